Context: an optimization exercise on an open-source flow, tuned for small area, a short achievable clock period and few clock cycles. The choices shown serve that exercise and are no tape-out recipe. In this exercise RTL edits were held to simulation tests only and were not proved equivalent to the original. Order is by start time. A run may have started before the one above it ended, and the first run may already hold edits. The series may have gaps, and a smaller design here may also do less where the tests do not look. Power and IR drop assume default switching activity.

`run.sh`:
```
#!/bin/bash
# synth_recipe.tcl (not shown) runs the flow's synth.tcl, then flattens the netlist and writes it again
# the make line also repeats each setting of config.mk as NAME=value (left out here)
make -C /OpenROAD-flow-scripts/flow DESIGN_CONFIG=/design/flow/config.mk WORK_HOME=/design/flow/orfs CLKGATE_MAP_FILE= SYNTH_SCRIPT=/design/flow/synth_recipe.tcl finish
```
`config.mk`:
```
export PLATFORM = sky130hd
export DESIGN_NAME = bvx
export DESIGN_NICKNAME = bvx
export VERILOG_FILES = /design/flow/design.v
export SDC_FILE = /design/flow/constraint.sdc
export NUM_CORES = 4
export LEC_CHECK = 0
export CAP_MARGIN = 20
export CELL_PAD_IN_SITES_GLOBAL_PLACEMENT = 2
export CORE_MARGIN = 2
export CORE_UTILIZATION = 30
export PLACE_DENSITY = 0.38
export SLEW_MARGIN = 20
```
`constraint.sdc`:
```
create_clock -name core_clock -period 10.0 [get_ports {clk}]
set_input_delay 2.0000 -clock core_clock [delete_from_list [all_inputs] [get_ports {clk}]]
set_output_delay 2.0000 -clock core_clock [all_outputs]
set_load 0.01 [all_outputs]
```
`design.v`:
```
module bvx (
    input  wire        clk,
    input  wire        rst,          
    input  wire        req_valid,
    input  wire        req_write,
    input  wire        req_word,     
    input  wire [9:0]  req_addr,
    input  wire [31:0] req_wdata,
    output reg         rsp_valid,
    output reg         rsp_err,
    output reg  [31:0] rsp_rdata
);
    localparam [3:0] C_OK       = 4'd0;
    localparam [3:0] C_FORMAT   = 4'd1;
    localparam [3:0] C_OVERFLOW = 4'd2;
    localparam [3:0] C_UNIMPL   = 4'd3;
    localparam [3:0] C_CONTRACT = 4'd4;
    localparam [3:0] C_ILLEGAL  = 4'd5;
    localparam [3:0] C_SIGN     = 4'd6;
    localparam [1:0] S_IDLE  = 2'd0;
    localparam [1:0] S_PARSE = 2'd1;
    localparam [1:0] S_PFIN  = 2'd2;
    localparam [1:0] S_TOSTR = 2'd3;
    localparam [1:0] P_LEAD = 2'd0;    
    localparam [1:0] P_SIGN = 2'd1;    
    localparam [1:0] P_BODY = 2'd2;    
    reg [7:0]  store    [0:15];        
    reg [7:0]  text_in  [0:255];       
    reg [7:0]  text_out [0:127];       
    reg [3:0]  st_code;
    reg        st_fault;
    reg [7:0]  result;
    reg [31:0] fault_info;
    reg [8:0]  text_len;               
    reg [7:0]  out_len;                
    reg [1:0]   state;
    reg [7:0]   base;                  
    reg [8:0]   pos;                   
    reg [1:0]   phase;
    reg         neg;
    reg         seen_delim;
    reg         tail_ws;               
    reg         perr;
    reg [8:0]   ndig;                  
    reg [127:0] acc;                   
    reg [6:0]   q;                     
    reg [3:0]   grp;                   
    reg [1:0]   sub;                   
    integer i;
    wire [9:0] a      = req_addr;
    wire       a_reg  = (a[9:8] == 2'b00);
    wire       a_tin  = (a[9:8] == 2'b01);
    wire       a_tout = (a[9:8] == 2'b10);
    wire       w_ok   = ~req_word | (a[1:0] == 2'b00);
    wire acc_cmd     = a_reg & req_word & (a[7:0] == 8'h00);
    wire acc_status  = a_reg & req_word & (a[7:0] == 8'h04);
    wire acc_result  = a_reg & req_word & (a[7:0] == 8'h08);
    wire acc_finfo   = a_reg & req_word & (a[7:0] == 8'h0C);
    wire acc_textlen = a_reg & req_word & (a[7:0] == 8'h10);
    wire acc_outlen  = a_reg & req_word & (a[7:0] == 8'h14);
    wire acc_config  = a_reg & req_word & (a[7:0] == 8'h18);
    wire tlen_ok     = (req_wdata <= 32'd256);
    reg legal;
    always @* begin
        if (req_write)
            legal = acc_cmd | (acc_textlen & tlen_ok) | (a_tin & w_ok);
        else
            legal = acc_status | acc_result | acc_finfo | acc_textlen |
                    acc_outlen | acc_config | ((a_tin | a_tout) & w_ok);
    end
    wire [7:0]  tin_idx  = (state == S_IDLE) ? a[7:0] : pos[7:0];
    wire [31:0] tin_word = {text_in[{tin_idx[7:2], 2'd3}], text_in[{tin_idx[7:2], 2'd2}],
                            text_in[{tin_idx[7:2], 2'd1}], text_in[{tin_idx[7:2], 2'd0}]};
    wire [7:0]  tin_byte = tin_word[8*tin_idx[1:0] +: 8];
    wire [31:0] tout_word = a[7] ? 32'd0 :
                            {text_out[{a[6:2], 2'd3}], text_out[{a[6:2], 2'd2}],
                             text_out[{a[6:2], 2'd1}], text_out[{a[6:2], 2'd0}]};
    wire [7:0]  tout_byte = tout_word[8*a[1:0] +: 8];
    reg [31:0] rd;
    always @* begin
        rd = 32'd0;
        if (acc_status)       rd = {24'd0, st_fault, 3'd0, st_code};
        else if (acc_result)  rd = {24'd0, result};
        else if (acc_finfo)   rd = fault_info;
        else if (acc_textlen) rd = {23'd0, text_len};
        else if (acc_outlen)  rd = {24'd0, out_len};
        else if (acc_config)  rd = 32'h0010_0080;
        else if (a_tin)       rd = req_word ? tin_word  : {24'd0, tin_byte};
        else if (a_tout)      rd = req_word ? tout_word : {24'd0, tout_byte};
    end
    wire [31:0] w       = req_wdata;
    wire [3:0]  w_op    = w[3:0];
    wire        w_rev   = w[4];
    wire        w_state = w[5];
    wire [7:0]  w_imm   = w[15:8];
    wire [15:0] w_index = w[31:16];
    reg cmd_legal;
    always @* begin
        case (w_op)
            4'h1, 4'h2:             cmd_legal = (w[31:4] == 28'd0);
            4'h3, 4'h5, 4'h7, 4'h8: cmd_legal = (w[15:5] == 11'd0);
            4'h4:                   cmd_legal = (w[7:5] == 3'd0);
            4'h6:                   cmd_legal = (w[15:6] == 10'd0);
            4'h9, 4'hA:             cmd_legal = (w[31:16] == 16'd0) && (w[7:4] == 4'd0);
            default:                cmd_legal = 1'b0;
        endcase
    end
    wire base_ok = (w_imm == 8'd2) || (w_imm == 8'd10) || (w_imm == 8'd16);
    wire [3:0] byte_j    = w_index[3:0];
    wire [3:0] byte_addr = w_rev ? (4'd15 - byte_j) : byte_j;
    wire [6:0] bit_k     = w_index[6:0];
    wire [3:0] bit_addr  = w_rev ? (4'd15 - bit_k[6:3]) : bit_k[6:3];
    wire [2:0] bit_pos   = w_rev ? bit_k[2:0] : (3'd7 - bit_k[2:0]);
    wire [7:0] bit_mask  = 8'd1 << bit_pos;
    wire [7:0] bit_byte  = store[bit_addr];
    wire [7:0] pc       = tin_byte;
    wire       pc_ws    = (pc == 8'h20) || (pc >= 8'h09 && pc <= 8'h0D);
    wire       pc_sign  = (pc == 8'h2B) || (pc == 8'h2D);
    wire       pc_delim = (pc == 8'h2C) || (pc == 8'h2E);
    reg        pc_isdig;
    reg [4:0]  pc_val;
    always @* begin
        pc_isdig = 1'b0;
        pc_val   = 5'd0;
        if (pc >= 8'h30 && pc <= 8'h39) begin
            pc_isdig = 1'b1;
            pc_val   = {1'b0, pc[3:0]};
        end else if (pc >= 8'h41 && pc <= 8'h46) begin
            pc_isdig = 1'b1;
            pc_val   = pc[4:0] - 5'd1 + 5'd10;
        end
    end
    wire pc_digit = pc_isdig && ({3'd0, pc_val} < base);
    wire pc_last  = (pos == text_len - 9'd1);
    function [7:0] hex_char(input [3:0] v);
        hex_char = (v <= 4'd9) ? (8'h30 + {4'd0, v}) : (8'h41 + {4'd0, v} - 8'd10);
    endfunction
    wire [7:0] fmt_byte = store[grp];
    wire [7:0] bin_byte = store[q[6:3]];
    wire       bin_bit  = bin_byte[3'd7 - q[2:0]];
    always @(posedge clk) begin
        if (rst) begin
            for (i = 0; i < 16; i = i + 1) store[i] <= 8'h00;
            st_code    <= C_OK;
            st_fault   <= 1'b0;
            result     <= 8'h00;
            fault_info <= 32'd0;
            text_len   <= 9'd0;
            out_len    <= 8'd0;
            state      <= S_IDLE;
            rsp_valid  <= 1'b0;
            rsp_err    <= 1'b0;
            rsp_rdata  <= 32'd0;
        end else begin
            rsp_valid <= 1'b0;
            case (state)
            S_IDLE: if (req_valid) begin
                rsp_err   <= ~legal;
                rsp_rdata <= rd;
                rsp_valid <= 1'b1;
                if (legal && req_write) begin
                    if (a_tin) begin
                        if (req_word) begin
                            text_in[{a[7:2], 2'd0}] <= req_wdata[7:0];
                            text_in[{a[7:2], 2'd1}] <= req_wdata[15:8];
                            text_in[{a[7:2], 2'd2}] <= req_wdata[23:16];
                            text_in[{a[7:2], 2'd3}] <= req_wdata[31:24];
                        end else begin
                            text_in[a[7:0]] <= req_wdata[7:0];
                        end
                    end else if (acc_textlen) begin
                        text_len <= req_wdata[8:0];
                    end else if (acc_cmd && !st_fault) begin
                        if (!cmd_legal) begin
                            st_code    <= C_ILLEGAL;
                            st_fault   <= 1'b1;
                            fault_info <= w;
                        end else begin
                            case (w_op)
                            4'h1: begin
                                for (i = 0; i < 16; i = i + 1) store[i] <= 8'h00;
                                st_code <= C_OK;
                            end
                            4'h2: begin
                                for (i = 0; i < 16; i = i + 1) store[i] <= 8'hFF;
                                st_code <= C_OK;
                            end
                            4'h3: begin
                                result  <= store[byte_addr];
                                st_code <= C_OK;
                            end
                            4'h4: begin
                                store[byte_addr] <= w_imm;
                                st_code <= C_OK;
                            end
                            4'h5: begin
                                result  <= {7'd0, |(bit_byte & bit_mask)};
                                st_code <= C_OK;
                            end
                            4'h6: begin
                                store[bit_addr] <= w_state ? (bit_byte | bit_mask)
                                                           : (bit_byte & ~bit_mask);
                                st_code <= C_OK;
                            end
                            4'h7: begin
                                store[bit_addr] <= bit_byte | bit_mask;
                                st_code <= C_OK;
                            end
                            4'h8: begin
                                store[bit_addr] <= bit_byte & ~bit_mask;
                                st_code <= C_OK;
                            end
                            4'h9: begin
                                if (!base_ok) begin
                                    st_code    <= C_CONTRACT;
                                    st_fault   <= 1'b1;
                                    fault_info <= w;
                                end else begin
                                    rsp_valid  <= 1'b0;
                                    base       <= w_imm;
                                    pos        <= 9'd0;
                                    phase      <= P_LEAD;
                                    neg        <= 1'b0;
                                    seen_delim <= 1'b0;
                                    tail_ws    <= 1'b0;
                                    perr       <= 1'b0;
                                    ndig       <= 9'd0;
                                    acc        <= 128'd0;
                                    state      <= (text_len == 9'd0) ? S_PFIN : S_PARSE;
                                end
                            end
                            4'hA: begin
                                if (!base_ok) begin
                                    st_code    <= C_CONTRACT;
                                    st_fault   <= 1'b1;
                                    fault_info <= w;
                                end else if (w_imm == 8'd10) begin
                                    st_code <= C_UNIMPL;
                                end else begin
                                    rsp_valid <= 1'b0;
                                    base      <= w_imm;
                                    q         <= 7'd0;
                                    grp       <= 4'd0;
                                    sub       <= 2'd0;
                                    state     <= S_TOSTR;
                                end
                            end
                            default: ;
                            endcase
                        end
                    end
                end
            end
            S_PARSE: begin
                if (tail_ws) begin
                    if (!pc_ws) perr <= 1'b1;
                end else begin
                    case (phase)
                    P_LEAD: begin
                        if (pc_ws) begin
                        end else if (pc_sign) begin
                            phase <= P_SIGN;
                            neg   <= (pc == 8'h2D);
                        end else if (pc_digit) begin
                            phase <= P_BODY;
                            ndig  <= ndig + 9'd1;
                            acc   <= (base == 8'd2) ? {acc[126:0], pc_val[0]}
                                                    : {acc[123:0], pc_val[3:0]};
                        end else if (pc_delim && base == 8'd10) begin
                            phase      <= P_BODY;
                            seen_delim <= 1'b1;
                            ndig       <= ndig + 9'd1;
                        end else begin
                            perr <= 1'b1;
                        end
                    end
                    P_SIGN: begin
                        if (pc_ws) begin
                            tail_ws <= 1'b1;
                        end else if (pc_sign) begin
                            if (pc == 8'h2D) neg <= ~neg;
                        end else if (pc_digit) begin
                            phase <= P_BODY;
                            ndig  <= ndig + 9'd1;
                            acc   <= (base == 8'd2) ? {acc[126:0], pc_val[0]}
                                                    : {acc[123:0], pc_val[3:0]};
                        end else if (pc_delim && base == 8'd10) begin
                            phase      <= P_BODY;
                            seen_delim <= 1'b1;
                            ndig       <= ndig + 9'd1;
                        end else begin
                            perr <= 1'b1;
                        end
                    end
                    default: begin  
                        if (pc_ws) begin
                            tail_ws <= 1'b1;
                        end else if (pc_digit) begin
                            ndig <= ndig + 9'd1;
                            acc  <= (base == 8'd2) ? {acc[126:0], pc_val[0]}
                                                   : {acc[123:0], pc_val[3:0]};
                        end else if (pc_delim && base == 8'd10 && !seen_delim) begin
                            seen_delim <= 1'b1;
                            ndig       <= ndig + 9'd1;
                        end else begin
                            perr <= 1'b1;
                        end
                    end
                    endcase
                end
                pos <= pos + 9'd1;
                if (pc_last) state <= S_PFIN;
            end
            S_PFIN: begin
                if (perr || phase == P_LEAD)
                    st_code <= C_FORMAT;
                else if (base == 8'd10)
                    st_code <= C_UNIMPL;
                else if ({1'b0, ndig} + {9'd0, neg} >
                         ((base == 8'd2) ? 10'd128 : 10'd32))
                    st_code <= C_OVERFLOW;
                else if (neg)
                    st_code <= C_SIGN;
                else begin
                    for (i = 0; i < 16; i = i + 1)
                        store[i] <= acc[127 - 8*i -: 8];
                    st_code <= C_OK;
                end
                rsp_valid <= 1'b1;
                rsp_err   <= 1'b0;
                state     <= S_IDLE;
            end
            S_TOSTR: begin
                if (base == 8'd2) begin
                    text_out[q] <= bin_bit ? 8'h31 : 8'h30;
                    q <= q + 7'd1;
                    if (q == 7'd127) begin
                        out_len   <= 8'd128;
                        st_code   <= C_OK;
                        rsp_valid <= 1'b1;
                        rsp_err   <= 1'b0;
                        state     <= S_IDLE;
                    end
                end else begin
                    case (sub)
                    2'd0: text_out[q] <= hex_char(fmt_byte[7:4]);
                    2'd1: text_out[q] <= hex_char(fmt_byte[3:0]);
                    default: text_out[q] <= 8'h20;
                    endcase
                    q <= q + 7'd1;
                    if (sub == 2'd2) begin
                        sub <= 2'd0;
                        grp <= grp + 4'd1;
                    end else begin
                        sub <= sub + 2'd1;
                    end
                    if (q == 7'd46) begin
                        out_len   <= 8'd47;
                        st_code   <= C_OK;
                        rsp_valid <= 1'b1;
                        rsp_err   <= 1'b0;
                        state     <= S_IDLE;
                    end
                end
            end
            endcase
        end
    end
endmodule
```
==> impl_metrics.tcl, run 1 <==
set metrics [dict create \
    placed_cell_area_um2 187000 \
    fin_crit_sh_pct 92.5 \
    holdPathStages 2 \
    power_mw 34.0 \
    postCtsResizedCells 0 \
    synth_top_area_cell "edfxtp_1" \
    grt.overflow.total 0 \
    first_global_vias 129000 \
    rows 279 \
    synth.area.top_cells "edfxtp_1 (55%), mux2_2 (10%), mux4_2 (5.1%)" \
    power_frac_seq_pct 44.9 \
    status "finished clean" \
    drive_gt1_share_pct 25.7 \
    floorplan.initialDensity_pct 30.1 \
    antenna_found_initial 129 \
    clkPwrFrac_pct 44.8 \
    grt_usage_pct 32.4 \
    hold_path_end "rsp_rdata[7]" \
    reg2regPathDepth 28 \
    reg2reg_slack_ns 0.75 \
    num_io_pins 81 \
    slowest_stage "a211oi_1" \
    cpPeakStageDelay_ns 1.06 \
    yosysMostFrequentCell "edfxtp_1" \
    cts_made_buffers 411 \
    design_area_um2 200000 \
    relSlewSlack_pct 5.92 \
    num_vias 135000 \
    rsz0062_at_grt "false" \
    p_leak_nw 64.8 \
    ys_seq_elements 3344 \
    fin_worst_skew_ns 0.0698 \
    ir_worst_vdd_v 0.000141 \
    sw_frac_of_total_pct 27.0 \
    p_int_mw 24.8 \
    synth-edff-count 3189 \
    numPortBuffers 80 \
    synthTopCellsByCount "edfxtp_1 (3189), mux2_2 (1548), nor2_1 (1420)" \
    critPathArrivalTime_ns 10.01 \
    clock_latency_ns 1.06 \
    grt_pass1_wl_um 1290000 \
    setup_tns_ns 0 \
    hold_violations 0 \
    dpl.hpwl_um 650000 \
    drc 0 \
    clk_pin_slew_worst_paths_ns 0.06 \
    synth_seq_area_share_pct 57.0 \
    crit_buf_inv 9 \
    pre_cts_slack_ns 0.145 \
    setup_slack_ns 0.747 \
    finalWirelength_um 979000 \
    grt_max_degree 104 \
    fill_cells 56900 \
    critPathKind "register to register" \
    holdWs_ns 0.471 \
    area_growth_pct 15.4 \
    worstReg2RegEnd "ndig[1]" \
    synth_area_um2 173000 \
    p_switching_mw 9.20 \
    hold_start "rsp_rdata[7]" \
    cts_tree "done" \
    root_buffer "clkbuf_16" \
    cts_hold_buf 0 \
    die_h_um 764 \
    power.density_nw_per_um2 170 \
    layout.nets 14100 \
    max_freq_mhz 108 \
    critPathMaxFanout 37 \
    worstHoldPathType "register to register" \
    ys.warnings.count 1 \
    netlist_instances 14000 \
    cp_top_family "compound AO/OA/AOI/OAI gates" \
    synth_cell_types 108 \
    syn_nets 14100 \
    maxCapViolations 0 \
    synth_top_area_share_pct 55.2 \
    combPwrFrac_pct 10.3 \
    numClockSinks 3344 \
    syn-mean-instance-area_um2 12.4 \
    htree_levels 5 \
    cts_setup_buffers 0 \
    drt_iter0_markers 18300 \
    viasPerCell 6.10 \
    period_needed_ns 9.25 \
    antenna_left 0 \
    die_area_um2 584000 \
    coreArea_um2 577000 \
    path_common_cell "buf_4" \
    gp_congestion 0.901 \
    wl_per_cell_um 44.2 \
    timing.rr.start "state[0]" \
    startpoint_type "register" \
    worstMarginPinSlew_ns 1.41 \
    first_pass_iters 5 \
    die_w_um 764 \
    critPathCaptureType "register" \
    cp.required_ns 10.76 \
    setup_viol 0 \
    report.final.slew_viol_count 0 \
    synth-main-ff-cell "edfxtp_1" \
    synth-async-reset-ratio_pct 0 \
    clockBufferDepth 4 \
]
worst max-delay path by stage:
| stage | end | slack, ns | cells past startpoint | startpoint |
|---|---|---|---|---|
| finish | ndig[1] | 0.75 | 28 | state[0] |
| global route | ndig[2] | 0.66 | 28 | state[0] |
| CTS | ndig[2] | 0.98 | 28 | state[0] |
| detailed placement | ndig[6] | 0.15 | 31 | req_addr[2] |
| global placement | acc[46] | 0.19 | 30 | req_addr[2] |
| floorplan | text_out[0][1] | 0.41 | 11 | register |
worst reg2reg max path, delay by kind of cell, from the launching register on:
family	cells	cell delay, ns
AOI/OAI and AO/OA	13	4.66
buffers and inverters	9	2.22
adders and majority gates	2	0.89
and+or+nand+nor	4	0.87
DFF	1	0.34
power groups by stage:
stage | registers [mW] | logic, mW | clock network (mW)
after floorplan | 15.6 | 1.52 | 0
after global placement | 15.6 | 3.40 | 0
after detailed placement | 15.6 | 3.41 | 0
after CTS | 15.3 | 3.42 | 15.5
after global routing | 15.3 | 3.53 | 15.9
final | 15.3 | 3.50 | 15.3
cell usage in the layout, fill, tap and decap left out, drive strengths merged, types with 140 or more instances in the layout:
cell / Yosys / routed
edfxtp: 3189 / 3189
mux2: 1550 / 1550
nor2: 1424 / 1424
nand2: 1272 / 1272
buf: 547 / 903
a21oi: 737 / 737
o21ai: 693 / 693
clkbuf: 805 / 525
mux4: 394 / 394
mux2i: 365 / 365
o22ai: 278 / 278
a211oi: 276 / 276
nor2b: 201 / 201
clkinv: 1 / 183
a22oi: 182 / 182
o211ai: 174 / 174
dfxtp: 155 / 155
nand3: 140 / 140
metal layers:
metal	vias up	track usage (%)	wire length, µm	part of all wire, %
li1	54100	-	-	-
met1	72600	46.6	436000	45
met2	7006	48.9	427000	44
met3	1353	6.14	78400	8.0
met4	52	11.0	37600	3.8
met5	-	0	351	0.036
logic make-up after synthesis:
group / after synthesis / synth area share (%)
AO/OA/AOI/OAI: 3331 / 12.7
multiplexers: 2309 / 17.3
buffers and inverters: 1408 / 3.58
AND/OR/NAND/NOR: 3563 / 8.94
XOR/XNOR: 44 / 0.222
flip-flops: 3344 / 57.0
adder cells (fa/ha/maj): 34 / 0.245
area by class of cell:
cell class	instances	area (µm²)	area share, %
diodes	40	100	0.0500
clock buffers	525	10900	5.47
clock inverters	236	2260	1.13
inverters	56	245	0.123
multi-input cells	9281	69600	34.8
flip-flops and latches	3344	98900	49.4
well taps	7727	9670	4.83
repair buffers	944	8450	4.22
sequential cells by signal, indices dropped and copies added (netlist names), 8 cells and up, named ones only:
| register | cells |
|---|---|
| result | 8 |
| rsp_rdata | 32 |
| store | 128 |
| text_in | 2048 |
| pos | 9 |
| text_len | 9 |
| ndig | 9 |
| acc | 128 |
| fault_info | 32 |
| text_out | 896 |
| base | 8 |
through the flow:
| step | util [%] | std cells |
|---|---|---|
| floorplan | - | 14000 |
| global placement | 32.3 | 21300 |
| detailed placement | 32.4 | 21400 |
| CTS | 34.7 | 22100 |
| global route | 34.7 | 22100 |
| finish | 34.7 | 22200 |
Testbench counts, summed over its fixed seeds: cycles 71,542.
==> run 2, diff against run 1 <==
==> design.v (replaced) <==
module bvx (
    input  wire        clk,
    input  wire        rst,          
    input  wire        req_valid,
    input  wire        req_write,
    input  wire        req_word,     
    input  wire [9:0]  req_addr,
    input  wire [31:0] req_wdata,
    output reg         rsp_valid,
    output reg         rsp_err,
    output reg  [31:0] rsp_rdata
);
    integer i, k, b, cc;
    function cmd_legal(input [31:0] w);
        begin
            case (w[3:0])
                4'h1, 4'h2:             cmd_legal = (w[31:4] == 28'd0);
                4'h3, 4'h5, 4'h7, 4'h8: cmd_legal = (w[15:5] == 11'd0);
                4'h4:                   cmd_legal = (w[7:5] == 3'd0);
                4'h6:                   cmd_legal = (w[15:6] == 10'd0);
                4'h9, 4'hA:             cmd_legal = (w[31:16] == 16'd0) && (w[7:4] == 4'd0);
                default:                cmd_legal = 1'b0;
            endcase
        end
    endfunction
    function [15:0] sfx_or(input [15:0] v);
        reg [15:0] x;
        begin
            x = v >> 1;
            x = x | (x >> 1);
            x = x | (x >> 2);
            x = x | (x >> 4);
            x = x | (x >> 8);
            sfx_or = x;
        end
    endfunction
    function [7:0] hex_char(input [3:0] v);
        hex_char = (v <= 4'd9) ? {4'h3, v} : {4'h4, v - 4'd9};
    endfunction
    reg [2047:0] tin;           
    reg [127:0]  sv;            
    reg [127:0]  sn;            
    reg          sn_bin;        
    reg          ol_set;        
    reg [3:0]    code;
    reg          fault;
    reg [7:0]    result;
    reg [31:0]   fault_info;
    reg [8:0]    tlen;
    reg          pact;          
    reg [3:0]    lsel;          
    reg [3:0]    eo;            
    reg          alg;           
    reg [3:0]    pm;            
    reg          pb2, pb16;     
    reg          cRn, cRg, cRs, cRp;    
    reg          perr, pneg, povf, pfull;
    reg [127:0]  acc;
    wire [9:0] a      = req_addr;
    wire       a_reg  = (a[9:8] == 2'b00);
    wire       a_tin  = (a[9:8] == 2'b01);
    wire       a_tout = (a[9:8] == 2'b10);
    wire       w_ok   = ~req_word | (a[1:0] == 2'b00);
    wire acc_cmd     = a_reg & req_word & (a[7:0] == 8'h00);
    wire acc_status  = a_reg & req_word & (a[7:0] == 8'h04);
    wire acc_result  = a_reg & req_word & (a[7:0] == 8'h08);
    wire acc_finfo   = a_reg & req_word & (a[7:0] == 8'h0C);
    wire acc_textlen = a_reg & req_word & (a[7:0] == 8'h10);
    wire acc_outlen  = a_reg & req_word & (a[7:0] == 8'h14);
    wire acc_config  = a_reg & req_word & (a[7:0] == 8'h18);
    wire tlen_ok     = (req_wdata <= 32'd256);
    wire legal = req_write ?
                 (acc_cmd | (acc_textlen & tlen_ok) | (a_tin & w_ok)) :
                 (acc_status | acc_result | acc_finfo | acc_textlen |
                  acc_outlen | acc_config | ((a_tin | a_tout) & w_ok));
    wire x_cmd  = req_valid & req_write & acc_cmd & ~fault;
    wire x_tlen = req_valid & req_write & acc_textlen & tlen_ok;
    wire x_tin  = req_valid & req_write & a_tin & w_ok;
    wire [31:0] w      = req_wdata;
    wire [3:0]  w_op   = w[3:0];
    wire        w_rev  = w[4];
    wire [7:0]  w_imm  = w[15:8];
    wire        w_leg  = cmd_legal(w);
    wire        w_bok  = (w_imm == 8'd2) | (w_imm == 8'd10) | (w_imm == 8'd16);
    wire        w_pt   = (w_op == 4'h9) | (w_op == 4'hA);
    wire        x_fault = x_cmd & (~w_leg | (w_pt & ~w_bok));
    wire        x_ok    = x_cmd & w_leg & ~(w_pt & ~w_bok);
    wire        p_start = x_ok & (w_op == 4'h9) & (tlen != 9'd0);
    wire        w_bitop   = (w_op == 4'h5) | (w_op == 4'h6) | (w_op == 4'h7) | (w_op == 4'h8);
    wire [3:0]  w_bidx    = w_bitop ? w[22:19] : w[19:16];
    wire [3:0]  w_baddr   = w_rev ? ~w_bidx : w_bidx;
    wire [2:0]  w_bpos    = w_rev ? w[18:16] : ~w[18:16];      
    wire [7:0]  w_byte    = sv[8*(15 - w_baddr) +: 8];
    wire        w_bitval  = w_byte[w_bpos];
    wire        w_setval  = (w_op == 4'h7) | ((w_op == 4'h6) & w[5]);
    wire [3:0]   rsel = pact ? lsel : a[7:4];
    wire [127:0] line = tin[128*rsel +: 128];
    wire [8:0]  lm1   = tlen - 9'd1;
    wire        first = (lsel == lm1[7:4]);
    reg  [15:0] W, S, M, D, P, X;
    reg  [63:0] val;
    reg  [7:0]  c;
    reg         bey, d09, dAF;
    always @* begin
        for (i = 0; i < 16; i = i + 1) begin
            c   = line[8*i +: 8];
            bey = first & (i > lm1[3:0]);
            d09 = (c[7:4] == 4'h3) & (c[3:0] <= 4'd9);
            dAF = (c[7:3] == 5'b01000) & (c[2:0] != 3'd0) & (c[2:0] != 3'd7);
            W[i]    = bey | (c == 8'h20) | ((c >= 8'h09) & (c <= 8'h0D));
            S[i]    = ~bey & ((c == 8'h2B) | (c == 8'h2D));
            M[i]    = ~bey & (c == 8'h2D);
            D[i]    = ~bey & (pb2 ? (c[7:1] == 7'b0011000) : pb16 ? (d09 | dAF) : d09);
            P[i]    = ~bey & ~pb2 & ~pb16 & ((c == 8'h2C) | (c == 8'h2E));
            X[i]    = ~W[i] & ~S[i] & ~D[i] & ~P[i];
            val[4*i +: 4] = D[i] ? (dAF ? c[3:0] + 4'd9 : c[3:0]) : 4'd0;
        end
    end
    wire [15:0] NW = ~W;
    wire [15:0] DP = D | P;
    wire [15:0] nr = {16{cRn}} | sfx_or(NW);
    wire [15:0] gv = W & nr;
    wire [15:0] gr = {16{cRg}} | sfx_or(gv);
    wire [15:0] sr = {16{cRs}} | sfx_or(S);
    wire [15:0] pr = {16{cRp}} | sfx_or(P);
    wire [15:0] errv = X | (NW & gr) | (DP & sr) | (P & pr);
    wire        anyNW = |NW;
    reg [3:0] lnw;       
    always @* begin
        lnw = 4'd0;
        for (i = 0; i < 16; i = i + 1)
            if (NW[i]) lnw = i;
    end
    wire [3:0] q_g   = pb2 ? 4'd8 : 4'd2;            
    wire [3:0] eo1   = eo + 4'd1;
    wire       c_ovf  = D[eo] & (pm == q_g);
    wire       c_full = D[eo1] & (pm == ((eo == 4'd15) ? q_g - 4'd1 : q_g));
    wire proc = pact & (alg | (anyNW & (lnw == eo)));
    wire skip = pact & ~alg & ~anyNW;
    wire bub  = pact & ~alg & anyNW & (lnw != eo);
    wire done = (proc | skip) & (lsel == 4'd0);
    wire u_err  = perr | (proc & (|errv));
    wire u_Rn   = cRn  | (proc & anyNW);
    wire u_Rg   = cRg  | (proc & (|gv));
    wire u_Rs   = cRs  | (proc & (|S));
    wire u_Rp   = cRp  | (proc & (|P));
    wire u_neg  = pneg ^ (proc & (^M));
    wire u_ovf  = povf | (proc & c_ovf);
    wire u_full = pfull | (proc & c_full);
    reg [3:0] pcode;
    always @* begin
        if (u_err | ~u_Rn)                 pcode = 4'd1;
        else if (~pb2 & ~pb16)             pcode = 4'd3;
        else if (u_ovf | (u_neg & u_full)) pcode = 4'd2;
        else if (u_neg)                    pcode = 4'd6;
        else                               pcode = 4'd0;
    end
    reg [63:0] vr, r1, r2, r3, rot;
    always @* begin
        for (i = 0; i < 16; i = i + 1) vr[4*i +: 4] = val[4*(15 - i) +: 4];
        r1  = eo[0] ? vr : {vr[3:0],  vr[63:4]};
        r2  = eo[1] ? r1 : {r1[7:0],  r1[63:8]};
        r3  = eo[2] ? r2 : {r2[15:0], r2[63:16]};
        rot = eo[3] ? r3 : {r3[31:0], r3[63:32]};
    end
    reg [15:0]  le;
    reg [127:0] acc_nx;
    reg         enB, enH;
    always @* begin
        for (i = 0; i < 16; i = i + 1) le[i] = (i <= eo);
        for (i = 0; i < 128; i = i + 1) begin
            enB = le[i % 16] ? (pm == i / 16) : (pm == i / 16 + 1);
            enH = le[(i / 4) % 16] ? (pm == i / 64) : (pm == i / 64 + 1);
            if (proc & (pb2 ? enB : enH))
                acc_nx[i] = pb2 ? rot[4*(i % 16)] : rot[4*((i / 4) % 16) + (i % 4)];
            else
                acc_nx[i] = acc[i];
        end
    end
    wire [5:0]  tk = a[7:2];
    wire [3:0]  bnib = sn[127 - 4*tk[4:0] -: 4];
    wire [31:0] binword = {7'b0011000, bnib[0], 7'b0011000, bnib[1],
                           7'b0011000, bnib[2], 7'b0011000, bnib[3]};
    reg  [15:0] hnib;
    reg  [3:0]  hsp;
    reg  [31:0] hexword;
    always @* begin
        hnib = 16'd0;
        hsp  = 4'd0;
        for (k = 0; k < 12; k = k + 1)
            if (tk == k)
                for (b = 0; b < 4; b = b + 1) begin
                    cc = 4*k + b;
                    hsp[b] = (cc % 3 == 2);
                    hnib[4*b +: 4] = (cc % 3 == 0) ? sn[127 - 8*(cc/3) -: 4]
                                                   : sn[123 - 8*(cc/3) -: 4];
                end
        for (b = 0; b < 4; b = b + 1)
            hexword[8*b +: 8] = hsp[b] ? 8'h20 : hex_char(hnib[4*b +: 4]);
    end
    reg [31:0] rword, rd;
    always @* begin
        case (a[9:8])
            2'b00: begin
                case (a[4:2])
                    3'd1:    rword = {24'd0, fault, 3'd0, code};
                    3'd2:    rword = {24'd0, result};
                    3'd3:    rword = fault_info;
                    3'd4:    rword = {23'd0, tlen};
                    3'd5:    rword = {24'd0, ol_set ? (sn_bin ? 8'd128 : 8'd47) : 8'd0};
                    default: rword = 32'h0010_0080;
                endcase
            end
            2'b01:   rword = line[32*a[3:2] +: 32];
            default: rword = sn_bin ? binword : hexword;
        endcase
        if (req_word | a_reg)
            rd = rword;
        else
            rd = {24'd0, rword[8*a[1:0] +: 8]};
    end
    genvar gj;
    generate
        for (gj = 0; gj < 256; gj = gj + 1) begin : g_tin
            wire we = x_tin & (a[7:2] == gj / 4) & (req_word | (a[1:0] == gj % 4));
            always @(posedge clk)
                if (we) tin[8*gj +: 8] <= req_word ? w[8*(gj % 4) +: 8] : w[7:0];
        end
    endgenerate
    wire sv_clr    = x_ok & (w_op == 4'h1);
    wire sv_fill   = x_ok & (w_op == 4'h2);
    wire sv_setb   = x_ok & (w_op == 4'h4);
    wire sv_setbit = x_ok & ((w_op == 4'h6) | (w_op == 4'h7) | (w_op == 4'h8));
    wire sv_commit = pact & done & (pcode == 4'd0);
    generate
        for (gj = 0; gj < 128; gj = gj + 1) begin : g_sv
            wire bsel = (w_baddr == 15 - gj / 8);
            wire we   = bsel & (sv_setb | (sv_setbit & (w_bpos == gj % 8)));
            always @(posedge clk)
                if (rst | sv_clr)   sv[gj] <= 1'b0;
                else if (sv_fill)   sv[gj] <= 1'b1;
                else if (sv_commit) sv[gj] <= acc_nx[gj];
                else if (we)        sv[gj] <= sv_setb ? w_imm[gj % 8] : w_setval;
        end
    endgenerate
    always @(posedge clk) begin
        rsp_rdata <= rd;
        if (rst) begin
            rsp_valid  <= 1'b0;
            rsp_err    <= 1'b0;
            code       <= 4'd0;
            fault      <= 1'b0;
            result     <= 8'd0;
            fault_info <= 32'd0;
            tlen       <= 9'd0;
            ol_set     <= 1'b0;
            pact       <= 1'b0;
            acc        <= 128'd0;
        end else begin
            rsp_valid <= (req_valid & ~p_start) | (pact & done);
            rsp_err   <= req_valid & ~legal;
            if (x_tlen) tlen <= w[8:0];
            if (x_fault) begin
                fault      <= 1'b1;
                fault_info <= w;
                code       <= w_leg ? 4'd4 : 4'd5;
            end else if (x_ok) begin
                case (w_op)
                    4'h3: begin result <= w_byte; code <= 4'd0; end
                    4'h5: begin result <= {7'd0, w_bitval}; code <= 4'd0; end
                    4'h1, 4'h2, 4'h4, 4'h6, 4'h7, 4'h8: code <= 4'd0;
                    4'h9: if (tlen == 9'd0) code <= 4'd1;
                    4'hA: begin
                        if (w_imm == 8'd10) begin
                            code <= 4'd3;
                        end else begin
                            sn     <= sv;
                            sn_bin <= (w_imm == 8'd2);
                            ol_set <= 1'b1;
                            code   <= 4'd0;
                        end
                    end
                    default: ;
                endcase
            end
            if (pact) begin
                if (done) begin
                    pact <= 1'b0;
                    code <= pcode;
                end
                if (~bub) lsel <= lsel - 4'd1;
                if (skip) eo <= 4'd15;
                if (bub) begin eo <= lnw; alg <= 1'b1; end
                if (proc) begin
                    alg   <= 1'b1;
                    pm    <= (pm == 4'd15) ? pm : pm + 4'd1;
                    cRn   <= u_Rn;  cRg <= u_Rg;  cRs <= u_Rs;  cRp <= u_Rp;
                    perr  <= u_err; pneg <= u_neg; povf <= u_ovf; pfull <= u_full;
                end
            end
            acc <= done ? 128'd0 : acc_nx;
            if (p_start) begin
                pact  <= 1'b1;
                lsel  <= lm1[7:4];
                eo    <= lm1[3:0];
                alg   <= 1'b0;
                pm    <= 4'd0;
                pb2   <= (w_imm == 8'd2);
                pb16  <= (w_imm == 8'd16);
                cRn   <= 1'b0; cRg <= 1'b0; cRs <= 1'b0; cRp <= 1'b0;
                perr  <= 1'b0; pneg <= 1'b0; povf <= 1'b0; pfull <= 1'b0;
            end
        end
    end
endmodule
==> run 2 against run 1 <==
Still clean. Cell area down 23%. Global-route usage up 0.11 points. Sequential cell count down 798.
==> impl_metrics.tcl, run 2 <==
set metrics [dict create \
    layout_commonest_cell "edfxtp_1" \
    largest_register_ffs 2048 \
    netlist_instances 11800 \
    cts_setup_buffers 0 \
    pre_cts_slack_ns -0.274 \
    cts_tree "done" \
    viasPerCell 6.03 \
    drive_gt1_share_pct 16.7 \
    setup_slack_ns 0.657 \
    numPortBuffers 80 \
    fill_cells 43400 \
    wl_met3_um 47300 \
    clk_pin_slew_worst_paths_ns 0.06 \
    holdWs_ns 0.456 \
    synth_cell_types 118 \
    die_w_um 666 \
    root_buffer "clkbuf_16" \
    dpl.hpwl_um 527000 \
    power.density_nw_per_um2 169 \
    numClockSinks 2546 \
    die_h_um 666 \
    coreArea_um2 437000 \
    drc 0 \
    antenna_left 0 \
    layout.nets 12300 \
    cts_made_buffers 320 \
    period_needed_ns 9.34 \
    worstMarginPinSlew_ns 1.28 \
    final_cell_mix "edfxtp_1 (2200), nand2_1 (1327), a21oi_1 (961)" \
    rows 243 \
    fin_crit_sh_pct 93.4 \
    ys_seq_elements 2546 \
    critPathArrivalTime_ns 10.20 \
    top_layer "met5" \
    first_pass_iters 8 \
    startpoint_type "input port" \
    path_common_cell "buf_4" \
    ir_worst_vdd_v 0.000118 \
    cp_cell_sequence "clkdlybuf4s50_1, buf_4, mux2_4, nand2_4, buf_4, o32ai_1, o22ai_1, nor4b_1, a211oi_1, buf_4, or2_2, o221ai_1, buf_4, a21o_1, a211oi_1, buf_4, o41a_2, buf_12, buf_12, a211oi_1, mux2_2, o21ai_0, mux2i_1" \
    num_io_pins 81 \
    holdPathStages 2 \
    wl_per_cell_um 40.8 \
    relSlewSlack_pct 14.2 \
    ys.warnings.count 1 \
    status "finished clean" \
    synth_seq_area_share_pct 55.5 \
    report.final.slew_viol_count 0 \
    met1_length_um 324000 \
    hold_violations 0 \
    cpPeakStageDelay_ns 0.87 \
    critPathKind "input port to register" \
    synthTopCellsByCount "edfxtp_1 (2200), nand2_1 (1369), nor2_1 (997)" \
    setup_viol 0 \
    synth_top_area_share_pct 50.3 \
    reg2regPathDepth 21 \
    syn_nets 12000 \
    drt_iter0_markers 13500 \
    num_vias 110000 \
    synth.area.top_cells "edfxtp_1 (50%), dfxtp_1 (5.3%), mux4_2 (4.3%)" \
    syn-mean-instance-area_um2 11.1 \
    synth_compound_area_share_pct 18.1 \
    synth_area_um2 131000 \
    first_global_vias 105000 \
    postCtsResizedCells 0 \
    wl_met2_um 339000 \
    grt.overflow.total 0 \
    synth-main-ff-cell "edfxtp_1" \
    yosysMostFrequentCell "edfxtp_1" \
    worstHoldPathType "register to register" \
    maxCapViolations 0 \
    critPathMaxFanout 29 \
    max_freq_mhz 107 \
    synthMuxAreaShare_pct 7.79 \
    grt_max_degree 152 \
    critPathCaptureType "register" \
    htree_levels 5 \
    die_area_um2 443000 \
    grt_pass1_wl_um 987000 \
    synth-async-reset-ratio_pct 0 \
    synth_comb_area_leader "compound AO/OA/AOI/OAI gates" \
    rsz0062_at_grt "false" \
    synth-simple-area-share_pct 13.2 \
    clock_latency_ns 0.99 \
    cp.required_ns 10.86 \
    gp_congestion 0.970 \
    antenna_found_initial 65 \
    clockBufferDepth 4 \
    cts_hold_buf 0 \
    synth_top_area_cell "edfxtp_1" \
    grt_usage_pct 32.5 \
    finalWirelength_um 745000 \
    slowest_stage "o32ai_1" \
    synth-edff-count 2200 \
    synth_xor_area_share_pct 0.391 \
    area_growth_pct 17.1 \
    floorplan.initialDensity_pct 30.1 \
    p_leak_nw 50.4 \
    synthAdderAreaFrac_pct 1.06 \
    fin_worst_skew_ns 0.0706 \
]
## run 2: cells by family after synthesis
logic type | after synthesis
mux | 675
simple gates | 3736
compound gates | 3619
flops | 2546
fa+ha+maj | 112
xor+xnor | 54
buf+inv | 1079
## run 2: area by class of cell
type                            instances  area [µm²]  area share (%)
Clock buffer                          413        8590            5.59
Sequential cell                      2546       73000            47.4
Clock inverter                        154        1710            1.11
Tap cell                             5757        7200            4.68
Multi-Input combinational cell       8196       54000            35.1
Timing Repair Buffer                  996        8760            5.69
Antenna cell                           44         110          0.0716
Inverter                              131         512           0.333
## run 2: worst paths after layout
check	from	to	slack [ns]
setup / recovery	req_addr[7]	sv[119]	0.66
hold / removal	fault_info[12]	fault_info[12]	0.46
setup reg to reg	pact	sv[119]	0.78
hold reg to reg	fault_info[12]	fault_info[12]	0.46
## run 2: metrics by stage
step	total power, mW	cells	TNS (ns)	cell area [µm²]	utilization, %
6_report	26.0	18200	0	154000	35.2
5_1_grt	26.7	18200	0	154000	35.2
4_1_cts	26.2	18200	0	154000	35.2
3_5_place_dp	14.5	17600	-1.14	143000	32.8
3_3_place_gp	14.5	17600	-0.860	143000	32.7
2_1_floorplan	13.0	11800	0	131000	-
## run 2: layer usage
| layer | vias to the layer above | global-route usage [%] |
|---|---|---|
| met5 | - | 0 |
| met4 | 18 | 13.3 |
| met3 | 952 | 4.80 |
| met2 | 4833 | 51.7 |
| met1 | 58100 | 44.4 |
| li1 | 46100 | - |
## run 2: worst max-delay path: cells and delay by family
kind                   cells  cell delay [ns]
AND/OR/NAND/NOR            3             1.42
multiplexers               3             0.89
AO/OA/AOI/OAI              9             3.63
buffers and inverters      8             2.06
## run 2: power breakdown
part	switching, mW	internal [mW]
Combinational	1.98	0.711
Clock	4.97	6.75
Sequential	0.00514	11.6
Testbench counts for the RTL of run 2, summed over its fixed seeds: cycles 20,668.
==> run 3, diff against run 2 <==
--- a/design.v
+++ b/design.v
@@ -10,7 +10,7 @@
     output reg         rsp_err,
     output reg  [31:0] rsp_rdata
 );
-    integer i, k, b, cc;
+    integer i;
     function cmd_legal(input [31:0] w);
         begin
             case (w[3:0])
@@ -23,15 +23,15 @@
             endcase
         end
     endfunction
-    function [15:0] sfx_or(input [15:0] v);
+    function [15:0] pfx_or(input [15:0] v);
         reg [15:0] x;
         begin
-            x = v >> 1;
-            x = x | (x >> 1);
-            x = x | (x >> 2);
-            x = x | (x >> 4);
-            x = x | (x >> 8);
-            sfx_or = x;
+            x = v << 1;
+            x = x | (x << 1);
+            x = x | (x << 2);
+            x = x | (x << 4);
+            x = x | (x << 8);
+            pfx_or = x;
         end
     endfunction
     function [7:0] hex_char(input [3:0] v);
@@ -48,13 +48,17 @@
     reg [31:0]   fault_info;
     reg [8:0]    tlen;
     reg          pact;          
+    reg          pfill;         
+    reg [127:0]  lreg;          
+    reg [3:0]    pk;            
     reg [3:0]    lsel;          
+    reg [3:0]    kl;            
     reg [3:0]    eo;            
-    reg          alg;           
     reg [3:0]    pm;            
     reg          pb2, pb16;     
-    reg          cRn, cRg, cRs, cRp;    
+    reg          cNW, cGap, cDP, cP;    
     reg          perr, pneg, povf, pfull;
+    reg [7:0]    pe;            
     reg [127:0]  acc;
     wire [9:0] a      = req_addr;
     wire       a_reg  = (a[9:8] == 2'b00);
@@ -90,21 +94,22 @@
     wire [3:0]  w_bidx    = w_bitop ? w[22:19] : w[19:16];
     wire [3:0]  w_baddr   = w_rev ? ~w_bidx : w_bidx;
     wire [2:0]  w_bpos    = w_rev ? w[18:16] : ~w[18:16];      
-    wire [7:0]  w_byte    = sv[8*(15 - w_baddr) +: 8];
+    wire [3:0]  w_bsel    = w_rev ? w_bidx : ~w_bidx;         
+    wire [7:0]  w_byte    = sv[8*w_bsel +: 8];
     wire        w_bitval  = w_byte[w_bpos];
     wire        w_setval  = (w_op == 4'h7) | ((w_op == 4'h6) & w[5]);
+    wire [8:0]   lm1  = tlen - 9'd1;
     wire [3:0]   rsel = pact ? lsel : a[7:4];
     wire [127:0] line = tin[128*rsel +: 128];
-    wire [8:0]  lm1   = tlen - 9'd1;
-    wire        first = (lsel == lm1[7:4]);
+    wire        last = (pk == kl);
     reg  [15:0] W, S, M, D, P, X;
     reg  [63:0] val;
     reg  [7:0]  c;
     reg         bey, d09, dAF;
     always @* begin
         for (i = 0; i < 16; i = i + 1) begin
-            c   = line[8*i +: 8];
-            bey = first & (i > lm1[3:0]);
+            c   = lreg[8*i +: 8];
+            bey = last & (i > eo);
             d09 = (c[7:4] == 4'h3) & (c[3:0] <= 4'd9);
             dAF = (c[7:3] == 5'b01000) & (c[2:0] != 3'd0) & (c[2:0] != 3'd7);
             W[i]    = bey | (c == 8'h20) | ((c >= 8'h09) & (c <= 8'h0D));
@@ -113,17 +118,17 @@
             D[i]    = ~bey & (pb2 ? (c[7:1] == 7'b0011000) : pb16 ? (d09 | dAF) : d09);
             P[i]    = ~bey & ~pb2 & ~pb16 & ((c == 8'h2C) | (c == 8'h2E));
             X[i]    = ~W[i] & ~S[i] & ~D[i] & ~P[i];
-            val[4*i +: 4] = D[i] ? (dAF ? c[3:0] + 4'd9 : c[3:0]) : 4'd0;
+            val[4*i +: 4] = D[i] ? (dAF ? {1'b1, c[2:0] + 3'd1} : c[3:0]) : 4'd0;
         end
     end
     wire [15:0] NW = ~W;
     wire [15:0] DP = D | P;
-    wire [15:0] nr = {16{cRn}} | sfx_or(NW);
-    wire [15:0] gv = W & nr;
-    wire [15:0] gr = {16{cRg}} | sfx_or(gv);
-    wire [15:0] sr = {16{cRs}} | sfx_or(S);
-    wire [15:0] pr = {16{cRp}} | sfx_or(P);
-    wire [15:0] errv = X | (NW & gr) | (DP & sr) | (P & pr);
+    wire [15:0] nl = {16{cNW}} | pfx_or(NW);
+    wire [15:0] gv = W & nl;
+    wire [15:0] gl = {16{cGap}} | pfx_or(gv);
+    wire [15:0] dl = {16{cDP}} | pfx_or(DP);
+    wire [15:0] pl = {16{cP}} | pfx_or(P);
+    wire [15:0] errv = X | (NW & gl) | (S & dl) | (P & pl);
     wire        anyNW = |NW;
     reg [3:0] lnw;       
     always @* begin
@@ -131,26 +136,29 @@
         for (i = 0; i < 16; i = i + 1)
             if (NW[i]) lnw = i;
     end
-    wire [3:0] q_g   = pb2 ? 4'd8 : 4'd2;            
-    wire [3:0] eo1   = eo + 4'd1;
+    wire [3:0] q_g    = pb2 ? 4'd8 : 4'd2;           
+    wire [3:0] eo1    = eo + 4'd1;
     wire       c_ovf  = D[eo] & (pm == q_g);
     wire       c_full = D[eo1] & (pm == ((eo == 4'd15) ? q_g - 4'd1 : q_g));
-    wire proc = pact & (alg | (anyNW & (lnw == eo)));
-    wire skip = pact & ~alg & ~anyNW;
-    wire bub  = pact & ~alg & anyNW & (lnw != eo);
-    wire done = (proc | skip) & (lsel == 4'd0);
-    wire u_err  = perr | (proc & (|errv));
-    wire u_Rn   = cRn  | (proc & anyNW);
-    wire u_Rg   = cRg  | (proc & (|gv));
-    wire u_Rs   = cRs  | (proc & (|S));
-    wire u_Rp   = cRp  | (proc & (|P));
-    wire u_neg  = pneg ^ (proc & (^M));
-    wire u_ovf  = povf | (proc & c_ovf);
-    wire u_full = pfull | (proc & c_full);
+    wire proc = pact & ~pfill;
+    wire u_err  = perr | (|errv);
+    wire u_NW   = cNW  | anyNW;
+    wire u_Gap  = cGap | (|gv);
+    wire u_DP   = cDP  | (|DP);
+    wire u_P    = cP   | (|P);
+    wire u_neg  = pneg ^ (^M);
+    wire u_ovf  = povf | c_ovf;
+    wire u_full = pfull | c_full;
+    wire [7:0] u_e = anyNW ? {pk, lnw} : pe;
+    wire fin     = proc & last;
+    wire p_fmt   = u_err | ~u_NW;
+    wire p_dec   = ~pb2 & ~pb16;
+    wire restart = fin & ~p_fmt & ~p_dec & (u_e != {kl, eo});
+    wire done    = fin & ~restart;
     reg [3:0] pcode;
     always @* begin
-        if (u_err | ~u_Rn)                 pcode = 4'd1;
-        else if (~pb2 & ~pb16)             pcode = 4'd3;
+        if (p_fmt)                         pcode = 4'd1;
+        else if (p_dec)                    pcode = 4'd3;
         else if (u_ovf | (u_neg & u_full)) pcode = 4'd2;
         else if (u_neg)                    pcode = 4'd6;
         else                               pcode = 4'd0;
@@ -178,26 +186,44 @@
         end
     end
     wire [5:0]  tk = a[7:2];
-    wire [3:0]  bnib = sn[127 - 4*tk[4:0] -: 4];
-    wire [31:0] binword = {7'b0011000, bnib[0], 7'b0011000, bnib[1],
-                           7'b0011000, bnib[2], 7'b0011000, bnib[3]};
+    reg  [1:0]  tg, tr;
+    always @* begin
+        case (tk[3:0])
+            4'd0, 4'd1, 4'd2:   tg = 2'd0;
+            4'd3, 4'd4, 4'd5:   tg = 2'd1;
+            4'd6, 4'd7, 4'd8:   tg = 2'd2;
+            default:            tg = 2'd3;
+        endcase
+        case (tk[3:0])
+            4'd0, 4'd3, 4'd6, 4'd9:  tr = 2'd0;
+            4'd1, 4'd4, 4'd7, 4'd10: tr = 2'd1;
+            default:                 tr = 2'd2;
+        endcase
+    end
+    wire [1:0]  gsel  = sn_bin ? tk[4:3] : tg;
+    wire [31:0] grp   = sn[32*(3 - gsel) +: 32];       
+    wire [3:0]  h0 = grp[31:28], l0 = grp[27:24], h1 = grp[23:20], l1 = grp[19:16];
+    wire [3:0]  h2 = grp[15:12], l2 = grp[11:8],  h3 = grp[7:4],   l3 = grp[3:0];
     reg  [15:0] hnib;
     reg  [3:0]  hsp;
-    reg  [31:0] hexword;
     always @* begin
-        hnib = 16'd0;
-        hsp  = 4'd0;
-        for (k = 0; k < 12; k = k + 1)
-            if (tk == k)
-                for (b = 0; b < 4; b = b + 1) begin
-                    cc = 4*k + b;
-                    hsp[b] = (cc % 3 == 2);
-                    hnib[4*b +: 4] = (cc % 3 == 0) ? sn[127 - 8*(cc/3) -: 4]
-                                                   : sn[123 - 8*(cc/3) -: 4];
-                end
-        for (b = 0; b < 4; b = b + 1)
-            hexword[8*b +: 8] = hsp[b] ? 8'h20 : hex_char(hnib[4*b +: 4]);
+        case (tr)
+            2'd0:    begin hnib = {h1, 4'd0, l0, h0}; hsp = 4'b0100; end
+            2'd1:    begin hnib = {l2, h2, 4'd0, l1}; hsp = 4'b0010; end
+            default: begin hnib = {4'd0, l3, h3, 4'd0}; hsp = 4'b1001; end
+        endcase
     end
+    wire [31:0] hexword;
+    genvar gh;
+    generate
+        for (gh = 0; gh < 4; gh = gh + 1) begin : g_hex
+            assign hexword[8*gh +: 8] = hsp[gh] ? 8'h20 : hex_char(hnib[4*gh +: 4]);
+        end
+    endgenerate
+    wire [7:0]  bbyte = grp[8*(3 - tk[2:1]) +: 8];
+    wire [3:0]  bnib  = tk[0] ? bbyte[3:0] : bbyte[7:4];
+    wire [31:0] binword = {7'b0011000, bnib[0], 7'b0011000, bnib[1],
+                           7'b0011000, bnib[2], 7'b0011000, bnib[3]};
     reg [31:0] rword, rd;
     always @* begin
         case (a[9:8])
@@ -245,6 +271,7 @@
     endgenerate
     always @(posedge clk) begin
         rsp_rdata <= rd;
+        lreg      <= line;
         if (rst) begin
             rsp_valid  <= 1'b0;
             rsp_err    <= 1'b0;
@@ -284,31 +311,45 @@
                 endcase
             end
             if (pact) begin
+                pk    <= pk + 4'd1;
+                lsel  <= lsel + 4'd1;
+                pm    <= pm - 4'd1;
+                pfill <= 1'b0;
+                if (proc) begin
+                    cNW  <= u_NW;  cGap <= u_Gap; cDP  <= u_DP;  cP   <= u_P;
+                    perr <= u_err; pneg <= u_neg; povf <= u_ovf; pfull <= u_full;
+                    pe   <= u_e;
+                end
                 if (done) begin
                     pact <= 1'b0;
                     code <= pcode;
                 end
-                if (~bub) lsel <= lsel - 4'd1;
-                if (skip) eo <= 4'd15;
-                if (bub) begin eo <= lnw; alg <= 1'b1; end
-                if (proc) begin
-                    alg   <= 1'b1;
-                    pm    <= (pm == 4'd15) ? pm : pm + 4'd1;
-                    cRn   <= u_Rn;  cRg <= u_Rg;  cRs <= u_Rs;  cRp <= u_Rp;
-                    perr  <= u_err; pneg <= u_neg; povf <= u_ovf; pfull <= u_full;
+                if (restart) begin
+                    pfill <= 1'b1;
+                    lsel  <= 4'd0;
+                    kl    <= u_e[7:4];
+                    eo    <= u_e[3:0];
+                    cNW  <= 1'b0; cGap <= 1'b0; cDP <= 1'b0; cP <= 1'b0;
+                    perr <= 1'b0; pneg <= 1'b0; povf <= 1'b0; pfull <= 1'b0;
+                end
+                if (pfill) begin
+                    pk <= 4'd0;
+                    pm <= kl;
                 end
             end
-            acc <= done ? 128'd0 : acc_nx;
+            acc <= (done | restart) ? 128'd0 : acc_nx;
             if (p_start) begin
                 pact  <= 1'b1;
-                lsel  <= lm1[7:4];
+                pfill <= 1'b0;
+                pk    <= 4'd0;
+                lsel  <= 4'd1;
+                kl    <= lm1[7:4];
                 eo    <= lm1[3:0];
-                alg   <= 1'b0;
-                pm    <= 4'd0;
+                pm    <= lm1[7:4];
                 pb2   <= (w_imm == 8'd2);
                 pb16  <= (w_imm == 8'd16);
-                cRn   <= 1'b0; cRg <= 1'b0; cRs <= 1'b0; cRp <= 1'b0;
-                perr  <= 1'b0; pneg <= 1'b0; povf <= 1'b0; pfull <= 1'b0;
+                cNW  <= 1'b0; cGap <= 1'b0; cDP <= 1'b0; cP <= 1'b0;
+                perr <= 1'b0; pneg <= 1'b0; povf <= 1'b0; pfull <= 1'b0;
             end
         end
     end
--- a/config.mk
+++ b/config.mk
@@ -10,4 +10,5 @@
 export CORE_MARGIN = 2
 export CORE_UTILIZATION = 30
 export PLACE_DENSITY = 0.38
+export SETUP_SLACK_MARGIN = 4
 export SLEW_MARGIN = 20
==> run 3 against run 2 <==
Routed wire length down 28%. Worst setup slack gained 3.4 ns. Non-clock buffer count down 588. Count of clock-buffer cells in the layout is 17 higher. Largest power group is now sequential cells.
==> impl_metrics.tcl, run 3 <==
set metrics [dict create \
    critPathKind "register to register" \
    synth_top_area_share_pct 55.0 \
    report.final.slew_viol_count 0 \
    status "finished clean" \
    power.density_nw_per_um2 185 \
    holdWs_ns 0.470 \
    die_area_um2 409000 \
    synth_cell_types 104 \
    worstMarginPinSlew_ns 1.23 \
    setup_viol 0 \
    clk_pin_slew_worst_paths_ns 0.06 \
    ir_worst_vdd_v 0.000154 \
    relSlewSlack_pct 15.3 \
    fin_worst_skew_ns 0.0469 \
    root_buffer "clkbuf_16" \
    area_growth_pct 15.8 \
    die_h_um 639 \
    num_vias 80200 \
    cp_cell_sequence "buf_6, ha_1, or2_2, a21oi_4, a22oi_2, or3_1, o31ai_1, a21oi_1, nor4_2, nand3_1, nor3_1, nor4b_4, buf_12, buf_16, mux2_2, a221oi_1" \
    synthTopCellsByCount "edfxtp_1 (2216), nand2_1 (974), nor2_1 (735)" \
    num_io_pins 81 \
    period_needed_ns 5.96 \
    htree_levels 5 \
    antenna_found_initial 31 \
    crit_buf_inv 3 \
    rsz0062_at_grt "true" \
    critPathCaptureType "register" \
    rows 233 \
    clockBufferDepth 4 \
    synth_top_area_cell "edfxtp_1" \
    grt_usage_pct 25.7 \
    numPortBuffers 80 \
    synth_seq_area_share_pct 62.8 \
    grt.overflow.total 0 \
    final_cell_mix "edfxtp_1 (2216), nand2_1 (942), nor2_1 (718)" \
    synth.area.top_cells "edfxtp_1 (55%), mux4_2 (10%), dfxtp_1 (7.8%)" \
    gp_congestion 0.920 \
    critPathArrivalTime_ns 6.78 \
    fin_util_pct 34.9 \
    finalWirelength_um 538000 \
    power_mw 26.0 \
    synth-async-reset-ratio_pct 0 \
    ys_seq_elements 2690 \
    syn_nets 8952 \
    synth-edff-count 2216 \
    setup_slack_ns 4.04 \
    dpl.hpwl_um 369000 \
    ys.warnings.count 1 \
    clock_latency_ns 0.94 \
    cpPeakStageDelay_ns 0.52 \
    placed_cell_area_um2 129000 \
    layout.cells.non_filler 14500 \
    netlist_instances 8780 \
    floorplan.initialDensity_pct 30.1 \
    slowest_stage "a21oi_4" \
    drive_gt1_share_pct 19.5 \
    largest_register_ffs 2048 \
    numClockSinks 2690 \
    layout.nets 9064 \
    synth-main-ff-cell "edfxtp_1" \
    worstHoldPathType "register to register" \
    maxCapViolations 0 \
    hold_violations 0 \
    design_area_um2 140000 \
    critPathMaxFanout 39 \
    max_freq_mhz 168 \
    pre_cts_slack_ns 2.12 \
    synth_area_um2 121000 \
    wl_per_cell_um 37.2 \
    cts_tree "done" \
    grt_max_degree 131 \
    viasPerCell 5.55 \
    drc 0 \
    die_w_um 639 \
    layout_commonest_cell "edfxtp_1" \
    coreArea_um2 402000 \
    grt_pass1_wl_um 723000 \
    antenna_left 0 \
    syn-mean-instance-area_um2 13.8 \
    cp.required_ns 10.82 \
    p_leak_nw 44.5 \
    first_global_vias 80600 \
    placedCellCount 13800 \
    cp_top_family "simple AND/OR/NAND/NOR gates" \
    yosysMostFrequentCell "edfxtp_1" \
    setup_tns_ns 0 \
    startpoint_type "register" \
    drt_iter0_markers 7455 \
    fin_crit_sh_pct 59.6 \
    first_pass_iters 6 \
    cts_made_buffers 326 \
]
run 3: worst paths after layout:
kind,endpoint,start,slack [ns],cells after the start
min reg2reg,sn[76],sv[76],0.47,0
max reg2reg,sv[120],eo[0],4.04,16
max,sv[120],eo[0],4.04,16
min,sn[76],sv[76],0.47,0
run 3: final cells by class:
| type | count | area (µm²) |
|---|---|---|
| Inverter | 99 | 375 |
| Clock buffer | 430 | 8890 |
| Multi-Input combinational cell | 5367 | 43100 |
| Timing Repair Buffer | 408 | 3700 |
| Sequential cell | 2690 | 76000 |
| Clock inverter | 161 | 1460 |
| Fill cell | 39000 | 262000 |
| Tap cell | 5287 | 6620 |
| Antenna cell | 16 | 40.0 |
run 3: routing by layer:
metal  track usage, %  vias up  share of wire, %
met3             2.76      621               4.1
met4             9.33        8               4.2
met5                0        -            0.0093
met1             35.1    42900                44
li1                 -    34400                 -
met2             42.4     2261                47
run 3: cell families (layout without fill, tap and decap cells):
logic type	count (synthesis)	count (layout)	synth area share, %
compound gates	1633	1633	8.82
buf+inv	725	1098	2.40
flops	2690	2690	62.8
fa+ha+maj	125	125	1.29
xor+xnor	64	64	0.463
simple gates	2471	2472	9.35
other cells	0	16	0
mux	1072	1073	14.9
run 3: what timing repair did:
action,CTS,global route
setup endpoints to repair,183,149
hold buffers,0,0
hold endpoints to repair,0,0
pin swaps,2,4
gates cloned,5,3
resized for setup,63,55
setup buffers,13,9
run 3: where the power goes:
group	internal (mW)	switching, mW	leakage, nW
Combinational	0.548	1.35	16.4
Sequential	12.2	0.123	23.0
Clock	6.77	4.94	5.05
Testbench counts for the RTL of run 3, summed over its fixed seeds: cycles 20,791.
==> run 4, diff against run 3 <==
--- a/config.mk
+++ b/config.mk
@@ -10,5 +10,5 @@
 export CORE_MARGIN = 2
 export CORE_UTILIZATION = 30
 export PLACE_DENSITY = 0.38
-export SETUP_SLACK_MARGIN = 4
+export SETUP_SLACK_MARGIN = 5
 export SLEW_MARGIN = 20
==> run 4 against run 3 <==
Maximum frequency up 16%. Total power up 2.5%. Cell area up 6.7%. Critical endpoint is now sv[42]. Combinational power up 17%. Clock skew up 0.022 ns. Largest cell class unchanged. Highest routed layer unchanged. Routed wire length up 5.2%.
==> impl_metrics.tcl, run 4 <==
set metrics [dict create \
    wl_met3_um 25000 \
    layout_commonest_cell "edfxtp_1" \
    power_mw 26.6 \
    synthTopCellsByCount "edfxtp_1 (2216), nand2_1 (974), nor2_1 (735)" \
    coreArea_um2 402000 \
    slowest_stage "mux2i_2" \
    cp.required_ns 10.78 \
    synth_seq_area_share_pct 62.8 \
    num_io_pins 81 \
    p_int_mw 20.0 \
    p_switching_mw 6.63 \
    report.final.slew_viol_count 0 \
    period_needed_ns 5.13 \
    grt_usage_pct 26.7 \
    final_cell_mix "edfxtp_1 (2216), nand2_1 (916), nor2_1 (609)" \
    status "finished clean" \
    viasPerCell 5.57 \
    die_area_um2 409000 \
    setup_viol 0 \
    p_leak_nw 48.4 \
    critPathArrivalTime_ns 5.92 \
    cts_tree "done" \
    syn_nets 8952 \
    clock_latency_ns 0.96 \
    synth-async-reset-ratio_pct 0 \
    setup_tns_ns 0 \
    worstHoldPathType "register to register" \
    holdPathStages 0 \
    antenna_found_initial 41 \
    grt_max_degree 131 \
    synth_cell_types 104 \
    numClockSinks 2690 \
    cts_made_buffers 330 \
    drt_iter0_markers 7668 \
    critPathMaxFanout 4 \
    synth-edff-count 2216 \
    dpl.hpwl_um 366000 \
    fin_worst_skew_ns 0.0686 \
    antenna_left 0 \
    startpoint_type "register" \
    num_vias 82500 \
    wl_per_cell_um 38.2 \
    clkPwrFrac_pct 45.3 \
    critPathKind "register to register" \
    cp_cell_sequence "ha_1, ha_1, or4b_2, a2111oi_4, buf_4, xnor2_1, nor3_4, a221oi_2, o31ai_2, o21ai_0, o22ai_1, mux2i_2, mux2_4, a21oi_2" \
    synth.area.top_cells "edfxtp_1 (55%), mux4_2 (10%), dfxtp_1 (7.8%)" \
    clockBufferDepth 4 \
    path_common_cell "ha_1" \
    synth-main-ff-cell "edfxtp_1" \
    gp_congestion 0.920 \
    ir_worst_vdd_v 0.000166 \
    multi_input_area_um2 46800 \
    synth_area_um2 121000 \
    power.density_nw_per_um2 178 \
    relSlewSlack_pct 16.1 \
    worstMarginPinSlew_ns 1.26 \
    sw_frac_of_total_pct 24.9 \
    drc 0 \
    fin_crit_sh_pct 51.3 \
    placed_cell_area_um2 129000 \
    hold_violations 0 \
    met1_length_um 249000 \
    layout.nets 9408 \
    rows 233 \
    root_buffer "clkbuf_16" \
    htree_levels 5 \
    floorplan.initialDensity_pct 30.1 \
    grt_pass1_wl_um 748000 \
    clk_pin_slew_worst_paths_ns 0.06 \
    cts_hold_buf 0 \
    largest_register_ffs 2048 \
    power_frac_seq_pct 46.4 \
    die_w_um 639 \
    yosysMostFrequentCell "edfxtp_1" \
    fill_cells 38500 \
    grt.overflow.total 0 \
    wl_met2_um 265000 \
    die_h_um 639 \
    synth_top_area_share_pct 55.0 \
    seq_area_um2 76000 \
    cpPeakStageDelay_ns 0.69 \
    critPathCaptureType "register" \
    numPortBuffers 80 \
    top_layer "met5" \
    ys.warnings.count 1 \
    combPwrFrac_pct 8.3 \
    syn-mean-instance-area_um2 13.8 \
    area_growth_pct 23.6 \
    first_global_vias 81800 \
    ys_seq_elements 2690 \
    netlist_instances 8780 \
    first_pass_iters 7 \
    maxCapViolations 0 \
    design_area_um2 150000 \
    reg2regPathDepth 14 \
    synth_top_area_cell "edfxtp_1" \
    max_freq_mhz 195 \
    rsz0062_at_grt "true" \
    drive_gt1_share_pct 28.6 \
    finalWirelength_um 566000 \
]
==> run 4: cell counts after synthesis <==
Identical to the previous run, type by type.
==> run 4: cell type report <==
type                            count  share of cell area, %
Inverter                           99                  0.268
Clock buffer                      430                   5.96
Multi-Input combinational cell   5370                   31.3
Clock inverter                    169                   1.21
Tap cell                         5287                   4.42
Timing Repair Buffer              744                   6.00
Antenna cell                       23                 0.0385
Timing Repair inverter              1                0.00251
Sequential cell                  2690                   50.8
==> run 4: layer usage <==
layer / up-vias / global-route usage (%)
li1: 35200 / -
met4: 10 / 10.3
met1: 44200 / 36.2
met5: - / 0
met3: 686 / 3.23
met2: 2457 / 43.7
==> run 4: cell families (layout without fill, tap and decap cells) <==
logic type | count (synthesis) | after routing | synth area share (%)
AO/OA/AOI/OAI | 1633 | 1633 | 8.82
XOR/XNOR | 64 | 64 | 0.463
adder cells (fa/ha/maj) | 125 | 125 | 1.29
buffers and inverters | 725 | 1443 | 2.40
flip-flops | 2690 | 2690 | 62.8
multiplexers | 1072 | 1075 | 14.9
other | 0 | 23 | 0
AND/OR/NAND/NOR | 2471 | 2473 | 9.35
==> run 4: final timing paths <==
| kind | from | to | slack, ns |
|---|---|---|---|
| worst min-delay path | sv[111] | sn[111] | 0.45 |
| worst max-delay path | lreg[88] | sv[42] | 4.87 |
| worst min register to register | sv[111] | sn[111] | 0.45 |
| worst max register to register | lreg[88] | sv[42] | 4.87 |
==> run 4: timing repair <==
item / 4_1_cts / 5_1_grt
setup buffers: 152 / 144
pin swaps: 61 / 120
endpoints found under the hold margin: 0 / 0
cloned: 53 / 28
endpoints found under the setup margin: 1927 / 625
gates resized for setup: 652 / 468
==> run 4: through the flow <==
step           cells  hold slack, ns  util, %  worst slack [ns]
4_1_cts        14600           0.452     36.2              4.79
2_1_floorplan   8780           0.424        -              3.06
3_5_place_dp   13800           0.451     32.1              2.07
6_report       14800           0.451     37.2              4.87
5_1_grt        14800           0.472     37.2              4.80
3_3_place_gp   13800           0.449     32.1              1.40
==> run 4: power by group through the flow <==
stage	combinational, mW	sequential, mW	clock [mW]
after global routing	2.32	12.4	12.8
after floorplan	0.965	12.5	0
after detailed placement	1.92	12.6	0
after CTS	2.14	12.3	12.4
after global placement	1.91	12.6	0
final	2.22	12.3	12.1
==> run 4: worst max-delay path: cells and delay by family (launching register included) <==
family / cells / cell delay, ns
xor gates and xnor gates: 1 / 0.27
AOI/OAI and AO/OA: 6 / 1.93
muxes: 2 / 0.98
DFF: 1 / 0.36
and+or+nand+nor: 2 / 0.80
adders and majority gates: 2 / 0.41
buffers and inverters: 1 / 0.20
==> run 5, diff against run 4 <==
--- a/design.v
+++ b/design.v
@@ -48,7 +48,6 @@
     reg [31:0]   fault_info;
     reg [8:0]    tlen;
     reg          pact;          
-    reg          pfill;         
     reg [127:0]  lreg;          
     reg [3:0]    pk;            
     reg [3:0]    lsel;          
@@ -140,7 +139,7 @@
     wire [3:0] eo1    = eo + 4'd1;
     wire       c_ovf  = D[eo] & (pm == q_g);
     wire       c_full = D[eo1] & (pm == ((eo == 4'd15) ? q_g - 4'd1 : q_g));
-    wire proc = pact & ~pfill;
+    wire proc = pact;
     wire u_err  = perr | (|errv);
     wire u_NW   = cNW  | anyNW;
     wire u_Gap  = cGap | (|gv);
@@ -201,7 +200,15 @@
         endcase
     end
     wire [1:0]  gsel  = sn_bin ? tk[4:3] : tg;
-    wire [31:0] grp   = sn[32*(3 - gsel) +: 32];       
+    reg  [31:0] grp;                                   
+    always @* begin
+        case (gsel)
+            2'd0:    grp = sn[127:96];
+            2'd1:    grp = sn[95:64];
+            2'd2:    grp = sn[63:32];
+            default: grp = sn[31:0];
+        endcase
+    end
     wire [3:0]  h0 = grp[31:28], l0 = grp[27:24], h1 = grp[23:20], l1 = grp[19:16];
     wire [3:0]  h2 = grp[15:12], l2 = grp[11:8],  h3 = grp[7:4],   l3 = grp[3:0];
     reg  [15:0] hnib;
@@ -220,7 +227,15 @@
             assign hexword[8*gh +: 8] = hsp[gh] ? 8'h20 : hex_char(hnib[4*gh +: 4]);
         end
     endgenerate
-    wire [7:0]  bbyte = grp[8*(3 - tk[2:1]) +: 8];
+    reg  [7:0]  bbyte;
+    always @* begin
+        case (tk[2:1])
+            2'd0:    bbyte = grp[31:24];
+            2'd1:    bbyte = grp[23:16];
+            2'd2:    bbyte = grp[15:8];
+            default: bbyte = grp[7:0];
+        endcase
+    end
     wire [3:0]  bnib  = tk[0] ? bbyte[3:0] : bbyte[7:4];
     wire [31:0] binword = {7'b0011000, bnib[0], 7'b0011000, bnib[1],
                            7'b0011000, bnib[2], 7'b0011000, bnib[3]};
@@ -312,9 +327,8 @@
             end
             if (pact) begin
                 pk    <= pk + 4'd1;
-                lsel  <= lsel + 4'd1;
+                lsel  <= (lsel == kl) ? 4'd0 : lsel + 4'd1;
                 pm    <= pm - 4'd1;
-                pfill <= 1'b0;
                 if (proc) begin
                     cNW  <= u_NW;  cGap <= u_Gap; cDP  <= u_DP;  cP   <= u_P;
                     perr <= u_err; pneg <= u_neg; povf <= u_ovf; pfull <= u_full;
@@ -325,24 +339,20 @@
                     code <= pcode;
                 end
                 if (restart) begin
-                    pfill <= 1'b1;
-                    lsel  <= 4'd0;
+                    pk    <= 4'd0;
+                    pm    <= u_e[7:4];
+                    lsel  <= (u_e[7:4] == 4'd0) ? 4'd0 : 4'd1;
                     kl    <= u_e[7:4];
                     eo    <= u_e[3:0];
                     cNW  <= 1'b0; cGap <= 1'b0; cDP <= 1'b0; cP <= 1'b0;
                     perr <= 1'b0; pneg <= 1'b0; povf <= 1'b0; pfull <= 1'b0;
                 end
-                if (pfill) begin
-                    pk <= 4'd0;
-                    pm <= kl;
-                end
             end
             acc <= (done | restart) ? 128'd0 : acc_nx;
             if (p_start) begin
                 pact  <= 1'b1;
-                pfill <= 1'b0;
                 pk    <= 4'd0;
-                lsel  <= 4'd1;
+                lsel  <= (lm1[7:4] == 4'd0) ? 4'd0 : 4'd1;
                 kl    <= lm1[7:4];
                 eo    <= lm1[3:0];
                 pm    <= lm1[7:4];
==> flow/run.sh (new file) <==
#!/bin/bash
# Standard layout, with timing repair aiming at 6 ns of setup margin.
set -o pipefail
export SETUP_SLACK_MARGIN=6
bash standard.sh > standard.log 2>&1
==> standard.sh (new file) <==
#!/bin/bash
# synth_recipe.tcl (not shown) runs the flow's synth.tcl, then flattens the netlist and writes it again
# the make line also repeats each setting of config.mk as NAME=value (left out here)
make -C /OpenROAD-flow-scripts/flow DESIGN_CONFIG=/design/flow/config.mk WORK_HOME=/design/flow/orfs CLKGATE_MAP_FILE= SYNTH_SCRIPT=/design/flow/synth_recipe.tcl "${@:-finish}"
--- a/config.mk
+++ b/config.mk
@@ -10,5 +10,4 @@
 export CORE_MARGIN = 2
 export CORE_UTILIZATION = 30
 export PLACE_DENSITY = 0.38
-export SETUP_SLACK_MARGIN = 5
 export SLEW_MARGIN = 20
removed: run.sh
==> run 5 against run 4 <==
Critical path depth grew 7. Non-clock buffer count grew 322. Synthesized cell count shrank 2.4%. Via count shrank 0.40%. Sequential cell count shrank 1. Total power shrank 0.28%. Worst setup slack lost 0.046 ns. Count of clock-buffer cells in the layout shrank 15. Sequential power is essentially flat. Critical endpoint is now sv[103]. Die area shrank 0.51%. Global-route usage grew 0.40 points. Sequential share of layout area shrank 3.0 points. Critical path type unchanged.
==> impl_metrics.tcl, run 5 <==
set metrics [dict create \
    syn_nets 8741 \
    ir_worst_vdd_v 0.000137 \
    worstReg2RegEnd "sv[103]" \
    cp_top_family "buffers and inverters" \
    root_buffer "clkbuf_16" \
    pre_cts_slack_ns 1.95 \
    status "finished clean" \
    grt_pass1_wl_um 755000 \
    num_io_pins 81 \
    setup_tns_ns 0 \
    drt_iter0_markers 7278 \
    cpPeakStageDelay_ns 0.59 \
    crit_path_end "sv[103]" \
    synth.area.top_cells "edfxtp_1 (55%), mux4_2 (11%), dfxtp_1 (7.9%)" \
    relSlewSlack_pct 17.3 \
    critPathKind "register to register" \
    synth_top_area_cell "edfxtp_1" \
    report.final.slew_viol_count 0 \
    cts_made_buffers 329 \
    wl_per_cell_um 38.1 \
    grt_usage_pct 27.1 \
    timing.rr.start "eo[3]" \
    reg2regPathDepth 21 \
    worstMarginPinSlew_ns 1.24 \
    yosysMostFrequentCell "edfxtp_1" \
    synth-async-reset-ratio_pct 0 \
    cp_cell_sequence "buf_4, clkinv_4, buf_4, nor2_4, o22ai_4, buf_4, buf_4, o22ai_1, a21oi_1, nor4_2, nand4_1, or4_4, nor4_4, buf_6, and3_4, buf_12, buf_16, buf_12, buf_16, mux2_4, a221oi_2" \
    numClockSinks 2689 \
    synth_seq_area_share_pct 63.1 \
    num_vias 82200 \
    rows 232 \
    maxCapViolations 0 \
    die_h_um 638 \
    critPathMaxFanout 20 \
    rsz0062_at_grt "true" \
    antenna_left 0 \
    crit_buf_inv 10 \
    setup_viol 0 \
    finalWirelength_um 568000 \
    holdWs_ns 0.471 \
    antenna_found_initial 31 \
    ys.warnings.count 1 \
    fin_crit_sh_pct 51.8 \
    gp_congestion 0.889 \
    cp.required_ns 10.83 \
    first_global_vias 83600 \
    area_growth_pct 32.2 \
    drc 0 \
    die_w_um 638 \
    cts_tree "done" \
    fin_worst_skew_ns 0.0662 \
    ys_seq_elements 2689 \
    period_needed_ns 5.18 \
    p_leak_nw 52.4 \
    hold_violations 0 \
    coreArea_um2 399000 \
    critPathCaptureType "register" \
    clock_latency_ns 0.96 \
    power.density_nw_per_um2 167 \
    syn-mean-instance-area_um2 14.1 \
    netlist_instances 8566 \
    drive_gt1_share_pct 38.3 \
    path_common_cell "buf_4" \
    cts_hold_buf 0 \
    synthTopCellsByCount "edfxtp_1 (2215), nand2_1 (1011), nor2_1 (630)" \
    numPortBuffers 80 \
    clk_pin_slew_worst_paths_ns 0.07 \
    first_pass_iters 8 \
    synth_top_area_share_pct 55.2 \
    final_cell_mix "edfxtp_1 (2215), nand2_1 (889), mux4_2 (600)" \
    viasPerCell 5.51 \
    grt_max_degree 80 \
    critPathArrivalTime_ns 6.01 \
    floorplan.initialDensity_pct 30.2 \
    htree_levels 5 \
    synth_area_um2 120000 \
    layout.nets 9566 \
    slowest_stage "or4_4" \
    layout_commonest_cell "edfxtp_1" \
    startpoint_type "register" \
    largest_register_ffs 2048 \
    synth-edff-count 2215 \
    clockBufferDepth 4 \
    dpl.hpwl_um 357000 \
    reg2reg_slack_ns 4.82 \
    setup_slack_ns 4.82 \
    max_freq_mhz 193 \
    synth_cell_types 102 \
    cp.depth 21 \
    synth-main-ff-cell "edfxtp_1" \
    grt.overflow.total 0 \
    worstHoldPathType "register to register" \
    startpoint "eo[3]" \
    die_area_um2 407000 \
]
run 5: changes by cell type in the layout (fill, tap and decap cells not counted), moves of 107 or more:
cell / before / now
a221oi_2: 16 / 123
nor2_4: 28 / 144
a21oi_1: 416 / 302
buf_12: 65 / 182
nor2_1: 609 / 365
run 5: layout make-up:
| cell class | instances | area (µm²) |
|---|---|---|
| clock inverters | 172 | 1640 |
| well taps | 5265 | 6590 |
| diodes | 7 | 17.5 |
| repair buffers | 1066 | 13300 |
| fillers | 37300 | 240000 |
| repair inverters | 2 | 17.5 |
| inverters | 90 | 399 |
| clock buffers | 415 | 8740 |
| multi-input cells | 5213 | 52400 |
| flip-flops and latches | 2689 | 76000 |
run 5: worst register-to-register path, cell delays in order, from the launching register on:
cell      delay, ns
edfxtp_1       0.51
buf_4          0.20
clkinv_4       0.23
buf_4          0.31
nor2_4         0.26
o22ai_4        0.14
buf_4          0.21
buf_4          0.17
o22ai_1        0.21
a21oi_1        0.11
nor4_2         0.34
nand4_1        0.14
or4_4          0.60
nor4_4         0.17
buf_6          0.16
and3_4         0.19
buf_12         0.15
buf_16         0.18
buf_12         0.16
buf_16         0.12
mux2_4         0.30
a221oi_2       0.23
run 5: through the flow:
step,area [µm²],util [%],total power [mW],instances
finish,159000,39.8,26.5,14900
global route,159000,39.8,27.3,14900
CTS,155000,38.8,26.7,14700
detailed placement,130000,32.7,14.5,13600
global placement,130000,32.6,14.5,13600
floorplan,124000,-,13.5,8566
run 5: power breakdown:
part           leakage, nW  internal, mW  switching [mW]
Clock                 5.07          6.82            5.00
Combinational         23.7         0.822            1.57
Sequential            23.6          12.2           0.111
Total                 52.4          19.9            6.68
run 5: timing repair:
action                                  in CTS  in global routing
gates cloned                                79                 24
resized for setup                         1633                512
setup buffers                              488                154
pin swaps                                  249                180
endpoints found under the setup margin    2719               1031
run 5: logic make-up (layout without fill, tap and decap cells):
group	count (synthesis)	after routing	synth area share, %
DFF	2689	2689	63.1
and+or+nand+nor	2455	2463	9.33
AOI/OAI and AO/OA	1424	1424	7.82
buffers and inverters	680	1745	2.21
other	0	7	0
muxes	1117	1125	15.7
xor gates and xnor gates	71	71	0.516
adders and majority gates	130	130	1.35
run 5: how the worst min path moves through the flow:
stage	slack, ns	cells past startpoint	start	endpoint
2_1_floorplan	0.43	0	sv[106]	sn[106]
5_1_grt	0.48	0	sv[73]	sn[73]
3_5_place_dp	0.46	0	sv[30]	sn[30]
3_3_place_gp	0.45	0	sv[30]	sn[30]
6_report	0.47	2	fault_info[6]	fault_info[6]
4_1_cts	0.47	2	fault_info[6]	fault_info[6]
run 5: per-layer routing:
metal	vias up	track usage [%]	wire length (µm)
met1	44200	37.2	252000
li1	35100	-	-
met4	8	9.92	26100
met3	692	3.58	25900
met5	-	0	57
met2	2202	43.9	264000
Testbench counts for the RTL of run 5, summed over its fixed seeds: cycles 20,758.
==> run 6, diff against run 5 <==
--- a/design.v
+++ b/design.v
@@ -59,6 +59,9 @@
     reg          perr, pneg, povf, pfull;
     reg [7:0]    pe;            
     reg [127:0]  acc;
+    reg          aclr;          
+    reg          cpend;         
+    reg [3:0]    pcr;           
     wire [9:0] a      = req_addr;
     wire       a_reg  = (a[9:8] == 2'b00);
     wire       a_tin  = (a[9:8] == 2'b01);
@@ -94,12 +97,21 @@
     wire [3:0]  w_baddr   = w_rev ? ~w_bidx : w_bidx;
     wire [2:0]  w_bpos    = w_rev ? w[18:16] : ~w[18:16];      
     wire [3:0]  w_bsel    = w_rev ? w_bidx : ~w_bidx;         
-    wire [7:0]  w_byte    = sv[8*w_bsel +: 8];
+    wire         commit_now = cpend & (pcr == 4'd0);
+    wire [127:0] sv_eff     = commit_now ? acc : sv;
+    wire [7:0]  w_byte    = sv_eff[8*w_bsel +: 8];
     wire        w_bitval  = w_byte[w_bpos];
     wire        w_setval  = (w_op == 4'h7) | ((w_op == 4'h6) & w[5]);
     wire [8:0]   lm1  = tlen - 9'd1;
-    wire [3:0]   rsel = pact ? lsel : a[7:4];
-    wire [127:0] line = tin[128*rsel +: 128];
+    reg          trd;           
+    reg  [3:0]   hsel;          
+    reg  [3:0]   hlo;           
+    reg          hword;         
+    wire         r_trd = req_valid & ~req_write & a_tin & w_ok;
+    wire [3:0]   rsel  = pact ? lsel : hsel;
+    wire [127:0] line  = tin[128*rsel +: 128];
+    wire [31:0]  tword = line[32*hlo[3:2] +: 32];
+    wire [31:0]  tdata = hword ? tword : {24'd0, tword[8*hlo[1:0] +: 8]};
     wire        last = (pk == kl);
     reg  [15:0] W, S, M, D, P, X;
     reg  [63:0] val;
@@ -139,7 +151,7 @@
     wire [3:0] eo1    = eo + 4'd1;
     wire       c_ovf  = D[eo] & (pm == q_g);
     wire       c_full = D[eo1] & (pm == ((eo == 4'd15) ? q_g - 4'd1 : q_g));
-    wire proc = pact;
+    wire proc = pact & ~aclr;
     wire u_err  = perr | (|errv);
     wire u_NW   = cNW  | anyNW;
     wire u_Gap  = cGap | (|gv);
@@ -244,7 +256,7 @@
         case (a[9:8])
             2'b00: begin
                 case (a[4:2])
-                    3'd1:    rword = {24'd0, fault, 3'd0, code};
+                    3'd1:    rword = {24'd0, fault, 3'd0, cpend ? pcr : code};
                     3'd2:    rword = {24'd0, result};
                     3'd3:    rword = fault_info;
                     3'd4:    rword = {23'd0, tlen};
@@ -252,27 +264,36 @@
                     default: rword = 32'h0010_0080;
                 endcase
             end
-            2'b01:   rword = line[32*a[3:2] +: 32];
-            default: rword = sn_bin ? binword : hexword;
+            2'b10:   rword = sn_bin ? binword : hexword;
+            default: rword = 32'd0;
         endcase
         if (req_word | a_reg)
             rd = rword;
         else
             rd = {24'd0, rword[8*a[1:0] +: 8]};
     end
+    reg          wp;            
+    reg  [7:0]   wp_a;
+    reg          wp_word;
+    reg  [31:0]  wp_d;
+    always @(posedge clk) begin
+        wp      <= x_tin;
+        wp_a    <= a[7:0];
+        wp_word <= req_word;
+        wp_d    <= w;
+    end
     genvar gj;
     generate
         for (gj = 0; gj < 256; gj = gj + 1) begin : g_tin
-            wire we = x_tin & (a[7:2] == gj / 4) & (req_word | (a[1:0] == gj % 4));
+            wire we = wp & (wp_a[7:2] == gj / 4) & (wp_word | (wp_a[1:0] == gj % 4));
             always @(posedge clk)
-                if (we) tin[8*gj +: 8] <= req_word ? w[8*(gj % 4) +: 8] : w[7:0];
+                if (we) tin[8*gj +: 8] <= wp_word ? wp_d[8*(gj % 4) +: 8] : wp_d[7:0];
         end
     endgenerate
     wire sv_clr    = x_ok & (w_op == 4'h1);
     wire sv_fill   = x_ok & (w_op == 4'h2);
     wire sv_setb   = x_ok & (w_op == 4'h4);
     wire sv_setbit = x_ok & ((w_op == 4'h6) | (w_op == 4'h7) | (w_op == 4'h8));
-    wire sv_commit = pact & done & (pcode == 4'd0);
     generate
         for (gj = 0; gj < 128; gj = gj + 1) begin : g_sv
             wire bsel = (w_baddr == 15 - gj / 8);
@@ -280,16 +301,20 @@
             always @(posedge clk)
                 if (rst | sv_clr)   sv[gj] <= 1'b0;
                 else if (sv_fill)   sv[gj] <= 1'b1;
-                else if (sv_commit) sv[gj] <= acc_nx[gj];
-                else if (we)        sv[gj] <= sv_setb ? w_imm[gj % 8] : w_setval;
+                else if (we)         sv[gj] <= sv_setb ? w_imm[gj % 8] : w_setval;
+                else if (commit_now) sv[gj] <= acc[gj];
         end
     endgenerate
     always @(posedge clk) begin
-        rsp_rdata <= rd;
+        rsp_rdata <= trd ? tdata : rd;
+        hsel      <= r_trd ? a[7:4] : 4'd0;
+        hlo       <= a[3:0];
+        hword     <= req_word;
         lreg      <= line;
         if (rst) begin
             rsp_valid  <= 1'b0;
             rsp_err    <= 1'b0;
+            trd        <= 1'b0;
             code       <= 4'd0;
             fault      <= 1'b0;
             result     <= 8'd0;
@@ -298,10 +323,15 @@
             ol_set     <= 1'b0;
             pact       <= 1'b0;
             acc        <= 128'd0;
+            aclr       <= 1'b0;
+            cpend      <= 1'b0;
         end else begin
-            rsp_valid <= (req_valid & ~p_start) | (pact & done);
+            rsp_valid <= (req_valid & ~p_start & ~r_trd) | trd | (pact & done);
+            trd       <= r_trd;
             rsp_err   <= req_valid & ~legal;
             if (x_tlen) tlen <= w[8:0];
+            cpend <= 1'b0;
+            if (cpend) code <= pcr;
             if (x_fault) begin
                 fault      <= 1'b1;
                 fault_info <= w;
@@ -316,7 +346,7 @@
                         if (w_imm == 8'd10) begin
                             code <= 4'd3;
                         end else begin
-                            sn     <= sv;
+                            sn     <= sv_eff;
                             sn_bin <= (w_imm == 8'd2);
                             ol_set <= 1'b1;
                             code   <= 4'd0;
@@ -335,24 +365,30 @@
                     pe   <= u_e;
                 end
                 if (done) begin
-                    pact <= 1'b0;
-                    code <= pcode;
+                    pact  <= 1'b0;
+                    cpend <= 1'b1;
                 end
-                if (restart) begin
-                    pk    <= 4'd0;
-                    pm    <= u_e[7:4];
-                    lsel  <= (u_e[7:4] == 4'd0) ? 4'd0 : 4'd1;
+                if (fin) begin
+                    pcr   <= pcode;
+                    lsel  <= 4'd0;
                     kl    <= u_e[7:4];
                     eo    <= u_e[3:0];
                     cNW  <= 1'b0; cGap <= 1'b0; cDP <= 1'b0; cP <= 1'b0;
                     perr <= 1'b0; pneg <= 1'b0; povf <= 1'b0; pfull <= 1'b0;
                 end
+                aclr <= restart;
+                if (aclr) begin
+                    pk   <= 4'd0;
+                    pm   <= kl;
+                    lsel <= (kl == 4'd0) ? 4'd0 : 4'd1;
+                end
             end
-            acc <= (done | restart) ? 128'd0 : acc_nx;
+            acc <= (cpend | aclr) ? 128'd0 : acc_nx;
             if (p_start) begin
                 pact  <= 1'b1;
                 pk    <= 4'd0;
-                lsel  <= (lm1[7:4] == 4'd0) ? 4'd0 : 4'd1;
+                aclr  <= wp;
+                lsel  <= (wp | (lm1[7:4] == 4'd0)) ? 4'd0 : 4'd1;
                 kl    <= lm1[7:4];
                 eo    <= lm1[3:0];
                 pm    <= lm1[7:4];
==> run.sh (new file) <==
#!/bin/bash
# synth_recipe.tcl (not shown) runs the flow's synth.tcl, then flattens the netlist and writes it again
# the make line also repeats each setting of config.mk as NAME=value (left out here)
make -C /OpenROAD-flow-scripts/flow DESIGN_CONFIG=/design/flow/config.mk WORK_HOME=/design/flow/orfs CLKGATE_MAP_FILE= SYNTH_SCRIPT=/design/flow/synth_recipe.tcl finish
--- a/config.mk
+++ b/config.mk
@@ -8,6 +8,7 @@
 export CAP_MARGIN = 20
 export CELL_PAD_IN_SITES_GLOBAL_PLACEMENT = 2
 export CORE_MARGIN = 2
-export CORE_UTILIZATION = 30
-export PLACE_DENSITY = 0.38
+export CORE_UTILIZATION = 50
+export PLACE_DENSITY = 0.6
+export SETUP_SLACK_MARGIN = 5
 export SLEW_MARGIN = 20
removed: flow/run.sh
removed: standard.sh
==> run 6 against run 5 <==
Still clean on timing, DRC and antenna. Cell count fell by 16%. Synthesized cell count up 4.7%. Sequential cell count up 52. Largest power group unchanged.
==> impl_metrics.tcl, run 6 <==
set metrics [dict create \
    status "finished clean" \
    p_switching_mw 5.33 \
    p_leak_nw 47.6 \
    fin_crit_sh_pct 50.2 \
    grt_pass1_wl_um 620000 \
    grt_max_degree 127 \
    drt_iter0_markers 10400 \
    power_mw 24.5 \
    dpl.hpwl_um 314000 \
    first_pass_iters 7 \
    power.density_nw_per_um2 176 \
    synth-async-reset-ratio_pct 0 \
    viasPerCell 6.55 \
    relSlewSlack_pct 17.2 \
    grt_usage_pct 35.6 \
    die_w_um 499 \
    numPortBuffers 80 \
    syn_nets 9133 \
    drive_gt1_share_pct 18.6 \
    area_growth_pct 13.3 \
    floorplan.initialDensity_pct 50.4 \
    sw_frac_of_total_pct 21.8 \
    coreArea_um2 244000 \
    clkPwrFrac_pct 45.1 \
    hold_violations 0 \
    maxCapViolations 0 \
    report.final.slew_viol_count 0 \
    setup_viol 0 \
    setup_tns_ns 0 \
    reg2reg_slack_ns 4.98 \
    crit_path_end "rsp_rdata[3]" \
    netlist_instances 8972 \
    rsz0062_at_grt "true" \
    cp.required_ns 10.81 \
    numClockSinks 2741 \
    critPathMaxFanout 58 \
    layout.nets 9228 \
    rows 181 \
    syn-mean-instance-area_um2 13.7 \
    ir_worst_vdd_v 0.000170 \
    reg2regPathDepth 14 \
    ys.warnings.count 1 \
    final_cell_mix "edfxtp_1 (2218), nand2_1 (866), nor2_1 (667)" \
    synth_top_area_share_pct 54.3 \
    cts_made_buffers 309 \
    synth_cell_types 102 \
    power_frac_seq_pct 50.8 \
    critPathKind "register to register" \
    synthTopCellsByCount "edfxtp_1 (2218), nand2_1 (906), nor2_1 (679)" \
    critPathArrivalTime_ns 5.82 \
    drc 0 \
    worstMarginPinSlew_ns 1.24 \
    fin_worst_skew_ns 0.0971 \
    p_int_mw 19.2 \
    synth_seq_area_share_pct 62.8 \
    layout_commonest_cell "edfxtp_1" \
    hold_start "fault" \
    synth_area_um2 123000 \
    root_buffer "clkbuf_16" \
    worstHoldPathType "register to register" \
    htree_levels 5 \
    die_area_um2 249000 \
    first_global_vias 77800 \
    synth-edff-count 2218 \
    period_needed_ns 5.02 \
    startpoint "pact" \
    ys_seq_elements 2741 \
    synth.area.top_cells "edfxtp_1 (54%), mux4_2 (10%), dfxtp_1 (8.5%)" \
    antenna_left 0 \
    yosysMostFrequentCell "edfxtp_1" \
    finalWirelength_um 452000 \
    startpoint_type "register" \
    num_io_pins 81 \
    clk_pin_slew_worst_paths_ns 0.06 \
    num_vias 82000 \
    clockBufferDepth 4 \
    critPathCaptureType "register" \
    clock_latency_ns 0.98 \
    combPwrFrac_pct 4.1 \
    timing.rr.start "pact" \
    grt.overflow.total 0 \
    die_h_um 499 \
    wl_per_cell_um 36.1 \
    gp_congestion 1.02 \
    antenna_found_initial 38 \
    max_freq_mhz 199 \
    synth_top_area_cell "edfxtp_1" \
    worstReg2RegEnd "rsp_rdata[3]" \
    largest_register_ffs 2048 \
    synth-main-ff-cell "edfxtp_1" \
    cts_tree "done" \
]
-- run 6: final cells by class --
| cell class | instances | area (µm²) |
|---|---|---|
| diodes | 39 | 97.6 |
| multi-input cells | 5461 | 43700 |
| repair buffers | 372 | 3690 |
| well taps | 3202 | 4010 |
| clock inverters | 154 | 1550 |
| clock buffers | 378 | 8150 |
| inverters | 182 | 704 |
| flip-flops and latches | 2741 | 77100 |
| fillers | 19500 | 105000 |
-- run 6: stage by stage --
| step | setup WS [ns] | hold slack [ns] | util, % | std cells | area (µm²) |
|---|---|---|---|---|---|
| 2_1_floorplan | 4.79 | 0.431 | - | 8972 | 123000 |
| 5_1_grt | 4.88 | 0.518 | 57.0 | 12500 | 139000 |
| 3_5_place_dp | 2.62 | 0.475 | 52.3 | 11900 | 128000 |
| 4_1_cts | 5.01 | 0.482 | 56.8 | 12500 | 138000 |
| 3_3_place_gp | 2.68 | 0.473 | 52.3 | 11900 | 127000 |
| 6_report | 4.98 | 0.495 | 57.0 | 12500 | 139000 |
-- run 6: worst min-delay path by stage --
stage	endpoint	slack (ns)	depth (start not counted)
after global routing	result[1]	0.52	2
after global placement	fault_info[19]	0.47	2
final	fault	0.49	2
after detailed placement	fault	0.47	2
after CTS	fault	0.48	2
after floorplan	result[1]	0.43	2
-- run 6: power by group through the flow --
stage,Sequential (mW),Clock [mW],Combinational (mW)
floorplan,12.7,0,0.478
global route,12.4,11.6,1.04
detailed placement,12.7,0,0.934
global placement,12.7,0,0.918
finish,12.4,11.1,0.996
CTS,12.4,11.2,0.971
-- run 6: metal layers --
layer | up-vias | wire length (µm) | track usage, % | share of wire (%)
met4 | 28 | 32300 | 22.3 | 7.1
li1 | 34800 | - | - | -
met1 | 42100 | 175000 | 46.8 | 39
met2 | 4147 | 207000 | 54.7 | 46
met3 | 977 | 37300 | 7.04 | 8.3
met5 | - | 194 | 0 | 0.043
-- run 6: kinds of logic after synthesis --
family	Yosys count	synth area share (%)
and+or+nand+nor	2381	8.95
AOI/OAI and AO/OA	1797	9.23
muxes	1091	14.8
adders and majority gates	114	1.16
buffers and inverters	781	2.52
DFF	2741	62.8
xor gates and xnor gates	67	0.490
-- run 6: timing repair --
item / in CTS / in global routing
pin swaps: 13 / 12
resized for setup: 119 / 61
endpoints found under the setup margin: 438 / 243
gates cloned: 15 / 10
hold buffers: 0 / 0
setup buffers: 29 / 16
-- run 6: worst max-delay path, stage by stage (launching register included) --
cell and delay (ns):
dfxtp_1 0.42, buf_4 0.28, mux2i_4 0.29, buf_12 0.16
buf_4 0.23, buf_12 0.34, mux4_2 0.39, and2_1 0.19
a211oi_1 0.44, a31oi_1 0.31, mux4_2 0.81, mux2_2 0.34
a22oi_1 0.19, o211ai_1 0.25, o21a_1 0.20
Testbench counts for the RTL of run 6, summed over its fixed seeds: cycles 20,931.
==> run 7, diff against run 6 <==
--- a/design.v
+++ b/design.v
@@ -164,7 +164,7 @@
     wire fin     = proc & last;
     wire p_fmt   = u_err | ~u_NW;
     wire p_dec   = ~pb2 & ~pb16;
-    wire restart = fin & ~p_fmt & ~p_dec & (u_e != {kl, eo});
+    wire restart = fin & ~p_fmt & ~p_dec & W[eo];
     wire done    = fin & ~restart;
     reg [3:0] pcode;
     always @* begin
@@ -290,10 +290,11 @@
                 if (we) tin[8*gj +: 8] <= wp_word ? wp_d[8*(gj % 4) +: 8] : wp_d[7:0];
         end
     endgenerate
-    wire sv_clr    = x_ok & (w_op == 4'h1);
-    wire sv_fill   = x_ok & (w_op == 4'h2);
-    wire sv_setb   = x_ok & (w_op == 4'h4);
-    wire sv_setbit = x_ok & ((w_op == 4'h6) | (w_op == 4'h7) | (w_op == 4'h8));
+    wire sv_clr    = x_cmd & (w == 32'h1);
+    wire sv_fill   = x_cmd & (w == 32'h2);
+    wire sv_setb   = x_cmd & (w_op == 4'h4) & (w[7:5] == 3'd0);
+    wire sv_setbit = x_cmd & (w[15:6] == 10'd0) &
+                     ((w_op == 4'h6) | (((w_op == 4'h7) | (w_op == 4'h8)) & ~w[5]));
     generate
         for (gj = 0; gj < 128; gj = gj + 1) begin : g_sv
             wire bsel = (w_baddr == 15 - gj / 8);
--- a/config.mk
+++ b/config.mk
@@ -5,10 +5,11 @@
 export SDC_FILE = /design/flow/constraint.sdc
 export NUM_CORES = 4
 export LEC_CHECK = 0
+export ABC_AREA = 1
 export CAP_MARGIN = 20
 export CELL_PAD_IN_SITES_GLOBAL_PLACEMENT = 2
 export CORE_MARGIN = 2
-export CORE_UTILIZATION = 50
-export PLACE_DENSITY = 0.6
+export CORE_UTILIZATION = 60
+export PLACE_DENSITY = 0.7
 export SETUP_SLACK_MARGIN = 5
 export SLEW_MARGIN = 20
==> run 7 against run 6 <==
The run now fails in global placement without I/O (3_1_place_gp_skip_io). Synthesized area rose by 1.6%. Synthesized cell count rose by 43%.
==> impl_metrics.tcl, run 7 <==
set metrics [dict create \
    synth-main-ff-cell "edfxtp_1" \
    synth-edff-count 2218 \
    ys_seq_elements 2741 \
    outcome.stop_stage "global placement without I/O (3_1_place_gp_skip_io)" \
    status "stopped before the end" \
    synthTopCellsByCount "edfxtp_1 (2218), o21ai_0 (2111), nand2_1 (2090)" \
    die_h_um 460 \
    ys.warnings.count 1 \
    synth_cell_types 69 \
    floorplan.initialDensity_pct 60.3 \
    synth-async-reset-ratio_pct 0 \
    syn_nets 13000 \
    netlist_instances 12800 \
    synth_top_area_share_pct 53.4 \
    rows 167 \
    synth.area.top_cells "edfxtp_1 (53%), o21ai_0 (8.5%), dfxtp_1 (8.4%)" \
    die_w_um 460 \
    syn-mean-instance-area_um2 9.73 \
    yosysMostFrequentCell "edfxtp_1" \
    synth_top_area_cell "edfxtp_1" \
    synth_seq_area_share_pct 61.8 \
    synth_area_um2 125000 \
    error_line "[ERROR GPL-0301] Utilization 105.439 % exceeds 100%." \
]
[run 7: cell types whose count changed after synthesis, moves of 134 or more]
| cell | before | now |
|---|---|---|
| o21ai_0 | 299 | 2111 |
| nor2_1 | 679 | 1956 |
| nand2_1 | 906 | 2090 |
| inv_1 | 175 | 817 |
| mux4_2 | 567 | 0 |
| o22ai_1 | 28 | 575 |
| mux2i_1 | 386 | 15 |
| a21oi_1 | 649 | 321 |
| clkbuf_1 | 425 | 585 |
| a211oi_1 | 167 | 17 |
| nand3_1 | 172 | 310 |
| mux2_2 | 138 | 2 |
| and2_1 | 146 | 12 |
[run 7: kinds of logic after synthesis]
family	synth area share, %
DFF	61.8
and+or+nand+nor	15.3
adders and majority gates	1.14
muxes	0.138
AOI/OAI and AO/OA	16.3
buffers and inverters	4.96
xor gates and xnor gates	0.358
Testbench counts for the RTL of run 7, summed over its fixed seeds: cycles 20,931.
==> run 8, diff against run 7 <==
==> config.mk (replaced) <==
export PLATFORM = sky130hd
export DESIGN_NAME = bvx
export DESIGN_NICKNAME = bvx
export VERILOG_FILES = /design/flow/design.v
export SDC_FILE = /design/flow/constraint.sdc
export NUM_CORES = 4
export LEC_CHECK = 0
export CAP_MARGIN = 20
export CELL_PAD_IN_SITES_GLOBAL_PLACEMENT = 2
export CORE_MARGIN = 2
export CORE_UTILIZATION = 70
export PLACE_DENSITY = 0.8
export SETUP_SLACK_MARGIN = 5
export SLEW_MARGIN = 20
==> run 8 against run 7 <==
The flow again stops in global placement without I/O (3_1_place_gp_skip_io). Synthesized cell count is 30% lower. Synthesized area decreased by 2.5%.
==> impl_metrics.tcl, run 8 <==
set metrics [dict create \
    syn_nets 9170 \
    syn-mean-instance-area_um2 13.5 \
    synth_cell_types 114 \
    synth-edff-count 2218 \
    synthTopCellsByCount "edfxtp_1 (2218), nand2_1 (1238), nor2_1 (606)" \
    synth-async-reset-ratio_pct 0 \
    synth_top_area_cell "edfxtp_1" \
    netlist_instances 9009 \
    ys.warnings.count 1 \
    yosysMostFrequentCell "edfxtp_1" \
    ys_seq_elements 2741 \
    status "stopped before the end" \
    synth_seq_area_share_pct 63.4 \
    die_w_um 421 \
    rows 152 \
    floorplan.initialDensity_pct 70.6 \
    outcome.stop_stage "global placement without I/O (3_1_place_gp_skip_io)" \
    error_line "[ERROR GPL-0301] Utilization 107.964 % exceeds 100%." \
    synth_top_area_share_pct 54.8 \
    synth-main-ff-cell "edfxtp_1" \
    synth_area_um2 122000 \
    synth.area.top_cells "edfxtp_1 (55%), mux4_2 (10%), dfxtp_1 (8.6%)" \
    die_h_um 421 \
]
-- run 8: cell count changes after synthesis, sizes merged, moves of 74 or more --
cell / before / now
a21oi: 321 / 564
and3: 4 / 162
clkbuf: 585 / 411
inv: 858 / 193
mux2i: 15 / 423
mux4: 0 / 559
nand2: 2120 / 1238
nand3: 346 / 100
nor2: 2001 / 608
nor3: 59 / 133
o211ai: 117 / 42
o21ai: 2179 / 429
o221ai: 99 / 4
o22ai: 575 / 74
-- run 8: logic make-up after synthesis --
group,after synthesis,synth area share (%)
buffers and inverters,773,2.48
AND/OR/NAND/NOR,2582,9.56
XOR/XNOR,56,0.403
AO/OA/AOI/OAI,1693,8.53
multiplexers,1049,14.5
adder cells (fa/ha/maj),115,1.18
flip-flops,2741,63.4

## re-timing with driven ports
No port has a modelled driver above. Below, the same layouts with a new extraction and two added sets of constraints.
Step 1 (the two cells are an assumption about what drives the block):
set clk [get_ports {clk}]
set_driving_cell -lib_cell sky130_fd_sc_hd__clkbuf_16 $clk
set_driving_cell -lib_cell sky130_fd_sc_hd__buf_2 [delete_from_list [all_inputs] $clk]
Step 2 adds t to the input delays and takes it off the output delays; t is the mean of the earliest and latest rising clock arrival at the registers after step 1. Input paths then give back, and output paths get back, about the clock's delay inside the block.
Slacks: ideal / step 1 / step 2; pairs: ideal / step 1.
run	t (ns)	setup slack, ns	worst hold slack (ns)	latest minus earliest clock arrival (ns)
run 1	1.170	0.747 / 0.747 / -0.171	0.471 / 0.471 / 0.471	0.089 / 0.090
run 2	1.069	0.657 / 0.747 / -0.322	0.456 / 0.456 / 0.456	0.071 / 0.071
run 3	1.022	4.037 / 3.994 / 2.972	0.470 / 0.470 / 0.470	0.047 / 0.047
run 4	1.030	4.868 / 4.736 / 3.706	0.451 / 0.451 / 0.451	0.071 / 0.071
run 5	1.035	4.822 / 4.822 / 4.114	0.471 / 0.471 / 0.471	0.066 / 0.067
run 6	1.030	4.985 / 4.985 / 4.065	0.495 / 0.495 / 0.495	0.114 / 0.115
With both steps, setup timing fails in run 1 and run 2, where it was met with ideal ports. The setup slack of run 4, which loses most, moves by -0.132 ns with the drivers and by -1.162 ns with both steps.
